From an optimization exercise on the open Yosys and OpenROAD flow, aimed at small area, a short achievable clock period and few clock cycles per item; shortcuts taken in it are not production practice. Only simulation tests tie the RTL to the original design; equivalence was not proved. Runs are listed by start time; runs that overlapped did not see each other's results, and the first one shown may already differ from the original design. The series may have gaps, and a smaller design here may also do less where the tests do not look. Power is estimated from default activity; no workload was simulated.

### flow/config.mk
export PLATFORM = sky130hd
export DESIGN_NAME = sfe_ctr128
export DESIGN_NICKNAME = sfe_ctr128
export VERILOG_FILES = /design/flow/design.v
export SDC_FILE = /design/flow/constraint.sdc
export NUM_CORES = 4
export LEC_CHECK = 0
export CAP_MARGIN = 20
export CORE_MARGIN = 2
export CORE_UTILIZATION = 30
export SLEW_MARGIN = 20
### flow/constraint.sdc
create_clock -name core_clock -period 7.0 [get_ports {clk}]
set_input_delay 1.4000 -clock core_clock [delete_from_list [all_inputs] [get_ports {clk}]]
set_output_delay 1.4000 -clock core_clock [all_outputs]
set_load 0.01 [all_outputs]
### flow/design.v
module aes_sbox (
    input  wire [7:0] a,
    output reg  [7:0] s
);
  always @(*) begin
    case (a)
      8'h00: s = 8'h63;
      8'h01: s = 8'h7c;
      8'h02: s = 8'h77;
      8'h03: s = 8'h7b;
      8'h04: s = 8'hf2;
      8'h05: s = 8'h6b;
      8'h06: s = 8'h6f;
      8'h07: s = 8'hc5;
      8'h08: s = 8'h30;
      8'h09: s = 8'h01;
      8'h0a: s = 8'h67;
      8'h0b: s = 8'h2b;
      8'h0c: s = 8'hfe;
      8'h0d: s = 8'hd7;
      8'h0e: s = 8'hab;
      8'h0f: s = 8'h76;
      8'h10: s = 8'hca;
      8'h11: s = 8'h82;
      8'h12: s = 8'hc9;
      8'h13: s = 8'h7d;
      8'h14: s = 8'hfa;
      8'h15: s = 8'h59;
      8'h16: s = 8'h47;
      8'h17: s = 8'hf0;
      8'h18: s = 8'had;
      8'h19: s = 8'hd4;
      8'h1a: s = 8'ha2;
      8'h1b: s = 8'haf;
      8'h1c: s = 8'h9c;
      8'h1d: s = 8'ha4;
      8'h1e: s = 8'h72;
      8'h1f: s = 8'hc0;
      8'h20: s = 8'hb7;
      8'h21: s = 8'hfd;
      8'h22: s = 8'h93;
      8'h23: s = 8'h26;
      8'h24: s = 8'h36;
      8'h25: s = 8'h3f;
      8'h26: s = 8'hf7;
      8'h27: s = 8'hcc;
      8'h28: s = 8'h34;
      8'h29: s = 8'ha5;
      8'h2a: s = 8'he5;
      8'h2b: s = 8'hf1;
      8'h2c: s = 8'h71;
      8'h2d: s = 8'hd8;
      8'h2e: s = 8'h31;
      8'h2f: s = 8'h15;
      8'h30: s = 8'h04;
      8'h31: s = 8'hc7;
      8'h32: s = 8'h23;
      8'h33: s = 8'hc3;
      8'h34: s = 8'h18;
      8'h35: s = 8'h96;
      8'h36: s = 8'h05;
      8'h37: s = 8'h9a;
      8'h38: s = 8'h07;
      8'h39: s = 8'h12;
      8'h3a: s = 8'h80;
      8'h3b: s = 8'he2;
      8'h3c: s = 8'heb;
      8'h3d: s = 8'h27;
      8'h3e: s = 8'hb2;
      8'h3f: s = 8'h75;
      8'h40: s = 8'h09;
      8'h41: s = 8'h83;
      8'h42: s = 8'h2c;
      8'h43: s = 8'h1a;
      8'h44: s = 8'h1b;
      8'h45: s = 8'h6e;
      8'h46: s = 8'h5a;
      8'h47: s = 8'ha0;
      8'h48: s = 8'h52;
      8'h49: s = 8'h3b;
      8'h4a: s = 8'hd6;
      8'h4b: s = 8'hb3;
      8'h4c: s = 8'h29;
      8'h4d: s = 8'he3;
      8'h4e: s = 8'h2f;
      8'h4f: s = 8'h84;
      8'h50: s = 8'h53;
      8'h51: s = 8'hd1;
      8'h52: s = 8'h00;
      8'h53: s = 8'hed;
      8'h54: s = 8'h20;
      8'h55: s = 8'hfc;
      8'h56: s = 8'hb1;
      8'h57: s = 8'h5b;
      8'h58: s = 8'h6a;
      8'h59: s = 8'hcb;
      8'h5a: s = 8'hbe;
      8'h5b: s = 8'h39;
      8'h5c: s = 8'h4a;
      8'h5d: s = 8'h4c;
      8'h5e: s = 8'h58;
      8'h5f: s = 8'hcf;
      8'h60: s = 8'hd0;
      8'h61: s = 8'hef;
      8'h62: s = 8'haa;
      8'h63: s = 8'hfb;
      8'h64: s = 8'h43;
      8'h65: s = 8'h4d;
      8'h66: s = 8'h33;
      8'h67: s = 8'h85;
      8'h68: s = 8'h45;
      8'h69: s = 8'hf9;
      8'h6a: s = 8'h02;
      8'h6b: s = 8'h7f;
      8'h6c: s = 8'h50;
      8'h6d: s = 8'h3c;
      8'h6e: s = 8'h9f;
      8'h6f: s = 8'ha8;
      8'h70: s = 8'h51;
      8'h71: s = 8'ha3;
      8'h72: s = 8'h40;
      8'h73: s = 8'h8f;
      8'h74: s = 8'h92;
      8'h75: s = 8'h9d;
      8'h76: s = 8'h38;
      8'h77: s = 8'hf5;
      8'h78: s = 8'hbc;
      8'h79: s = 8'hb6;
      8'h7a: s = 8'hda;
      8'h7b: s = 8'h21;
      8'h7c: s = 8'h10;
      8'h7d: s = 8'hff;
      8'h7e: s = 8'hf3;
      8'h7f: s = 8'hd2;
      8'h80: s = 8'hcd;
      8'h81: s = 8'h0c;
      8'h82: s = 8'h13;
      8'h83: s = 8'hec;
      8'h84: s = 8'h5f;
      8'h85: s = 8'h97;
      8'h86: s = 8'h44;
      8'h87: s = 8'h17;
      8'h88: s = 8'hc4;
      8'h89: s = 8'ha7;
      8'h8a: s = 8'h7e;
      8'h8b: s = 8'h3d;
      8'h8c: s = 8'h64;
      8'h8d: s = 8'h5d;
      8'h8e: s = 8'h19;
      8'h8f: s = 8'h73;
      8'h90: s = 8'h60;
      8'h91: s = 8'h81;
      8'h92: s = 8'h4f;
      8'h93: s = 8'hdc;
      8'h94: s = 8'h22;
      8'h95: s = 8'h2a;
      8'h96: s = 8'h90;
      8'h97: s = 8'h88;
      8'h98: s = 8'h46;
      8'h99: s = 8'hee;
      8'h9a: s = 8'hb8;
      8'h9b: s = 8'h14;
      8'h9c: s = 8'hde;
      8'h9d: s = 8'h5e;
      8'h9e: s = 8'h0b;
      8'h9f: s = 8'hdb;
      8'ha0: s = 8'he0;
      8'ha1: s = 8'h32;
      8'ha2: s = 8'h3a;
      8'ha3: s = 8'h0a;
      8'ha4: s = 8'h49;
      8'ha5: s = 8'h06;
      8'ha6: s = 8'h24;
      8'ha7: s = 8'h5c;
      8'ha8: s = 8'hc2;
      8'ha9: s = 8'hd3;
      8'haa: s = 8'hac;
      8'hab: s = 8'h62;
      8'hac: s = 8'h91;
      8'had: s = 8'h95;
      8'hae: s = 8'he4;
      8'haf: s = 8'h79;
      8'hb0: s = 8'he7;
      8'hb1: s = 8'hc8;
      8'hb2: s = 8'h37;
      8'hb3: s = 8'h6d;
      8'hb4: s = 8'h8d;
      8'hb5: s = 8'hd5;
      8'hb6: s = 8'h4e;
      8'hb7: s = 8'ha9;
      8'hb8: s = 8'h6c;
      8'hb9: s = 8'h56;
      8'hba: s = 8'hf4;
      8'hbb: s = 8'hea;
      8'hbc: s = 8'h65;
      8'hbd: s = 8'h7a;
      8'hbe: s = 8'hae;
      8'hbf: s = 8'h08;
      8'hc0: s = 8'hba;
      8'hc1: s = 8'h78;
      8'hc2: s = 8'h25;
      8'hc3: s = 8'h2e;
      8'hc4: s = 8'h1c;
      8'hc5: s = 8'ha6;
      8'hc6: s = 8'hb4;
      8'hc7: s = 8'hc6;
      8'hc8: s = 8'he8;
      8'hc9: s = 8'hdd;
      8'hca: s = 8'h74;
      8'hcb: s = 8'h1f;
      8'hcc: s = 8'h4b;
      8'hcd: s = 8'hbd;
      8'hce: s = 8'h8b;
      8'hcf: s = 8'h8a;
      8'hd0: s = 8'h70;
      8'hd1: s = 8'h3e;
      8'hd2: s = 8'hb5;
      8'hd3: s = 8'h66;
      8'hd4: s = 8'h48;
      8'hd5: s = 8'h03;
      8'hd6: s = 8'hf6;
      8'hd7: s = 8'h0e;
      8'hd8: s = 8'h61;
      8'hd9: s = 8'h35;
      8'hda: s = 8'h57;
      8'hdb: s = 8'hb9;
      8'hdc: s = 8'h86;
      8'hdd: s = 8'hc1;
      8'hde: s = 8'h1d;
      8'hdf: s = 8'h9e;
      8'he0: s = 8'he1;
      8'he1: s = 8'hf8;
      8'he2: s = 8'h98;
      8'he3: s = 8'h11;
      8'he4: s = 8'h69;
      8'he5: s = 8'hd9;
      8'he6: s = 8'h8e;
      8'he7: s = 8'h94;
      8'he8: s = 8'h9b;
      8'he9: s = 8'h1e;
      8'hea: s = 8'h87;
      8'heb: s = 8'he9;
      8'hec: s = 8'hce;
      8'hed: s = 8'h55;
      8'hee: s = 8'h28;
      8'hef: s = 8'hdf;
      8'hf0: s = 8'h8c;
      8'hf1: s = 8'ha1;
      8'hf2: s = 8'h89;
      8'hf3: s = 8'h0d;
      8'hf4: s = 8'hbf;
      8'hf5: s = 8'he6;
      8'hf6: s = 8'h42;
      8'hf7: s = 8'h68;
      8'hf8: s = 8'h41;
      8'hf9: s = 8'h99;
      8'hfa: s = 8'h2d;
      8'hfb: s = 8'h0f;
      8'hfc: s = 8'hb0;
      8'hfd: s = 8'h54;
      8'hfe: s = 8'hbb;
      8'hff: s = 8'h16;
      default: s = 8'h00;
    endcase
  end
endmodule
module aes_key_step (
    input  wire [127:0] key_in,
    input  wire [7:0]   rcon,
    output wire [127:0] key_out
);
  wire [31:0] w0 = key_in[127:96];
  wire [31:0] w1 = key_in[95:64];
  wire [31:0] w2 = key_in[63:32];
  wire [31:0] w3 = key_in[31:0];
  wire [31:0] sub_rot;
  aes_sbox u_s0 (.a(w3[23:16]), .s(sub_rot[31:24]));
  aes_sbox u_s1 (.a(w3[15:8]),  .s(sub_rot[23:16]));
  aes_sbox u_s2 (.a(w3[7:0]),   .s(sub_rot[15:8]));
  aes_sbox u_s3 (.a(w3[31:24]), .s(sub_rot[7:0]));
  wire [31:0] n0 = w0 ^ sub_rot ^ {rcon, 24'h000000};
  wire [31:0] n1 = w1 ^ n0;
  wire [31:0] n2 = w2 ^ n1;
  wire [31:0] n3 = w3 ^ n2;
  assign key_out = {n0, n1, n2, n3};
endmodule
module aes_round (
    input  wire [127:0] state_in,
    input  wire [127:0] round_key,
    input  wire         last,
    output wire [127:0] state_out
);
  wire [127:0] sub;
  wire [127:0] shifted;
  wire [127:0] mixed;
  genvar i, c;
  generate
    for (i = 0; i < 16; i = i + 1) begin : g_sub
      aes_sbox u_sbox (.a(state_in[127-8*i -: 8]), .s(sub[127-8*i -: 8]));
    end
    for (i = 0; i < 16; i = i + 1) begin : g_shift
      localparam integer R = i % 4;
      localparam integer C = i / 4;
      localparam integer SRC = 4 * ((C + R) % 4) + R;
      assign shifted[127-8*i -: 8] = sub[127-8*SRC -: 8];
    end
    for (c = 0; c < 4; c = c + 1) begin : g_mix
      wire [7:0] b0 = shifted[127-32*c -: 8];
      wire [7:0] b1 = shifted[119-32*c -: 8];
      wire [7:0] b2 = shifted[111-32*c -: 8];
      wire [7:0] b3 = shifted[103-32*c -: 8];
      wire [7:0] x0 = {b0[6:0], 1'b0} ^ (b0[7] ? 8'h1b : 8'h00);
      wire [7:0] x1 = {b1[6:0], 1'b0} ^ (b1[7] ? 8'h1b : 8'h00);
      wire [7:0] x2 = {b2[6:0], 1'b0} ^ (b2[7] ? 8'h1b : 8'h00);
      wire [7:0] x3 = {b3[6:0], 1'b0} ^ (b3[7] ? 8'h1b : 8'h00);
      assign mixed[127-32*c -: 8] = x0 ^ (x1 ^ b1) ^ b2 ^ b3;
      assign mixed[119-32*c -: 8] = b0 ^ x1 ^ (x2 ^ b2) ^ b3;
      assign mixed[111-32*c -: 8] = b0 ^ b1 ^ x2 ^ (x3 ^ b3);
      assign mixed[103-32*c -: 8] = (x0 ^ b0) ^ b1 ^ b2 ^ x3;
    end
  endgenerate
  assign state_out = (last ? shifted : mixed) ^ round_key;
endmodule
module sfe_ctr128 (
    input  wire         clk,
    input  wire         rst,
    input  wire         key_load,
    input  wire [127:0] key,
    input  wire [127:0] iv,
    input  wire         in_valid,
    output wire         in_ready,
    input  wire [127:0] in_data,
    output reg          out_valid,
    output reg  [127:0] out_data
);
  reg [127:0] key_r;      
  reg [127:0] ctr;        
  reg [127:0] state;      
  reg [127:0] rkey;       
  reg [127:0] cdata;      
  reg [3:0]   round;      
  reg         busy;
  reg [7:0] rcon;
  always @(*) begin
    case (round)
      4'd1:    rcon = 8'h01;
      4'd2:    rcon = 8'h02;
      4'd3:    rcon = 8'h04;
      4'd4:    rcon = 8'h08;
      4'd5:    rcon = 8'h10;
      4'd6:    rcon = 8'h20;
      4'd7:    rcon = 8'h40;
      4'd8:    rcon = 8'h80;
      4'd9:    rcon = 8'h1b;
      4'd10:   rcon = 8'h36;
      default: rcon = 8'h00;
    endcase
  end
  wire [127:0] rkey_next;
  wire [127:0] state_next;
  wire         last_round = (round == 4'd10);
  aes_key_step u_key_step (
      .key_in (rkey),
      .rcon   (rcon),
      .key_out(rkey_next)
  );
  aes_round u_round (
      .state_in (state),
      .round_key(rkey_next),
      .last     (last_round),
      .state_out(state_next)
  );
  assign in_ready = !busy;
  always @(posedge clk) begin
    if (rst) begin
      busy      <= 1'b0;
      out_valid <= 1'b0;
      round     <= 4'd0;
    end else begin
      out_valid <= 1'b0;
      if (key_load) begin
        key_r <= key;
        ctr   <= iv;
      end else if (!busy) begin
        if (in_valid) begin
          state <= ctr ^ key_r;    
          rkey  <= key_r;
          cdata <= in_data;
          ctr   <= ctr + 128'd1;
          round <= 4'd1;
          busy  <= 1'b1;
        end
      end else begin
        state <= state_next;
        rkey  <= rkey_next;
        round <= round + 4'd1;
        if (last_round) begin
          out_data  <= state_next ^ cdata;
          out_valid <= 1'b1;
          busy      <= 1'b0;
        end
      end
    end
  end
endmodule
### flow/run.sh
#!/bin/bash
# synth_recipe.tcl (not shown) runs the flow's synth.tcl, then flattens the netlist and writes it again
# the make line also repeats each setting of config.mk as NAME=value (left out here)
make -C /OpenROAD-flow-scripts/flow DESIGN_CONFIG=/design/flow/config.mk WORK_HOME=/design/flow/orfs CLKGATE_MAP_FILE= SYNTH_SCRIPT=/design/flow/synth_recipe.tcl finish
==> results of run 1 <==
cell usage after synthesis (89+ instances only):
cell type / number
sky130_fd_sc_hd__buf_1: 149
sky130_fd_sc_hd__nand2_1: 1777
sky130_fd_sc_hd__a221oi_1: 181
sky130_fd_sc_hd__o311ai_0: 191
sky130_fd_sc_hd__a31oi_1: 340
sky130_fd_sc_hd__clkbuf_1: 837
sky130_fd_sc_hd__ha_1: 265
sky130_fd_sc_hd__buf_2: 474
sky130_fd_sc_hd__xnor2_1: 516
sky130_fd_sc_hd__o21ai_0: 1448
sky130_fd_sc_hd__xor2_1: 319
sky130_fd_sc_hd__a21oi_1: 1355
sky130_fd_sc_hd__o211ai_1: 346
sky130_fd_sc_hd__o31ai_1: 92
sky130_fd_sc_hd__mux2i_1: 157
sky130_fd_sc_hd__inv_1: 95
sky130_fd_sc_hd__nor2_1: 1405
sky130_fd_sc_hd__dfxtp_1: 174
sky130_fd_sc_hd__xnor3_1: 153
sky130_fd_sc_hd__a311oi_1: 196
sky130_fd_sc_hd__o22ai_1: 186
sky130_fd_sc_hd__nor4_1: 94
sky130_fd_sc_hd__a211oi_1: 287
sky130_fd_sc_hd__nor3_1: 536
sky130_fd_sc_hd__o221ai_1: 157
sky130_fd_sc_hd__edfxtp_1: 768
sky130_fd_sc_hd__nand4_1: 111
sky130_fd_sc_hd__nand3_1: 568
sky130_fd_sc_hd__and3_1: 89
worst register-to-register path, delay by kind of cell (launching register included):
| family | cells | cell delay (ns) |
|---|---|---|
| AOI/OAI and AO/OA | 5 | 1.72 |
| xor gates and xnor gates | 3 | 1.56 |
| buffers and inverters | 2 | 0.46 |
| DFF | 1 | 0.82 |
| and+or+nand+nor | 3 | 1.32 |
final timing paths:
kind	cells past startpoint	from	endpoint	slack, ns
max	13	u_key_step.u_s2.s[3]$_DFF_P_	u_round.g_mix[0].b2[1]$_DFF_P_	0.99
min	1	cdata[6]$_DFFE_PP_	out_data[6]$_DFFE_PP_	0.54
max reg2reg	13	u_key_step.u_s2.s[3]$_DFF_P_	u_round.g_mix[0].b2[1]$_DFF_P_	0.99
min reg2reg	1	cdata[6]$_DFFE_PP_	out_data[6]$_DFFE_PP_	0.54
area by class of cell:
class,count,area (µm²),share of cell area
Antenna cell,19,47.5,0.000364
Clock inverter,77,907,0.00694
Inverter,131,524,0.00401
Timing Repair Buffer,1624,14400,0.110
Sequential cell,942,26500,0.203
Clock buffer,169,3670,0.0281
Multi-Input combinational cell,12296,78500,0.600
Tap cell,4950,6190,0.0474
metal layers:
metal | vias to the layer above | global-route usage | share of wire
met1 | 67520 | 0.517 | 0.40
li1 | 57135 | - | -
met2 | 9539 | 0.588 | 0.43
met5 | - | 0 | 0.00017
met4 | 22 | 0.244 | 0.077
met3 | 1997 | 0.0747 | 0.097
stage by stage:
| step | instances | setup WS, ns | instance area, µm² | hold slack (ns) | utilization |
|---|---|---|---|---|---|
| after floorplan | 14885 | 0.687 | 111000 | 0.498 | - |
| after global placement | 19942 | 0.175 | 126000 | 0.523 | 0.342 |
| after detailed placement | 19942 | 0.269 | 126000 | 0.532 | 0.342 |
| after CTS | 20188 | 1.19 | 131000 | 0.537 | 0.354 |
| after global routing | 20197 | 0.907 | 131000 | 0.547 | 0.354 |
| final | 20208 | 0.987 | 131000 | 0.541 | 0.354 |
power groups by stage:
stage	Clock [W]	Combinational, W	Sequential, W
CTS	0.00769	0.0463	0.00990
floorplan	0	0.0257	0.00827
global route	0.00786	0.0491	0.00995
detailed placement	0	0.0461	0.0100
finish	0.00756	0.0480	0.0100
global placement	0	0.0470	0.0100
cells by family (layout without fill, tap and decap cells):
kind of cell | count (synthesis) | count (layout) | share of synthesized area
compound gates | 5753 | 5753 | 0.338
xor+xnor | 1049 | 1049 | 0.109
fa+ha+maj | 265 | 265 | 0.0298
buf+inv | 1647 | 2001 | 0.0629
flops | 942 | 942 | 0.239
mux | 243 | 243 | 0.0231
other cells | 0 | 19 | 0
simple gates | 4986 | 4986 | 0.199
flip-flops by register name, indices dropped and copies added (netlist names), 8 cells and up:
name               count
cdata                128
ctr                  128
key_r                128
out_data             128
rkey                 128
state                128
u_key_step.rcon        8
u_key_step.u_s0.s      8
u_key_step.u_s1.s      8
u_key_step.u_s2.s      8
u_key_step.u_s3.s      8
u_round.g_mix.b0      32
u_round.g_mix.b1      32
u_round.g_mix.b2      32
u_round.g_mix.b3      32
==> impl_results.html, run 1 <==
<table>
<tr><th>Metric</th><th>Value</th></tr>
<tr><th colspan="2">Floorplanning</th></tr>
<tr><td>Placeable core region</td><td>369000 µm²</td></tr>
<tr><td>Ports placed on the boundary</td><td>518</td></tr>
<tr><td>Overall die area</td><td>376000 µm²</td></tr>
<tr><td>FP Rows</td><td>223</td></tr>
<tr><td>DIE WIDTH</td><td>613 µm</td></tr>
<tr><td>DIE HEIGHT</td><td>613 µm</td></tr>
<tr><td>Starting density of the core</td><td>0.301</td></tr>
<tr><th colspan="2">Logic synthesis</th></tr>
<tr><td>Dominant synthesized flop cell</td><td>sky130_fd_sc_hd__edfxtp_1</td></tr>
<tr><td>Number of flops mapped to enable cells by yosys</td><td>768</td></tr>
<tr><td>Instance count of the mapped netlist</td><td>14885</td></tr>
<tr><td>Post-synthesis net count</td><td>15538</td></tr>
<tr><td>Cell Area, Synth</td><td>111000 µm²</td></tr>
<tr><td>Number of warnings reported in the yosys synthesis log</td><td>2</td></tr>
<tr><td>Cell taking the most area after synthesis</td><td>sky130_fd_sc_hd__edfxtp_1</td></tr>
<tr><td>Sequential cell area fraction in the yosys report</td><td>0.239</td></tr>
<tr><td>Number of distinct library cells after synthesis</td><td>118</td></tr>
<tr><td>Ys async rst share</td><td>0</td></tr>
<tr><td>Yosys reg bits</td><td>942</td></tr>
<tr><td>Average cell area after synthesis</td><td>7.47 µm²</td></tr>
<tr><td>Top cells by area, synth</td><td>sky130_fd_sc_hd__edfxtp_1 (21%), sky130_fd_sc_hd__o21ai_0 (6.5%), sky130_fd_sc_hd__a21oi_1 (6.1%)</td></tr>
<tr><td>Top cell type's share of synthesized area</td><td>0.207</td></tr>
<tr><th colspan="2">Pwr</th></tr>
<tr><td>Total net switching power</td><td>0.0377 W</td></tr>
<tr><td>Pint</td><td>0.0278 W</td></tr>
<tr><td>Power density cells</td><td>501 nW/µm²</td></tr>
<tr><td>Relative contribution of sequential cells to total power</td><td>0.153</td></tr>
<tr><td>Leak pwr</td><td>~46 nW</td></tr>
<tr><td>Highest ir drop seen on vdd</td><td>437 µV</td></tr>
<tr><td>Sum of internal, switching and leakage power</td><td>0.0655 W</td></tr>
<tr><td>Switching Fraction</td><td>0.575</td></tr>
<tr><td>Combinational share of power</td><td>0.732</td></tr>
<tr><td>Clock share of power</td><td>0.115</td></tr>
<tr><th colspan="2">GRT</th></tr>
<tr><td>Initial antenna violation count</td><td>39</td></tr>
<tr><td>Global-route wire length before repair</td><td>1060000 µm</td></tr>
<tr><td>Global Route Usage Sum</td><td>0.392</td></tr>
<tr><td>Aggregate global routing overflow</td><td>0</td></tr>
<tr><td>Maximum number of pins on one net before global-route repair</td><td>~130</td></tr>
<tr><td>Via count of the first global-routing pass</td><td>~130k</td></tr>
<tr><th colspan="2">STA</th></tr>
<tr><td>Fin Clk Skew</td><td>0.0630 ns</td></tr>
<tr><td>Total negative setup slack</td><td>0 ns</td></tr>
<tr><td>Unrepaired setup endpoints after global routing</td><td>no</td></tr>
<tr><td>Fmax achieved</td><td>166 MHz</td></tr>
<tr><td>Period utilization</td><td>0.859</td></tr>
<tr><td>Slew at the pin closest to its max-slew limit</td><td>approximately 1.3 ns</td></tr>
<tr><td>Relative slew margins</td><td>0.145</td></tr>
<tr><td>Minimum clock period after layout</td><td>about 6 ns</td></tr>
<tr><td>Slew Viols, Final</td><td>0</td></tr>
<tr><td>Number of failing setup endpoints in the final timing report</td><td>0</td></tr>
<tr><td>Final-report hold violation count</td><td>0</td></tr>
<tr><th colspan="2">Clocking</th></tr>
<tr><td>Number of gates resized after CTS</td><td>0</td></tr>
<tr><td>Root buffer cell</td><td>sky130_fd_sc_hd__clkbuf_16</td></tr>
<tr><td>Clk slew on worst S/H paths</td><td>0.06 ns</td></tr>
<tr><td>Postcts setup bufs</td><td>0</td></tr>
<tr><td>Clock net sink count</td><td>942</td></tr>
<tr><td>Clock Path Buffers</td><td>4</td></tr>
<tr><td>TritonCTS Buffers</td><td>139</td></tr>
<tr><td>Number of hold buffers added after CTS</td><td>0</td></tr>
<tr><td>Insertion delay of the later-clocked pin in the worst-skew pair</td><td>around 0.9 ns</td></tr>
<tr><td>Clock tree from TritonCTS</td><td>built</td></tr>
<tr><td>Deepest level of the CTS H-tree</td><td>4</td></tr>
<tr><th colspan="2">Critical path</th></tr>
<tr><td>Type of element capturing the critical path</td><td>register</td></tr>
<tr><td>Cells along the critical path</td><td>xor3_2 -&gt; xnor2_1 -&gt; buf_4 -&gt; xor2_1 -&gt; o21ai_1 -&gt; and2_2 -&gt; buf_4 -&gt; nor2_1 -&gt; o21ai_0 -&gt; a21oi_1 -&gt; nand4b_1 -&gt; a31oi_1 -&gt; a221o_1</td></tr>
<tr><td>Crit path launch type</td><td>register</td></tr>
<tr><td>Critical path arrival</td><td>6.77 ns</td></tr>
<tr><td>Highest fanout seen on the critical path</td><td>17</td></tr>
<tr><td>Type of the worst setup path</td><td>register to register</td></tr>
<tr><td>Maximum cell stage delay along the critical path</td><td>about 0.82 ns</td></tr>
<tr><td>Critical path buffers and inverters</td><td>2</td></tr>
<tr><td>Cell family with most CP delay</td><td>compound AO/OA/AOI/OAI gates</td></tr>
<tr><td>Cell seen most often among critical-path stages</td><td>sky130_fd_sc_hd__buf_4</td></tr>
<tr><td>CP max-delay cell</td><td>sky130_fd_sc_hd__dfxtp_1</td></tr>
<tr><td>Required time at the worst-slack endpoint</td><td>7.75 ns</td></tr>
<tr><th colspan="2">Outcome</th></tr>
<tr><td>Result of the run</td><td>complete, no violations</td></tr>
<tr><th colspan="2">Finish</th></tr>
<tr><td>Most common library cell in the layout ignoring fill and taps</td><td>sky130_fd_sc_hd__nand2_1</td></tr>
<tr><td>Nets</td><td>15787</td></tr>
<tr><td>Layout cell share with drive strength beyond 1</td><td>0.110</td></tr>
<tr><td>Commonest non-fill, non-tap cells in the layout</td><td>sky130_fd_sc_hd__nand2_1 (1775), sky130_fd_sc_hd__o21ai_0 (1437), sky130_fd_sc_hd__nor2_1 (1397), sky130_fd_sc_hd__a21oi_1 (1340), sky130_fd_sc_hd__buf_4 (1035)</td></tr>
<tr><td>Number of fill cells</td><td>39302</td></tr>
<tr><td>Area growth from synthesis to layout</td><td>17.5%</td></tr>
<tr><th colspan="2">Detailed routing</th></tr>
<tr><td>Total routed wirelength</td><td>about 770000 µm</td></tr>
<tr><td>Via density per instance</td><td>roughly 6.7</td></tr>
<tr><td>Number of nets with antenna violations after detailed routing</td><td>0</td></tr>
<tr><td>First-pass detailed-route iteration total</td><td>7</td></tr>
<tr><td>Number of remaining DRC errors</td><td>0</td></tr>
<tr><td>Routed length per placed instance</td><td>38.2 µm</td></tr>
<tr><td>Via count</td><td>136213</td></tr>
<tr><td>Number of design-rule violations left by the first detailed-router iteration</td><td>roughly 22000</td></tr>
<tr><th colspan="2">Job</th></tr>
<tr><td>MaxCap Viol Count</td><td>0</td></tr>
<tr><th colspan="2">Placement</th></tr>
<tr><td>Number of port buffers</td><td>517</td></tr>
<tr><td>Routability-driven placement congestion ratio</td><td>1.03</td></tr>
<tr><td>HPWL Detailed</td><td>583000 µm</td></tr>
<tr><th colspan="2">Hold path</th></tr>
<tr><td>Type of the tightest min-delay check</td><td>register to register</td></tr>
</table>
Testbench counts, summed over its fixed seeds: cycles 45,184, items 4,096.
==> run 2, diff against run 1 <==
==> flow/design.v (replaced) <==
module gf_inv8 (input wire [7:0] a, output wire [7:0] o);
  wire [3:0] h = a[7:4];
  wire [3:0] l = a[3:0];
  wire [3:0] hl, d, mh, ml;
  reg [3:0] di;
  wire m0_p00 = h[0] & l[0];
  wire m0_p01 = h[0] & l[1];
  wire m0_p02 = h[0] & l[2];
  wire m0_p03 = h[0] & l[3];
  wire m0_p10 = h[1] & l[0];
  wire m0_p11 = h[1] & l[1];
  wire m0_p12 = h[1] & l[2];
  wire m0_p13 = h[1] & l[3];
  wire m0_p20 = h[2] & l[0];
  wire m0_p21 = h[2] & l[1];
  wire m0_p22 = h[2] & l[2];
  wire m0_p23 = h[2] & l[3];
  wire m0_p30 = h[3] & l[0];
  wire m0_p31 = h[3] & l[1];
  wire m0_p32 = h[3] & l[2];
  wire m0_p33 = h[3] & l[3];
  wire m0_c0 = m0_p00;
  wire m0_c1 = m0_p01 ^ m0_p10;
  wire m0_c2 = m0_p02 ^ m0_p11 ^ m0_p20;
  wire m0_c3 = m0_p03 ^ m0_p12 ^ m0_p21 ^ m0_p30;
  wire m0_c4 = m0_p13 ^ m0_p22 ^ m0_p31;
  wire m0_c5 = m0_p23 ^ m0_p32;
  wire m0_c6 = m0_p33;
  assign hl[0] = m0_c0 ^ m0_c4;
  assign hl[1] = m0_c1 ^ m0_c4 ^ m0_c5;
  assign hl[2] = m0_c2 ^ m0_c5 ^ m0_c6;
  assign hl[3] = m0_c3 ^ m0_c6;
  assign d[0] = h[0] ^ h[1] ^ h[3] ^ l[0] ^ l[2] ^ hl[0];
  assign d[1] = h[3] ^ l[2] ^ hl[1];
  assign d[2] = h[0] ^ h[2] ^ l[1] ^ l[3] ^ hl[2];
  assign d[3] = h[0] ^ l[3] ^ hl[3];
  always @(*) begin
    case (d)
      4'd0: di = 4'd0;
      4'd1: di = 4'd1;
      4'd2: di = 4'd9;
      4'd3: di = 4'd14;
      4'd4: di = 4'd13;
      4'd5: di = 4'd11;
      4'd6: di = 4'd7;
      4'd7: di = 4'd6;
      4'd8: di = 4'd15;
      4'd9: di = 4'd2;
      4'd10: di = 4'd12;
      4'd11: di = 4'd5;
      4'd12: di = 4'd10;
      4'd13: di = 4'd4;
      4'd14: di = 4'd3;
      4'd15: di = 4'd8;
      default: di = 4'd0;
    endcase
  end
  wire m1_p00 = h[0] & di[0];
  wire m1_p01 = h[0] & di[1];
  wire m1_p02 = h[0] & di[2];
  wire m1_p03 = h[0] & di[3];
  wire m1_p10 = h[1] & di[0];
  wire m1_p11 = h[1] & di[1];
  wire m1_p12 = h[1] & di[2];
  wire m1_p13 = h[1] & di[3];
  wire m1_p20 = h[2] & di[0];
  wire m1_p21 = h[2] & di[1];
  wire m1_p22 = h[2] & di[2];
  wire m1_p23 = h[2] & di[3];
  wire m1_p30 = h[3] & di[0];
  wire m1_p31 = h[3] & di[1];
  wire m1_p32 = h[3] & di[2];
  wire m1_p33 = h[3] & di[3];
  wire m1_c0 = m1_p00;
  wire m1_c1 = m1_p01 ^ m1_p10;
  wire m1_c2 = m1_p02 ^ m1_p11 ^ m1_p20;
  wire m1_c3 = m1_p03 ^ m1_p12 ^ m1_p21 ^ m1_p30;
  wire m1_c4 = m1_p13 ^ m1_p22 ^ m1_p31;
  wire m1_c5 = m1_p23 ^ m1_p32;
  wire m1_c6 = m1_p33;
  assign mh[0] = m1_c0 ^ m1_c4;
  assign mh[1] = m1_c1 ^ m1_c4 ^ m1_c5;
  assign mh[2] = m1_c2 ^ m1_c5 ^ m1_c6;
  assign mh[3] = m1_c3 ^ m1_c6;
  wire m2_p00 = l[0] & di[0];
  wire m2_p01 = l[0] & di[1];
  wire m2_p02 = l[0] & di[2];
  wire m2_p03 = l[0] & di[3];
  wire m2_p10 = l[1] & di[0];
  wire m2_p11 = l[1] & di[1];
  wire m2_p12 = l[1] & di[2];
  wire m2_p13 = l[1] & di[3];
  wire m2_p20 = l[2] & di[0];
  wire m2_p21 = l[2] & di[1];
  wire m2_p22 = l[2] & di[2];
  wire m2_p23 = l[2] & di[3];
  wire m2_p30 = l[3] & di[0];
  wire m2_p31 = l[3] & di[1];
  wire m2_p32 = l[3] & di[2];
  wire m2_p33 = l[3] & di[3];
  wire m2_c0 = m2_p00;
  wire m2_c1 = m2_p01 ^ m2_p10;
  wire m2_c2 = m2_p02 ^ m2_p11 ^ m2_p20;
  wire m2_c3 = m2_p03 ^ m2_p12 ^ m2_p21 ^ m2_p30;
  wire m2_c4 = m2_p13 ^ m2_p22 ^ m2_p31;
  wire m2_c5 = m2_p23 ^ m2_p32;
  wire m2_c6 = m2_p33;
  assign ml[0] = m2_c0 ^ m2_c4;
  assign ml[1] = m2_c1 ^ m2_c4 ^ m2_c5;
  assign ml[2] = m2_c2 ^ m2_c5 ^ m2_c6;
  assign ml[3] = m2_c3 ^ m2_c6;
  assign o = {mh, ml};
endmodule
module map_t (input wire [7:0] a, output wire [7:0] y);
  wire [7:0] q_in = a;
  wire q_t8 = q_in[2] ^ q_in[7];
  wire q_t9 = q_in[3] ^ q_t8;
  wire q_t10 = q_in[1] ^ q_in[6];
  wire q_t11 = q_in[4] ^ q_t10;
  wire q_t12 = q_in[6] ^ q_t9;
  assign y[0] = q_in[0] ^ q_in[1] ^ q_t9;
  assign y[1] = q_t11;
  assign y[2] = q_t12;
  assign y[3] = q_t8 ^ q_t10;
  assign y[4] = q_in[4] ^ q_t12;
  assign y[5] = q_in[5] ^ q_t9;
  assign y[6] = q_in[5] ^ q_t11;
  assign y[7] = q_in[5] ^ q_in[7];
endmodule
module map_ti (input wire [7:0] a, output wire [7:0] y);
  wire [7:0] q_in = a;
  wire q_t8 = q_in[1] ^ q_in[6];
  wire q_t9 = q_in[2] ^ q_in[4];
  wire q_t10 = q_in[3] ^ q_in[6];
  wire q_t11 = q_t9 ^ q_t10;
  assign y[0] = q_in[0] ^ q_in[1] ^ q_in[4];
  assign y[1] = q_in[4] ^ q_in[5] ^ q_in[6];
  assign y[2] = q_in[7] ^ q_t11;
  assign y[3] = q_in[5] ^ q_t11;
  assign y[4] = q_t9;
  assign y[5] = q_t8;
  assign y[6] = q_in[2] ^ q_in[5] ^ q_t8;
  assign y[7] = q_in[7] ^ q_t8;
endmodule
module map_sb (input wire [7:0] a, output wire [7:0] y);
  wire [7:0] q_in = a;
  wire q_t8 = q_in[1] ^ q_in[5];
  wire q_t9 = q_in[6] ^ q_in[7];
  wire q_t10 = q_t8 ^ q_t9;
  assign y[0] = q_in[4] ^ q_in[5] ^ q_t9;
  assign y[1] = q_t10;
  assign y[2] = q_in[2] ^ q_in[6];
  assign y[3] = q_in[7];
  assign y[4] = q_in[0] ^ q_t10;
  assign y[5] = q_in[4] ^ q_t8;
  assign y[6] = q_in[2];
  assign y[7] = q_in[3] ^ q_in[7];
endmodule
module map_t128 (input wire [127:0] a, output wire [127:0] y);
  genvar i;
  generate for (i = 0; i < 16; i = i + 1) begin : g
    map_t u (.a(a[8*i+7:8*i]), .y(y[8*i+7:8*i]));
  end endgenerate
endmodule
module map_ti128 (input wire [127:0] a, output wire [127:0] y);
  genvar i;
  generate for (i = 0; i < 16; i = i + 1) begin : g
    map_ti u (.a(a[8*i+7:8*i]), .y(y[8*i+7:8*i]));
  end endgenerate
endmodule
module aes_key_sub_t (input wire [127:0] key_in, output wire [31:0] core);
  wire [31:0] w3 = key_in[31:0];
  wire [31:0] rot = {w3[23:0], w3[31:24]};
  genvar i;
  generate for (i = 0; i < 4; i = i + 1) begin : g_s
    gf_inv8 u_inv (.a(rot[8*i+7:8*i]), .o(core[8*i+7:8*i]));
  end endgenerate
endmodule
module aes_key_step_t (input wire [127:0] key_in, input wire [31:0] core, input wire [7:0] rc, output wire [127:0] key_out);
  wire [31:0] w0 = key_in[127:96];
  wire [31:0] w1 = key_in[95:64];
  wire [31:0] w2 = key_in[63:32];
  wire [31:0] w3 = key_in[31:0];
  wire [31:0] sub;
  genvar i;
  generate for (i = 0; i < 4; i = i + 1) begin : g_s
    map_sb u_map (.a(core[8*i+7:8*i]), .y(sub[8*i+7:8*i]));
  end endgenerate
  wire [31:0] f = sub ^ {rc, 24'hf4f4f4};
  wire [31:0] p1 = w0 ^ w1;
  wire [31:0] p2 = p1 ^ w2;
  wire [31:0] p3 = p2 ^ w3;
  assign key_out = {w0 ^ f, p1 ^ f, p2 ^ f, p3 ^ f};
endmodule
module aes_core16_t (input wire [127:0] s, output wire [127:0] y);
  genvar i;
  generate
    for (i = 0; i < 16; i = i + 1) begin : g_inv
      localparam integer R = i % 4;
      localparam integer C = i / 4;
      localparam integer SRC = 4 * ((C + R) % 4) + R;
      gf_inv8 u_inv (.a(s[127-8*SRC -: 8]), .o(y[127-8*i -: 8]));
    end
  endgenerate
endmodule
module aes_mix_t (input wire [127:0] s, input wire [127:0] rk, output wire [127:0] y);
  genvar c;
  generate
    for (c = 0; c < 4; c = c + 1) begin : g_col
      wire [31:0] ci = {s[103-32*c -: 8], s[111-32*c -: 8], s[119-32*c -: 8], s[127-32*c -: 8]};
      wire [31:0] rkc = {rk[103-32*c -: 8], rk[111-32*c -: 8], rk[119-32*c -: 8], rk[127-32*c -: 8]};
      wire [31:0] yc;
      aes_mixcol_t u_mc (.c_in(ci), .rk(rkc), .y(yc));
      assign y[127-32*c -: 8] = yc[7:0];
      assign y[119-32*c -: 8] = yc[15:8];
      assign y[111-32*c -: 8] = yc[23:16];
      assign y[103-32*c -: 8] = yc[31:24];
    end
  endgenerate
endmodule
module aes_final_t (input wire [127:0] s, input wire [127:0] rk, output wire [127:0] y);
  genvar i;
  generate
    for (i = 0; i < 16; i = i + 1) begin : g_b
      wire [7:0] af;
      map_fin u_map (.a(s[127-8*i -: 8]), .y(af));
      assign y[127-8*i -: 8] = af ^ rk[127-8*i -: 8];
    end
  endgenerate
endmodule
module aes_mixcol_t (input wire [31:0] c_in, input wire [31:0] rk, output wire [31:0] y);
  wire c_t32 = c_in[25] ^ c_in[29];
  wire c_t33 = c_in[13] ^ c_in[21];
  wire c_t34 = c_in[1] ^ c_in[5];
  wire c_t35 = c_in[23] ^ c_in[31];
  wire c_t36 = c_in[7] ^ c_in[15];
  wire c_t37 = c_in[22] ^ c_in[30];
  wire c_t38 = c_in[6] ^ c_in[14];
  wire c_t39 = c_in[18] ^ c_in[26];
  wire c_t40 = c_in[2] ^ c_in[10];
  wire c_t41 = c_in[9] ^ c_in[17];
  wire c_t42 = c_in[4] ^ c_in[28];
  wire c_t43 = c_t33 ^ c_t41;
  wire c_t44 = c_t32 ^ c_t34;
  wire c_t45 = c_in[12] ^ c_in[20];
  wire c_t46 = c_in[0] ^ c_in[8];
  wire c_t47 = c_in[16] ^ c_in[24];
  wire c_t48 = c_in[7] ^ c_t35;
  wire c_t49 = c_in[31] ^ c_t36;
  wire c_t50 = c_in[23] ^ c_t36;
  wire c_t51 = c_in[15] ^ c_t35;
  wire c_t52 = c_in[22] ^ c_t38;
  wire c_t53 = c_in[6] ^ c_t37;
  wire c_t54 = c_in[30] ^ c_t38;
  wire c_t55 = c_in[8] ^ c_in[16];
  wire c_t56 = c_in[3] ^ c_in[27];
  wire c_t57 = c_in[5] ^ c_in[29];
  wire c_t58 = c_in[2] ^ c_in[26];
  wire c_t59 = c_in[14] ^ c_t37;
  wire c_t60 = c_in[10] ^ c_in[18];
  wire c_t61 = c_in[11] ^ c_in[19];
  wire c_t62 = c_in[0] ^ c_in[24];
  wire c_t63 = c_in[9] ^ c_in[13];
  wire c_t64 = c_in[17] ^ c_in[21];
  wire c_t65 = c_in[28] ^ c_t49;
  wire c_t66 = c_t48 ^ c_t60;
  wire c_t67 = c_t33 ^ c_t45;
  wire c_t68 = c_t44 ^ c_t46;
  wire c_t69 = c_t50 ^ c_t58;
  wire c_t70 = c_in[4] ^ c_in[12];
  wire c_t71 = c_in[20] ^ c_t65;
  wire c_t72 = c_t43 ^ c_t47;
  wire c_t73 = c_t34 ^ c_t39;
  wire c_t74 = c_t51 ^ c_t70;
  wire c_t75 = c_t42 ^ c_t57;
  wire c_t76 = c_t39 ^ c_t71;
  wire c_t77 = c_in[27] ^ c_t63;
  wire c_t78 = c_in[3] ^ c_t74;
  wire c_t79 = c_t42 ^ c_t44;
  wire c_t80 = c_in[5] ^ c_in[13];
  wire c_t81 = c_t43 ^ c_t45;
  wire c_t82 = c_t32 ^ c_t64;
  wire c_t83 = c_t64 ^ c_t68;
  wire c_t84 = c_t32 ^ c_t59;
  wire c_t85 = c_in[10] ^ c_t39;
  wire c_t86 = c_in[18] ^ c_t40;
  wire c_t87 = c_in[11] ^ c_t78;
  wire c_t88 = c_t45 ^ c_t83;
  wire c_t89 = c_t42 ^ c_t72;
  wire c_t90 = c_in[26] ^ c_t40;
  wire c_t91 = c_in[21] ^ c_t53;
  wire c_t92 = c_in[13] ^ c_t54;
  wire c_t93 = c_in[21] ^ c_in[29];
  wire c_t94 = c_in[5] ^ c_t52;
  assign y[0] = c_in[20] ^ c_t46 ^ c_t51 ^ c_t75 ^ c_t91 ^ rk[0];
  assign y[1] = c_in[1] ^ c_in[17] ^ c_t33 ^ c_t40 ^ c_t51 ^ c_t84 ^ rk[1];
  assign y[2] = c_in[2] ^ c_t53 ^ c_t63 ^ c_t73 ^ rk[2];
  assign y[3] = c_t40 ^ c_t80 ^ c_t87 ^ rk[3];
  assign y[4] = c_in[0] ^ c_t72 ^ c_t84 ^ c_t87 ^ rk[4];
  assign y[5] = c_in[28] ^ c_t40 ^ c_t88 ^ rk[5];
  assign y[6] = c_t36 ^ c_t46 ^ c_t80 ^ c_t85 ^ rk[6];
  assign y[7] = c_t34 ^ c_t40 ^ c_t46 ^ c_t61 ^ c_t74 ^ c_t77 ^ rk[7];
  assign y[8] = c_in[12] ^ c_t48 ^ c_t55 ^ c_t75 ^ c_t92 ^ rk[8];
  assign y[9] = c_in[9] ^ c_t44 ^ c_t66 ^ c_t91 ^ rk[9];
  assign y[10] = c_t43 ^ c_t54 ^ c_t90 ^ rk[10];
  assign y[11] = c_t61 ^ c_t66 ^ c_t67 ^ rk[11];
  assign y[12] = c_in[24] ^ c_t48 ^ c_t53 ^ c_t61 ^ c_t88 ^ rk[12];
  assign y[13] = c_in[20] ^ c_t55 ^ c_t60 ^ c_t63 ^ c_t79 ^ rk[13];
  assign y[14] = c_in[2] ^ c_in[15] ^ c_in[23] ^ c_t33 ^ c_t39 ^ c_t55 ^ rk[14];
  assign y[15] = c_in[19] ^ c_t55 ^ c_t56 ^ c_t66 ^ c_t81 ^ rk[15];
  assign y[16] = c_in[4] ^ c_t47 ^ c_t49 ^ c_t67 ^ c_t94 ^ rk[16];
  assign y[17] = c_in[29] ^ c_t41 ^ c_t49 ^ c_t73 ^ c_t92 ^ rk[17];
  assign y[18] = c_t52 ^ c_t82 ^ c_t86 ^ rk[18];
  assign y[19] = c_in[19] ^ c_in[27] ^ c_t76 ^ c_t93 ^ rk[19];
  assign y[20] = c_in[16] ^ c_in[19] ^ c_t54 ^ c_t68 ^ c_t71 ^ c_t77 ^ rk[20];
  assign y[21] = c_in[12] ^ c_t73 ^ c_t89 ^ rk[21];
  assign y[22] = c_t35 ^ c_t47 ^ c_t90 ^ c_t93 ^ rk[22];
  assign y[23] = c_in[11] ^ c_t47 ^ c_t56 ^ c_t76 ^ c_t82 ^ rk[23];
  assign y[24] = c_in[28] ^ c_in[29] ^ c_t50 ^ c_t59 ^ c_t62 ^ c_t67 ^ rk[24];
  assign y[25] = c_in[25] ^ c_t43 ^ c_t69 ^ c_t94 ^ rk[25];
  assign y[26] = c_t44 ^ c_t59 ^ c_t85 ^ rk[26];
  assign y[27] = c_t56 ^ c_t69 ^ c_t75 ^ rk[27];
  assign y[28] = c_in[8] ^ c_t34 ^ c_t50 ^ c_t52 ^ c_t56 ^ c_t89 ^ rk[28];
  assign y[29] = c_in[4] ^ c_t32 ^ c_t58 ^ c_t62 ^ c_t81 ^ rk[29];
  assign y[30] = c_in[7] ^ c_in[31] ^ c_t57 ^ c_t62 ^ c_t86 ^ rk[30];
  assign y[31] = c_in[3] ^ c_t61 ^ c_t62 ^ c_t69 ^ c_t79 ^ rk[31];
endmodule
module map_fin (input wire [7:0] a, output wire [7:0] y);
  wire [7:0] q_in = a;
  wire q_t8 = q_in[1] ^ q_in[5];
  wire q_t9 = q_in[0] ^ q_in[7];
  wire q_t10 = q_in[2] ^ q_t8;
  wire q_t11 = q_in[4] ^ q_in[6];
  wire q_t12 = q_t9 ^ q_t11;
  wire q_t13 = q_in[6] ^ q_t10;
  assign y[0] = q_in[5] ^ q_t12;
  assign y[1] = q_in[2] ^ q_t12;
  assign y[2] = q_in[3] ^ q_t8 ^ q_t9;
  assign y[3] = q_in[0] ^ q_in[4];
  assign y[4] = q_t9 ^ q_t10;
  assign y[5] = q_in[7] ^ q_t13;
  assign y[6] = q_in[4] ^ q_in[7];
  assign y[7] = q_in[3] ^ q_t13;
endmodule
module sfe_ctr128 (
    input  wire         clk,
    input  wire         rst,
    input  wire         key_load,
    input  wire [127:0] key,
    input  wire [127:0] iv,
    input  wire         in_valid,
    output wire         in_ready,
    input  wire [127:0] in_data,
    output reg          out_valid,
    output reg  [127:0] out_data
);
  localparam integer NST = 20;    
  reg  [127:0] kr;                
  reg  [31:0]  kc;                
  reg  [127:0] rk [0:10];         
  reg  [3:0]   kcnt;              
  reg          kph;               
  reg  [7:0]   rc;
  always @(*) begin
    case (kcnt)
      4'd1: rc = 8'hf5;
      4'd2: rc = 8'hbf;
      4'd3: rc = 8'hc9;
      4'd4: rc = 8'hc1;
      4'd5: rc = 8'ha6;
      4'd6: rc = 8'h14;
      4'd7: rc = 8'haa;
      4'd8: rc = 8'h49;
      4'd9: rc = 8'hd9;
      4'd10: rc = 8'h30;
      default: rc = 8'hf4;
    endcase
  end
  wire [127:0] key_t, kr_next, kr_next_std;
  wire [31:0]  kc_next;
  map_t128       u_key_t (.a(key), .y(key_t));
  aes_key_sub_t  u_ksub  (.key_in(kr), .core(kc_next));
  aes_key_step_t u_kstep (.key_in(kr), .core(kc), .rc(rc), .key_out(kr_next));
  map_ti128      u_k10   (.a(kr_next), .y(kr_next_std));
  always @(posedge clk) begin
    if (key_load) begin
      kr    <= key_t;
      rk[0] <= key_t;
      kcnt  <= 4'd1;
      kph   <= 1'b0;
    end else if (kcnt <= 4'd10) begin
      kph <= ~kph;
      if (!kph) kc <= kc_next;
      else begin
        kr   <= kr_next;
        kcnt <= kcnt + 4'd1;
      end
    end
  end
  genvar gi;
  generate
    for (gi = 1; gi <= 9; gi = gi + 1) begin : g_rk
      always @(posedge clk)
        if (kph && kcnt == gi) rk[gi] <= kr_next ^ 128'hf4f4f4f4f4f4f4f4f4f4f4f4f4f4f4f4;
    end
  endgenerate
  always @(posedge clk)
    if (kph && kcnt == 4'd10) rk[10] <= kr_next_std ^ {16{8'h63}};
  reg  [127:0] inj, nxt;
  reg  [14:0]  inj_f, nxt_f;      
  reg          inj_p, nxt_p;      
  reg          rw;                
  reg          keyed;             
  reg  [NST:1] v;                 
  wire         head = v[NST];
  wire         accept = in_valid & head & ~key_load;
  wire         miss = head & ~accept;
  wire         inject = keyed & ~key_load & ~miss & ~rw & ~inj_p;
  wire [119:0] inj_up1, nxt_up1;
  up_inc u_ii (.up(inj[127:8]), .f(inj_f), .y(inj_up1));
  up_inc u_in (.up(nxt[127:8]), .f(nxt_f), .y(nxt_up1));
  genvar gb;
  generate
    for (gb = 0; gb < 15; gb = gb + 1) begin : g_f
      always @(posedge clk) begin
        inj_f[gb] <= &inj[8*gb+15:8*gb+8];
        nxt_f[gb] <= &nxt[8*gb+15:8*gb+8];
      end
    end
  endgenerate
  always @(posedge clk) begin
    if (rst) begin
      keyed <= 1'b0;
      rw    <= 1'b0;
      v     <= {NST{1'b0}};
    end else begin
      if (key_load) keyed <= 1'b1;
      rw <= miss & ~key_load;
      if (key_load || miss) v <= {NST{1'b0}};
      else v <= {v[NST-1:1], inject};
    end
  end
  always @(posedge clk) begin
    if (key_load) begin
      inj   <= iv;
      inj_p <= 1'b0;
    end else if (rw) begin
      inj   <= nxt;
      inj_p <= 1'b0;
    end else if (inj_p) begin
      inj[127:8] <= inj_up1;
      inj_p      <= 1'b0;
    end else if (inject) begin
      inj[7:0] <= inj[7:0] + 8'd1;
      inj_p    <= &inj[7:0];
    end
  end
  always @(posedge clk) begin
    if (key_load) begin
      nxt   <= iv;
      nxt_p <= 1'b0;
    end else begin
      if (nxt_p) nxt[127:8] <= nxt_up1;
      if (accept) nxt[7:0] <= nxt[7:0] + 8'd1;
      nxt_p <= accept & (&nxt[7:0]);
    end
  end
  wire [127:0] ctr_t;
  map_t128 u_ctr_t (.a(inj), .y(ctr_t));
  reg  [127:0] x [0:9];           
  reg  [127:0] y [1:10];          
  wire [127:0] xn [1:9];
  wire [127:0] yn [1:10];
  always @(posedge clk) x[0] <= ctr_t ^ rk[0];
  generate
    for (gi = 1; gi <= 10; gi = gi + 1) begin : g_core
      aes_core16_t u_c (.s(x[gi-1]), .y(yn[gi]));
      always @(posedge clk) y[gi] <= yn[gi];
    end
    for (gi = 1; gi <= 9; gi = gi + 1) begin : g_mix
      aes_mix_t u_m (.s(y[gi]), .rk(rk[gi]), .y(xn[gi]));
      always @(posedge clk) x[gi] <= xn[gi];
    end
  endgenerate
  wire [127:0] ks;
  aes_final_t u_fin (.s(y[10]), .rk(rk[10]), .y(ks));
  assign in_ready = head;
  always @(posedge clk) begin
    out_valid <= accept & ~rst;
    out_data  <= in_data ^ ks;
  end
endmodule
module up_inc (input wire [119:0] up, input wire [14:0] f, output wire [119:0] y);
  reg [14:0]  pb;                 
  reg [119:0] m;                  
  reg         t;
  integer b, i;
  always @(*) begin
    pb[0] = 1'b1;
    for (b = 1; b < 15; b = b + 1) pb[b] = pb[b-1] & f[b-1];
    for (b = 0; b < 15; b = b + 1) begin
      t = pb[b];
      for (i = 0; i < 8; i = i + 1) begin
        m[8*b+i] = t;
        t = t & up[8*b+i];
      end
    end
  end
  assign y = up ^ m;
endmodule
--- a/flow/config.mk
+++ b/flow/config.mk
@@ -9,3 +9,5 @@
 export CORE_MARGIN = 2
-export CORE_UTILIZATION = 30
+export CORE_UTILIZATION = 60
+export PLACE_DENSITY = 0.68
+export SETUP_SLACK_MARGIN = 3.75
 export SLEW_MARGIN = 20
==> impl_results.html, run 2 <==
<table>
<tr><th>Metric</th><th>Value</th></tr>
<tr><th colspan="2">Outcome</th></tr>
<tr><td>Result of the run</td><td>failed layout checks</td></tr>
<tr><td>Set of violated layout checks</td><td>antenna rules</td></tr>
<tr><th colspan="2">GRT</th></tr>
<tr><td>Global-route wire length before repair</td><td>1690000 µm (+59%)</td></tr>
<tr><td>Maximum number of pins on one net before global-route repair</td><td>233 (+81%)</td></tr>
<tr><td>Via count of the first global-routing pass</td><td>247047 (+95%)</td></tr>
<tr><td>Global Route Usage Sum</td><td>0.380 (-0.0126)</td></tr>
<tr><td>Aggregate global routing overflow</td><td>0 (unchanged)</td></tr>
<tr><td>Initial antenna violation count</td><td>231 (+490%)</td></tr>
<tr><th colspan="2">Placement</th></tr>
<tr><td>Routability-driven placement congestion ratio</td><td>0.989 (-4.2%)</td></tr>
<tr><td>Number of port buffers</td><td>517 (unchanged)</td></tr>
<tr><td>Worst setup slack after placement</td><td>2.35 ns (+2.08 ns)</td></tr>
<tr><td>Cell count after placement</td><td>43734 (+120%)</td></tr>
<tr><td>HPWL Detailed</td><td>872000 µm (+50%)</td></tr>
<tr><th colspan="2">Detailed routing</th></tr>
<tr><td>Number of design-rule violations left by the first detailed-router iteration</td><td>27956 (+25%)</td></tr>
<tr><td>First-pass detailed-route iteration total</td><td>7 (unchanged)</td></tr>
<tr><td>Via count</td><td>268072 (+97%)</td></tr>
<tr><td>Number of nets with antenna violations after detailed routing</td><td>2 (+2)</td></tr>
<tr><td>Number of remaining DRC errors</td><td>0 (unchanged)</td></tr>
<tr><td>Routed length per placed instance</td><td>25.8 µm (-32%)</td></tr>
<tr><td>Via density per instance</td><td>5.67 (-16%)</td></tr>
<tr><td>Total routed wirelength</td><td>1220000 µm (+58%)</td></tr>
<tr><th colspan="2">Hold path</th></tr>
<tr><td>Min-Delay Startpoint</td><td>v[16]$_SDFF_PP0_</td></tr>
<tr><td>Type of the tightest min-delay check</td><td>register to register</td></tr>
<tr><td>Endpoint of the worst hold path</td><td>v[17]$_SDFF_PP0_</td></tr>
<tr><td>Hold Crit Depth</td><td>1 (unchanged)</td></tr>
<tr><th colspan="2">STA</th></tr>
<tr><td>Slew Viols, Final</td><td>0 (unchanged)</td></tr>
<tr><td>Final-report hold violation count</td><td>0 (unchanged)</td></tr>
<tr><td>Total negative setup slack</td><td>0 ns (unchanged)</td></tr>
<tr><td>Period utilization</td><td>0.510 (-0.349)</td></tr>
<tr><td>Fin Clk Skew</td><td>0.0830 ns (+0.0200 ns)</td></tr>
<tr><td>Number of failing setup endpoints in the final timing report</td><td>0 (unchanged)</td></tr>
<tr><td>Relative slew margins</td><td>0.0549 (-0.0906)</td></tr>
<tr><td>Unrepaired setup endpoints after global routing</td><td>yes</td></tr>
<tr><td>Min setup slack post-route</td><td>3.43 ns (+2.44 ns)</td></tr>
<tr><td>Minimum clock period after layout</td><td>3.57 ns (-2.44 ns)</td></tr>
<tr><td>Fmax achieved</td><td>280 MHz (+68%)</td></tr>
<tr><td>Slew at the pin closest to its max-slew limit</td><td>1.41 ns (+0.140 ns)</td></tr>
<tr><th colspan="2">Critical path</th></tr>
<tr><td>Crit path launch type</td><td>register</td></tr>
<tr><td>Required time at the worst-slack endpoint</td><td>7.89 ns (+0.14 ns)</td></tr>
<tr><td>Cell seen most often among critical-path stages</td><td>sky130_fd_sc_hd__ha_4</td></tr>
<tr><td>Critical path arrival</td><td>4.46 ns (-2.31 ns)</td></tr>
<tr><td>Startpoint of the most critical register-to-register path</td><td>inj_f[2]$_DFF_P_</td></tr>
<tr><td>Slack of the worst reg-to-reg path</td><td>3.43 ns (+2.44 ns)</td></tr>
<tr><td>Highest fanout seen on the critical path</td><td>2 (-15)</td></tr>
<tr><td>Cells along the critical path</td><td>and3_4 -&gt; and2_4 -&gt; and3_4 -&gt; and3_4 -&gt; and3_4 -&gt; and3_4 -&gt; buf_6 -&gt; and2_4 -&gt; ha_4 -&gt; ha_4 -&gt; ha_4 -&gt; ha_4 -&gt; ha_4 -&gt; ha_4 -&gt; ha_4 -&gt; xnor2_2 -&gt; nor2_1 -&gt; a21oi_2 -&gt; o21ai_1</td></tr>
<tr><td>Type of the worst setup path</td><td>register to register</td></tr>
<tr><td>Maximum cell stage delay along the critical path</td><td>0.32 ns (-0.50 ns)</td></tr>
<tr><td>Reg2Reg Depth</td><td>19 (+6)</td></tr>
<tr><td>CP max-delay cell</td><td>sky130_fd_sc_hd__dfxtp_2</td></tr>
<tr><td>RR Endpoint</td><td>inj[119]$_DFFE_PP_</td></tr>
<tr><td>Type of element capturing the critical path</td><td>register</td></tr>
<tr><th colspan="2">Logic synthesis</th></tr>
<tr><td>Top cell type's share of synthesized area</td><td>0.292 (+0.0847)</td></tr>
<tr><td>Sequential cell area fraction in the yosys report</td><td>0.308 (+0.0696)</td></tr>
<tr><td>Ys async rst share</td><td>0 (unchanged)</td></tr>
<tr><td>Number of distinct library cells after synthesis</td><td>83 (-30%)</td></tr>
<tr><td>Post-synthesis net count</td><td>38776 (+150%)</td></tr>
<tr><td>Instance count of the mapped netlist</td><td>36843 (+150%)</td></tr>
<tr><td>Number of warnings reported in the yosys synthesis log</td><td>9 (+7)</td></tr>
<tr><td>Average cell area after synthesis</td><td>9.68 µm² (+29%)</td></tr>
<tr><td>Cell Area, Synth</td><td>357000 µm² (+220%)</td></tr>
<tr><td>Dominant synthesized flop cell</td><td>sky130_fd_sc_hd__dfxtp_1</td></tr>
<tr><td>Yosys reg bits</td><td>4578 (+390%)</td></tr>
<tr><td>Most common library cells after synthesis</td><td>sky130_fd_sc_hd__xnor2_1 (11889), sky130_fd_sc_hd__nand2_1 (6452), sky130_fd_sc_hd__xor2_1 (3637), sky130_fd_sc_hd__dfxtp_1 (2754), sky130_fd_sc_hd__edfxtp_1 (1824)</td></tr>
<tr><td>Number of flops mapped to enable cells by yosys</td><td>1824 (+140%)</td></tr>
<tr><td>Top cells by area, synth</td><td>sky130_fd_sc_hd__xnor2_1 (29%), sky130_fd_sc_hd__dfxtp_1 (15%), sky130_fd_sc_hd__edfxtp_1 (15%)</td></tr>
<tr><td>Cell taking the most area after synthesis</td><td>sky130_fd_sc_hd__xnor2_1</td></tr>
<tr><td>Most repeated cell in the gate-level netlist after synthesis</td><td>sky130_fd_sc_hd__xnor2_1</td></tr>
<tr><th colspan="2">Finish</th></tr>
<tr><td>Layout cell share with drive strength beyond 1</td><td>0.195 (+0.0850)</td></tr>
<tr><td>Most common library cell in the layout ignoring fill and taps</td><td>sky130_fd_sc_hd__xnor2_1</td></tr>
<tr><td>Regs by FF count</td><td>rk: 1408 flops, x: 1280 flops, y: 1280 flops</td></tr>
<tr><td>Number of fill cells</td><td>43405 (+10%)</td></tr>
<tr><td>Commonest non-fill, non-tap cells in the layout</td><td>sky130_fd_sc_hd__xnor2_1 (10943), sky130_fd_sc_hd__nand2_1 (6329), sky130_fd_sc_hd__xor2_1 (3455), sky130_fd_sc_hd__buf_4 (1943), sky130_fd_sc_hd__edfxtp_1 (1824)</td></tr>
<tr><td>Area growth from synthesis to layout</td><td>19.1%</td></tr>
<tr><td>Largest register FFs</td><td>approximately 1400</td></tr>
<tr><td>Nets</td><td>40355 (+160%)</td></tr>
<tr><td>Final Instance Count excl. Fillers</td><td>47284 (+130%)</td></tr>
<tr><td>Largest register by flop count</td><td>rk</td></tr>
<tr><th colspan="2">Floorplanning</th></tr>
<tr><td>Starting density of the core</td><td>0.601 (+0.300)</td></tr>
<tr><td>Placeable core region</td><td>593000 µm² (+61%)</td></tr>
<tr><td>DIE HEIGHT</td><td>775 µm (+26%)</td></tr>
<tr><td>Overall die area</td><td>600000 µm² (+60%)</td></tr>
<tr><td>DIE WIDTH</td><td>775 µm (+26%)</td></tr>
<tr><td>FP Rows</td><td>283 (+27%)</td></tr>
<tr><td>Ports placed on the boundary</td><td>518 (unchanged)</td></tr>
<tr><th colspan="2">Clocking</th></tr>
<tr><td>TritonCTS Buffers</td><td>536 (+290%)</td></tr>
<tr><td>Clock Path Buffers</td><td>4 (unchanged)</td></tr>
<tr><td>Number of hold buffers added after CTS</td><td>0 (unchanged)</td></tr>
<tr><td>Insertion delay of the later-clocked pin in the worst-skew pair</td><td>1.18 ns (+0.26 ns)</td></tr>
<tr><td>Clk slew on worst S/H paths</td><td>0.07 ns (about the same)</td></tr>
<tr><td>Deepest level of the CTS H-tree</td><td>6 (+2)</td></tr>
<tr><td>Root buffer cell</td><td>sky130_fd_sc_hd__clkbuf_16</td></tr>
<tr><td>Clock tree from TritonCTS</td><td>built</td></tr>
<tr><td>Clock net sink count</td><td>4578 (+390%)</td></tr>
<tr><th colspan="2">Job</th></tr>
<tr><td>MaxCap Viol Count</td><td>0 (unchanged)</td></tr>
</table>
run 2: per-stage QoR:
| step | util | hold WS (ns) | area (µm²) |
|---|---|---|---|
| 6_report | 0.716 | 0.425 | 425000 |
| 4_1_cts | 0.677 | 0.424 | 402000 |
| 3_3_place_gp | 0.619 | 0.408 | 367000 |
| 5_1_grt | 0.715 | 0.441 | 424000 |
| 3_5_place_dp | 0.619 | 0.410 | 367000 |
| 2_1_floorplan | - | 0.406 | 357000 |
run 2: timing repair:
item / 4_1_cts / 5_1_grt
cloned: 8 / 37
pin swaps: 605 / 1102
endpoints found under the hold margin: 0 / 0
endpoints found under the setup margin: 1939 / 1385
setup buffers: 847 / 1094
resized for setup: 2427 / 2585
run 2: cells by family after synthesis:
family / count (synthesis) / synth area share
fa+ha+maj: 1545 / 0.0542
compound gates: 1827 / 0.0349
buf+inv: 2675 / 0.0310
flops: 4578 / 0.308
simple gates: 8704 / 0.101
mux: 1133 / 0.0388
xor+xnor: 16381 / 0.432
run 2: routing by layer:
metal,GRT usage,share of wire,up-vias
met5,0.00458,0.00067,-
met4,0.278,0.073,62
met3,0.0885,0.099,3496
met2,0.576,0.45,14014
met1,0.474,0.38,129847
li1,-,-,120653
run 2: layout make-up:
class                   count  area, µm²  share of cell area
diodes                    569       1420             0.00335
clock buffers             714      15400              0.0362
clock inverters           280       3100             0.00730
multi-input cells       29616     255000               0.601
well taps                7837       9810              0.0231
inverters                 994       3830             0.00902
repair buffers           2696      23400              0.0550
flip-flops and latches   4578     113000               0.265
run 2: worst max-delay path by stage:
stage / startpoint / to / slack (ns) / cells past startpoint
global route: kr[3]$_DFFE_PP_ / kc[14]$_DFFE_PP_ / 3.39 / 13
detailed placement: kc[29]$_DFFE_PP_ / kr[61]$_DFFE_PP_ / 2.35 / 8
global placement: kc[29]$_DFFE_PP_ / kr[29]$_DFFE_PP_ / 2.24 / 8
floorplan: key_load / inj[100]$_DFFE_PP_ / 2.99 / 4
finish: inj_f[2]$_DFF_P_ / inj[119]$_DFFE_PP_ / 3.43 / 19
CTS: kr[7]$_DFFE_PP_ / kc[13]$_DFFE_PP_ / 3.56 / 16
run 2: critical path: cells and delay by family (launching register included):
family,cells,cell delay [ns]
AND/OR/NAND/NOR,8,1.32
adder cells (fa/ha/maj),7,1.09
flip-flops,1,0.32
AO/OA/AOI/OAI,2,0.30
XOR/XNOR,1,0.14
buffers and inverters,1,0.12
Testbench counts for the RTL of run 2, summed over its fixed seeds: cycles 5,519, items 4,096.
Power of run 2 is not shown: default switching activity piles up to over one toggle a cycle in this logic, so the estimate is an artifact.
==> run 3, diff against run 2 <==
--- a/flow/config.mk
+++ b/flow/config.mk
@@ -7,7 +7,6 @@
 export LEC_CHECK = 0
-export CAP_MARGIN = 20
+export CAP_MARGIN = 30
 export CORE_MARGIN = 2
-export CORE_UTILIZATION = 60
-export PLACE_DENSITY = 0.68
-export SETUP_SLACK_MARGIN = 3.75
-export SLEW_MARGIN = 20
+export CORE_UTILIZATION = 55
+export PLACE_DENSITY = 0.65
+export SLEW_MARGIN = 30
==> impl_results.html, run 3 <==
<table>
<tr><th>Metric</th><th>Value</th></tr>
<tr><th colspan="2">Clocking</th></tr>
<tr><td>TritonCTS Buffers</td><td>537 (+0.19%)</td></tr>
<tr><td>Number of hold buffers added after CTS</td><td>0 (unchanged)</td></tr>
<tr><td>Insertion delay of the later-clocked pin in the worst-skew pair</td><td>1.15 ns (-0.03 ns)</td></tr>
<tr><td>Clock net sink count</td><td>4578 (unchanged)</td></tr>
<tr><td>Deepest level of the CTS H-tree</td><td>6 (unchanged)</td></tr>
<tr><td>Clock Path Buffers</td><td>4 (unchanged)</td></tr>
<tr><td>Clk slew on worst S/H paths</td><td>0.06 ns (about the same)</td></tr>
<tr><td>Clock tree from TritonCTS</td><td>built</td></tr>
<tr><td>Number of gates resized after CTS</td><td>0 (-100%)</td></tr>
<tr><td>Postcts setup bufs</td><td>0 (-100%)</td></tr>
<tr><td>Root buffer cell</td><td>sky130_fd_sc_hd__clkbuf_16</td></tr>
<tr><th colspan="2">Detailed routing</th></tr>
<tr><td>Number of design-rule violations left by the first detailed-router iteration</td><td>25988 (-7.0%)</td></tr>
<tr><td>Via density per instance</td><td>5.51 (-2.9%)</td></tr>
<tr><td>First-pass detailed-route iteration total</td><td>6 (-1)</td></tr>
<tr><td>Routed length per placed instance</td><td>25.7 µm (-0.53%)</td></tr>
<tr><td>Number of nets with antenna violations after detailed routing</td><td>5 (+3)</td></tr>
<tr><td>Via count</td><td>253367 (-5.5%)</td></tr>
<tr><td>Number of remaining DRC errors</td><td>0 (unchanged)</td></tr>
<tr><td>Total routed wirelength</td><td>1180000 µm (-3.2%)</td></tr>
<tr><th colspan="2">Logic synthesis</th></tr>
<tr><td>Top cells by area, synth</td><td>sky130_fd_sc_hd__xnor2_1 (29%), sky130_fd_sc_hd__dfxtp_1 (15%), sky130_fd_sc_hd__edfxtp_1 (15%)</td></tr>
<tr><td>Multiplexer fraction of the synthesized cell area</td><td>0.0388 (unchanged)</td></tr>
<tr><td>Parity-gate share of the synthesized area counting xor and xnor cells</td><td>0.432 (unchanged)</td></tr>
<tr><td>Number of distinct library cells after synthesis</td><td>83 (unchanged)</td></tr>
<tr><td>Most repeated cell in the gate-level netlist after synthesis</td><td>sky130_fd_sc_hd__xnor2_1</td></tr>
<tr><td>Cell taking the most area after synthesis</td><td>sky130_fd_sc_hd__xnor2_1</td></tr>
<tr><td>Average cell area after synthesis</td><td>9.68 µm² (unchanged)</td></tr>
<tr><td>Post-synthesis net count</td><td>38776 (unchanged)</td></tr>
<tr><td>Number of flops mapped to enable cells by yosys</td><td>1824 (unchanged)</td></tr>
<tr><td>Top cell type's share of synthesized area</td><td>0.292 (unchanged)</td></tr>
<tr><td>Most common library cells after synthesis</td><td>sky130_fd_sc_hd__xnor2_1 (11889), sky130_fd_sc_hd__nand2_1 (6452), sky130_fd_sc_hd__xor2_1 (3637), sky130_fd_sc_hd__dfxtp_1 (2754), sky130_fd_sc_hd__edfxtp_1 (1824)</td></tr>
<tr><td>Ys async rst share</td><td>0 (unchanged)</td></tr>
<tr><td>Adder and majority cell fraction of the synthesized area</td><td>0.0542 (unchanged)</td></tr>
<tr><td>Yosys reg bits</td><td>4578 (unchanged)</td></tr>
<tr><td>Dominant synthesized flop cell</td><td>sky130_fd_sc_hd__dfxtp_1</td></tr>
<tr><td>Number of warnings reported in the yosys synthesis log</td><td>9 (unchanged)</td></tr>
<tr><td>Combinational family with the most area after synthesis</td><td>XOR/XNOR gates</td></tr>
<tr><td>Area fraction in and, or, nand and nor cells after synthesis</td><td>0.101 (unchanged)</td></tr>
<tr><td>Instance count of the mapped netlist</td><td>36843 (unchanged)</td></tr>
<tr><td>Sequential cell area fraction in the yosys report</td><td>0.308 (unchanged)</td></tr>
<tr><td>Post-synthesis compound-gate area fraction</td><td>0.0349 (unchanged)</td></tr>
<tr><td>Cell Area, Synth</td><td>357000 µm² (unchanged)</td></tr>
<tr><th colspan="2">Finish</th></tr>
<tr><td>Number of fill cells</td><td>54962 (+27%)</td></tr>
<tr><td>Commonest non-fill, non-tap cells in the layout</td><td>sky130_fd_sc_hd__xnor2_1 (11836), sky130_fd_sc_hd__nand2_1 (6451), sky130_fd_sc_hd__xor2_1 (3608), sky130_fd_sc_hd__dfxtp_1 (2753), sky130_fd_sc_hd__edfxtp_1 (1824)</td></tr>
<tr><td>Area growth from synthesis to layout</td><td>8.87%</td></tr>
<tr><td>Area of the multi-input gates</td><td>237000 µm² (-7.2%)</td></tr>
<tr><td>Final standard cell utilization of the core</td><td>0.601 (-0.115)</td></tr>
<tr><td>Nets</td><td>38378 (-4.9%)</td></tr>
<tr><td>Regs by FF count</td><td>rk: 1408 flops, x: 1280 flops, y: 1280 flops</td></tr>
<tr><td>Largest register FFs</td><td>1408 (unchanged)</td></tr>
<tr><td>Layout cell share with drive strength beyond 1</td><td>0.0585 (-0.136)</td></tr>
<tr><td>Footprint of the flip-flops and latches</td><td>110000 µm² (-2.5%)</td></tr>
<tr><td>Most common library cell in the layout ignoring fill and taps</td><td>sky130_fd_sc_hd__xnor2_1</td></tr>
<tr><td>Largest register by flop count</td><td>rk</td></tr>
<tr><th colspan="2">Floorplanning</th></tr>
<tr><td>Overall die area</td><td>655000 µm² (+9.0%)</td></tr>
<tr><td>FP Rows</td><td>295 (+4.2%)</td></tr>
<tr><td>Starting density of the core</td><td>0.552 (-0.0489)</td></tr>
<tr><td>Placeable core region</td><td>646000 µm² (+8.8%)</td></tr>
<tr><td>DIE WIDTH</td><td>809 µm (+4.4%)</td></tr>
<tr><td>DIE HEIGHT</td><td>809 µm (+4.4%)</td></tr>
<tr><td>Ports placed on the boundary</td><td>518 (unchanged)</td></tr>
<tr><th colspan="2">STA</th></tr>
<tr><td>Period utilization</td><td>0.642 (+0.132)</td></tr>
<tr><td>Total negative setup slack</td><td>0 ns (unchanged)</td></tr>
<tr><td>Number of failing setup endpoints in the final timing report</td><td>0 (unchanged)</td></tr>
<tr><td>Unrepaired setup endpoints after global routing</td><td>no</td></tr>
<tr><td>Minimum clock period after layout</td><td>4.49 ns (+0.922 ns)</td></tr>
<tr><td>Final-report hold violation count</td><td>0 (unchanged)</td></tr>
<tr><td>Relative slew margins</td><td>0.214 (+0.159)</td></tr>
<tr><td>Min setup slack post-route</td><td>2.51 ns (-0.922 ns)</td></tr>
<tr><td>Slew Viols, Final</td><td>0 (unchanged)</td></tr>
<tr><td>Fin Clk Skew</td><td>0.0773 ns (-0.00576 ns)</td></tr>
<tr><td>Fmax achieved</td><td>223 MHz (-21%)</td></tr>
<tr><td>Slew at the pin closest to its max-slew limit</td><td>1.17 ns (-0.238 ns)</td></tr>
<tr><th colspan="2">Critical path</th></tr>
<tr><td>Required time at the worst-slack endpoint</td><td>7.75 ns (-0.14 ns)</td></tr>
<tr><td>Type of element capturing the critical path</td><td>register</td></tr>
<tr><td>Type of the worst setup path</td><td>register to register</td></tr>
<tr><td>Crit path launch type</td><td>register</td></tr>
<tr><td>Highest fanout seen on the critical path</td><td>10 (+8)</td></tr>
<tr><td>Critical path arrival</td><td>5.25 ns (+0.79 ns)</td></tr>
<tr><th colspan="2">Job</th></tr>
<tr><td>MaxCap Viol Count</td><td>0 (unchanged)</td></tr>
<tr><th colspan="2">GRT</th></tr>
<tr><td>Met2 usage in global routing</td><td>0.542 (-0.0341)</td></tr>
<tr><td>Initial antenna violation count</td><td>179 (-23%)</td></tr>
<tr><td>Met3 global-route usage</td><td>0.0626 (-0.0259)</td></tr>
<tr><td>Aggregate global routing overflow</td><td>0 (unchanged)</td></tr>
<tr><td>Global-route wire length before repair</td><td>1670000 µm (-0.80%)</td></tr>
<tr><td>Via count of the first global-routing pass</td><td>238815 (-3.3%)</td></tr>
<tr><td>Top Usage Layer GRT</td><td>met2</td></tr>
<tr><td>Global Route Usage Sum</td><td>0.347 (-0.0332)</td></tr>
<tr><td>GRT met1 Usage</td><td>0.445 (-0.0286)</td></tr>
<tr><td>Maximum number of pins on one net before global-route repair</td><td>162 (-30%)</td></tr>
<tr><th colspan="2">Placement</th></tr>
<tr><td>Number of port buffers</td><td>517 (unchanged)</td></tr>
<tr><td>Worst setup slack after placement</td><td>2.69 ns (+0.341 ns)</td></tr>
<tr><td>Routability-driven placement congestion ratio</td><td>0.988 (-0.14%)</td></tr>
<tr><td>HPWL Detailed</td><td>900000 µm (+3.1%)</td></tr>
<tr><th colspan="2">Outcome</th></tr>
<tr><td>Set of violated layout checks</td><td>antenna rules</td></tr>
<tr><td>Result of the run</td><td>failed layout checks</td></tr>
<tr><th colspan="2">Hold path</th></tr>
<tr><td>Type of the tightest min-delay check</td><td>register to register</td></tr>
</table>
run 3: cell counts after synthesis:
No cell type changed its count.
run 3: final cells by class:
class	instances	share of cell area
inverter	994	0.00971
sequential	4578	0.283
antenna	497	0.00320
tap	8613	0.0278
timing repair buffer	744	0.0184
clock buffer	704	0.0391
clock inverter	292	0.00845
multi-input combinational	29590	0.610
run 3: critical path, stage by stage (launching register included):
cell and delay (ns):
sky130_fd_sc_hd__edfxtp_1 0.54, sky130_fd_sc_hd__xor2_1 0.42, sky130_fd_sc_hd__xnor2_4 0.12, sky130_fd_sc_hd__xnor2_2 0.78, sky130_fd_sc_hd__xor2_1 0.66, sky130_fd_sc_hd__clkinv_2 0.93
sky130_fd_sc_hd__buf_4 0.60
run 3: cell families after synthesis:
family          after synthesis
simple gates               8704
flops                      4578
buf+inv                    2675
mux                        1133
compound gates             1827
xor+xnor                  16381
fa+ha+maj                  1545
run 3: worst paths after layout:
check / slack (ns) / end / cells after the start / start
setup / recovery: 2.51 / rk[7][62]$_DFFE_PP_ / 6 / kr[126]$_DFFE_PP_
hold / removal: 0.42 / v[16]$_SDFF_PP0_ / 1 / v[15]$_SDFF_PP0_
setup reg to reg: 2.51 / rk[7][62]$_DFFE_PP_ / 6 / kr[126]$_DFFE_PP_
hold reg to reg: 0.42 / v[16]$_SDFF_PP0_ / 1 / v[15]$_SDFF_PP0_
run 3: through the flow:
stage / std cells / instance area, µm² / hold slack, ns
after floorplan: 36843 / 357000 / 0.406
after global placement: 44505 / 368000 / 0.409
after detailed placement: 44514 / 368000 / 0.411
after CTS: 45510 / 387000 / 0.425
after global routing: 45661 / 387000 / 0.446
final: 46012 / 388000 / 0.422
run 3: per-layer routing:
metal  up-vias  routed length (µm)
met5         -                 138
met4        20               67300
met3      2269               97300
met2     10906              544000
met1    123611              474000
li1     116561                   -
Power of run 3 is left out for the same reason.
==> run 4, diff against run 3 <==
==> flow/design.v (replaced) <==
module aes_sbox (
    input  wire [7:0] a,
    output wire [7:0] s
);
  wire [7:0] t, c;
  sbox_map_in  u_in  (.a(a), .y(t));
  gf_inv8      u_inv (.a(t), .o(c));
  sbox_map_out u_out (.a(c), .y(s));
endmodule
module sbox_map_in (input wire [7:0] a, output wire [7:0] y);
  wire [7:0] q_in = a;
  wire q_t8 = q_in[2] ^ q_in[7];
  wire q_t9 = q_in[3] ^ q_t8;
  wire q_t10 = q_in[1] ^ q_in[6];
  wire q_t11 = q_in[4] ^ q_t10;
  wire q_t12 = q_in[6] ^ q_t9;
  assign y[0] = q_in[0] ^ q_in[1] ^ q_t9;
  assign y[1] = q_t11;
  assign y[2] = q_t12;
  assign y[3] = q_t8 ^ q_t10;
  assign y[4] = q_in[4] ^ q_t12;
  assign y[5] = q_in[5] ^ q_t9;
  assign y[6] = q_in[5] ^ q_t11;
  assign y[7] = q_in[5] ^ q_in[7];
endmodule
module sbox_map_out (input wire [7:0] a, output wire [7:0] y);
  wire [7:0] q_in = a;
  wire q_t8 = q_in[1] ^ q_in[5];
  wire q_t9 = q_in[0] ^ q_in[7];
  wire q_t10 = q_in[2] ^ q_t8;
  wire q_t11 = q_in[4] ^ q_in[6];
  wire q_t12 = q_t9 ^ q_t11;
  wire q_t13 = q_in[6] ^ q_t10;
  assign y[0] = ~(q_in[5] ^ q_t12);
  assign y[1] = ~(q_in[2] ^ q_t12);
  assign y[2] = q_in[3] ^ q_t8 ^ q_t9;
  assign y[3] = q_in[0] ^ q_in[4];
  assign y[4] = q_t9 ^ q_t10;
  assign y[5] = ~(q_in[7] ^ q_t13);
  assign y[6] = ~(q_in[4] ^ q_in[7]);
  assign y[7] = q_in[3] ^ q_t13;
endmodule
module gf_inv8 (input wire [7:0] a, output wire [7:0] o);
  wire [3:0] h = a[7:4];
  wire [3:0] l = a[3:0];
  wire [3:0] hl, d, mh, ml;
  reg [3:0] di;
  wire m0_p00 = h[0] & l[0];
  wire m0_p01 = h[0] & l[1];
  wire m0_p02 = h[0] & l[2];
  wire m0_p03 = h[0] & l[3];
  wire m0_p10 = h[1] & l[0];
  wire m0_p11 = h[1] & l[1];
  wire m0_p12 = h[1] & l[2];
  wire m0_p13 = h[1] & l[3];
  wire m0_p20 = h[2] & l[0];
  wire m0_p21 = h[2] & l[1];
  wire m0_p22 = h[2] & l[2];
  wire m0_p23 = h[2] & l[3];
  wire m0_p30 = h[3] & l[0];
  wire m0_p31 = h[3] & l[1];
  wire m0_p32 = h[3] & l[2];
  wire m0_p33 = h[3] & l[3];
  wire m0_c0 = m0_p00;
  wire m0_c1 = m0_p01 ^ m0_p10;
  wire m0_c2 = m0_p02 ^ m0_p11 ^ m0_p20;
  wire m0_c3 = m0_p03 ^ m0_p12 ^ m0_p21 ^ m0_p30;
  wire m0_c4 = m0_p13 ^ m0_p22 ^ m0_p31;
  wire m0_c5 = m0_p23 ^ m0_p32;
  wire m0_c6 = m0_p33;
  assign hl[0] = m0_c0 ^ m0_c4;
  assign hl[1] = m0_c1 ^ m0_c4 ^ m0_c5;
  assign hl[2] = m0_c2 ^ m0_c5 ^ m0_c6;
  assign hl[3] = m0_c3 ^ m0_c6;
  assign d[0] = h[0] ^ h[1] ^ h[3] ^ l[0] ^ l[2] ^ hl[0];
  assign d[1] = h[3] ^ l[2] ^ hl[1];
  assign d[2] = h[0] ^ h[2] ^ l[1] ^ l[3] ^ hl[2];
  assign d[3] = h[0] ^ l[3] ^ hl[3];
  always @(*) begin
    case (d)
      4'd0: di = 4'd0;
      4'd1: di = 4'd1;
      4'd2: di = 4'd9;
      4'd3: di = 4'd14;
      4'd4: di = 4'd13;
      4'd5: di = 4'd11;
      4'd6: di = 4'd7;
      4'd7: di = 4'd6;
      4'd8: di = 4'd15;
      4'd9: di = 4'd2;
      4'd10: di = 4'd12;
      4'd11: di = 4'd5;
      4'd12: di = 4'd10;
      4'd13: di = 4'd4;
      4'd14: di = 4'd3;
      4'd15: di = 4'd8;
      default: di = 4'd0;
    endcase
  end
  wire m1_p00 = h[0] & di[0];
  wire m1_p01 = h[0] & di[1];
  wire m1_p02 = h[0] & di[2];
  wire m1_p03 = h[0] & di[3];
  wire m1_p10 = h[1] & di[0];
  wire m1_p11 = h[1] & di[1];
  wire m1_p12 = h[1] & di[2];
  wire m1_p13 = h[1] & di[3];
  wire m1_p20 = h[2] & di[0];
  wire m1_p21 = h[2] & di[1];
  wire m1_p22 = h[2] & di[2];
  wire m1_p23 = h[2] & di[3];
  wire m1_p30 = h[3] & di[0];
  wire m1_p31 = h[3] & di[1];
  wire m1_p32 = h[3] & di[2];
  wire m1_p33 = h[3] & di[3];
  wire m1_c0 = m1_p00;
  wire m1_c1 = m1_p01 ^ m1_p10;
  wire m1_c2 = m1_p02 ^ m1_p11 ^ m1_p20;
  wire m1_c3 = m1_p03 ^ m1_p12 ^ m1_p21 ^ m1_p30;
  wire m1_c4 = m1_p13 ^ m1_p22 ^ m1_p31;
  wire m1_c5 = m1_p23 ^ m1_p32;
  wire m1_c6 = m1_p33;
  assign mh[0] = m1_c0 ^ m1_c4;
  assign mh[1] = m1_c1 ^ m1_c4 ^ m1_c5;
  assign mh[2] = m1_c2 ^ m1_c5 ^ m1_c6;
  assign mh[3] = m1_c3 ^ m1_c6;
  wire m2_p00 = l[0] & di[0];
  wire m2_p01 = l[0] & di[1];
  wire m2_p02 = l[0] & di[2];
  wire m2_p03 = l[0] & di[3];
  wire m2_p10 = l[1] & di[0];
  wire m2_p11 = l[1] & di[1];
  wire m2_p12 = l[1] & di[2];
  wire m2_p13 = l[1] & di[3];
  wire m2_p20 = l[2] & di[0];
  wire m2_p21 = l[2] & di[1];
  wire m2_p22 = l[2] & di[2];
  wire m2_p23 = l[2] & di[3];
  wire m2_p30 = l[3] & di[0];
  wire m2_p31 = l[3] & di[1];
  wire m2_p32 = l[3] & di[2];
  wire m2_p33 = l[3] & di[3];
  wire m2_c0 = m2_p00;
  wire m2_c1 = m2_p01 ^ m2_p10;
  wire m2_c2 = m2_p02 ^ m2_p11 ^ m2_p20;
  wire m2_c3 = m2_p03 ^ m2_p12 ^ m2_p21 ^ m2_p30;
  wire m2_c4 = m2_p13 ^ m2_p22 ^ m2_p31;
  wire m2_c5 = m2_p23 ^ m2_p32;
  wire m2_c6 = m2_p33;
  assign ml[0] = m2_c0 ^ m2_c4;
  assign ml[1] = m2_c1 ^ m2_c4 ^ m2_c5;
  assign ml[2] = m2_c2 ^ m2_c5 ^ m2_c6;
  assign ml[3] = m2_c3 ^ m2_c6;
  assign o = {mh, ml};
endmodule
module aes_key_step (
    input  wire [127:0] key_in,
    input  wire [7:0]   rcon,
    output wire [127:0] key_out
);
  wire [31:0] w0 = key_in[127:96];
  wire [31:0] w1 = key_in[95:64];
  wire [31:0] w2 = key_in[63:32];
  wire [31:0] w3 = key_in[31:0];
  wire [31:0] sub_rot;
  aes_sbox u_s0 (.a(w3[23:16]), .s(sub_rot[31:24]));
  aes_sbox u_s1 (.a(w3[15:8]),  .s(sub_rot[23:16]));
  aes_sbox u_s2 (.a(w3[7:0]),   .s(sub_rot[15:8]));
  aes_sbox u_s3 (.a(w3[31:24]), .s(sub_rot[7:0]));
  wire [31:0] n0 = w0 ^ sub_rot ^ {rcon, 24'h000000};
  wire [31:0] n1 = w1 ^ n0;
  wire [31:0] n2 = w2 ^ n1;
  wire [31:0] n3 = w3 ^ n2;
  assign key_out = {n0, n1, n2, n3};
endmodule
module aes_round (
    input  wire [127:0] state_in,
    input  wire [127:0] round_key,
    input  wire         last,
    output wire [127:0] state_out
);
  wire [127:0] sub;
  wire [127:0] shifted;
  wire [127:0] mixed;
  genvar i, c;
  generate
    for (i = 0; i < 16; i = i + 1) begin : g_sub
      aes_sbox u_sbox (.a(state_in[127-8*i -: 8]), .s(sub[127-8*i -: 8]));
    end
    for (i = 0; i < 16; i = i + 1) begin : g_shift
      localparam integer R = i % 4;
      localparam integer C = i / 4;
      localparam integer SRC = 4 * ((C + R) % 4) + R;
      assign shifted[127-8*i -: 8] = sub[127-8*SRC -: 8];
    end
    for (c = 0; c < 4; c = c + 1) begin : g_mix
      wire [7:0] b0 = shifted[127-32*c -: 8];
      wire [7:0] b1 = shifted[119-32*c -: 8];
      wire [7:0] b2 = shifted[111-32*c -: 8];
      wire [7:0] b3 = shifted[103-32*c -: 8];
      wire [7:0] x0 = {b0[6:0], 1'b0} ^ (b0[7] ? 8'h1b : 8'h00);
      wire [7:0] x1 = {b1[6:0], 1'b0} ^ (b1[7] ? 8'h1b : 8'h00);
      wire [7:0] x2 = {b2[6:0], 1'b0} ^ (b2[7] ? 8'h1b : 8'h00);
      wire [7:0] x3 = {b3[6:0], 1'b0} ^ (b3[7] ? 8'h1b : 8'h00);
      assign mixed[127-32*c -: 8] = x0 ^ (x1 ^ b1) ^ b2 ^ b3;
      assign mixed[119-32*c -: 8] = b0 ^ x1 ^ (x2 ^ b2) ^ b3;
      assign mixed[111-32*c -: 8] = b0 ^ b1 ^ x2 ^ (x3 ^ b3);
      assign mixed[103-32*c -: 8] = (x0 ^ b0) ^ b1 ^ b2 ^ x3;
    end
  endgenerate
  assign state_out = (last ? shifted : mixed) ^ round_key;
endmodule
module sfe_ctr128 (
    input  wire         clk,
    input  wire         rst,
    input  wire         key_load,
    input  wire [127:0] key,
    input  wire [127:0] iv,
    input  wire         in_valid,
    output wire         in_ready,
    input  wire [127:0] in_data,
    output reg          out_valid,
    output reg  [127:0] out_data
);
  reg [127:0] key_r;      
  reg [127:0] ctr;        
  reg [127:0] state;      
  reg [127:0] rkey;       
  reg [127:0] cdata;      
  reg [3:0]   round;      
  reg         busy;
  reg [7:0] rcon;
  always @(*) begin
    case (round)
      4'd1:    rcon = 8'h01;
      4'd2:    rcon = 8'h02;
      4'd3:    rcon = 8'h04;
      4'd4:    rcon = 8'h08;
      4'd5:    rcon = 8'h10;
      4'd6:    rcon = 8'h20;
      4'd7:    rcon = 8'h40;
      4'd8:    rcon = 8'h80;
      4'd9:    rcon = 8'h1b;
      4'd10:   rcon = 8'h36;
      default: rcon = 8'h00;
    endcase
  end
  wire [127:0] rkey_next;
  wire [127:0] state_next;
  wire         last_round = (round == 4'd10);
  aes_key_step u_key_step (
      .key_in (rkey),
      .rcon   (rcon),
      .key_out(rkey_next)
  );
  aes_round u_round (
      .state_in (state),
      .round_key(rkey_next),
      .last     (last_round),
      .state_out(state_next)
  );
  assign in_ready = !busy;
  always @(posedge clk) begin
    if (rst) begin
      busy      <= 1'b0;
      out_valid <= 1'b0;
      round     <= 4'd0;
    end else begin
      out_valid <= 1'b0;
      if (key_load) begin
        key_r <= key;
        ctr   <= iv;
      end else if (!busy) begin
        if (in_valid) begin
          state <= ctr ^ key_r;    
          rkey  <= key_r;
          cdata <= in_data;
          ctr   <= ctr + 128'd1;
          round <= 4'd1;
          busy  <= 1'b1;
        end
      end else begin
        state <= state_next;
        rkey  <= rkey_next;
        round <= round + 4'd1;
        if (last_round) begin
          out_data  <= state_next ^ cdata;
          out_valid <= 1'b1;
          busy      <= 1'b0;
        end
      end
    end
  end
endmodule
--- a/flow/config.mk
+++ b/flow/config.mk
@@ -7,6 +7,5 @@
 export LEC_CHECK = 0
-export CAP_MARGIN = 30
+export CAP_MARGIN = 20
 export CORE_MARGIN = 2
-export CORE_UTILIZATION = 55
-export PLACE_DENSITY = 0.65
-export SLEW_MARGIN = 30
+export CORE_UTILIZATION = 30
+export SLEW_MARGIN = 20
==> impl_results.html, run 4 <==
<table>
<tr><th>Metric</th><th>Value</th></tr>
<tr><th colspan="2">Detailed routing</th></tr>
<tr><td>Via density per instance</td><td>5.00 (-9.2%)</td></tr>
<tr><td>Total routed wirelength</td><td>299000 µm (-75%)</td></tr>
<tr><td>Routed length per placed instance</td><td>23.6 µm (-8.3%)</td></tr>
<tr><td>First-pass detailed-route iteration total</td><td>6 (unchanged)</td></tr>
<tr><td>Number of design-rule violations left by the first detailed-router iteration</td><td>5907 (-77%)</td></tr>
<tr><td>Number of nets with antenna violations after detailed routing</td><td>0 (-5)</td></tr>
<tr><td>Number of remaining DRC errors</td><td>0 (unchanged)</td></tr>
<tr><td>Via count</td><td>63438 (-75%)</td></tr>
<tr><th colspan="2">Logic synthesis</th></tr>
<tr><td>Most common library cells after synthesis</td><td>sky130_fd_sc_hd__xnor2_1 (1406), sky130_fd_sc_hd__nor2_1 (807), sky130_fd_sc_hd__edfxtp_1 (768), sky130_fd_sc_hd__xor2_1 (708), sky130_fd_sc_hd__nand2_1 (636)</td></tr>
<tr><td>Top cell type's share of synthesized area</td><td>0.306 (+0.0142)</td></tr>
<tr><td>Cell taking the most area after synthesis</td><td>sky130_fd_sc_hd__edfxtp_1</td></tr>
<tr><td>Number of distinct library cells after synthesis</td><td>109 (+31%)</td></tr>
<tr><td>Most repeated cell in the gate-level netlist after synthesis</td><td>sky130_fd_sc_hd__xnor2_1</td></tr>
<tr><td>Dominant synthesized flop cell</td><td>sky130_fd_sc_hd__edfxtp_1</td></tr>
<tr><td>Sequential cell area fraction in the yosys report</td><td>0.310 (+0.00168)</td></tr>
<tr><td>Yosys reg bits</td><td>782 (-83%)</td></tr>
<tr><td>Instance count of the mapped netlist</td><td>7639 (-79%)</td></tr>
<tr><td>Average cell area after synthesis</td><td>9.86 µm² (+1.9%)</td></tr>
<tr><td>Post-synthesis net count</td><td>8231 (-79%)</td></tr>
<tr><td>Top cells by area, synth</td><td>sky130_fd_sc_hd__edfxtp_1 (31%), sky130_fd_sc_hd__xnor2_1 (16%), sky130_fd_sc_hd__xor2_1 (8.2%)</td></tr>
<tr><td>Number of flops mapped to enable cells by yosys</td><td>768 (-58%)</td></tr>
<tr><td>Cell Area, Synth</td><td>75300 µm² (-79%)</td></tr>
<tr><td>Number of warnings reported in the yosys synthesis log</td><td>2 (-7)</td></tr>
<tr><td>Ys async rst share</td><td>0 (unchanged)</td></tr>
<tr><th colspan="2">STA</th></tr>
<tr><td>Number of failing setup endpoints in the final timing report</td><td>0 (unchanged)</td></tr>
<tr><td>Slew at the pin closest to its max-slew limit</td><td>1.03 ns (-0.141 ns)</td></tr>
<tr><td>Min setup slack post-route</td><td>0.105 ns (-2.40 ns)</td></tr>
<tr><td>Hold_ws</td><td>0.545 ns (+0.123 ns)</td></tr>
<tr><td>Period utilization</td><td>0.985 (+0.343)</td></tr>
<tr><td>Slew Viols, Final</td><td>0 (unchanged)</td></tr>
<tr><td>Fin Clk Skew</td><td>0.0755 ns (-0.00176 ns)</td></tr>
<tr><td>Unrepaired setup endpoints after global routing</td><td>yes</td></tr>
<tr><td>Minimum clock period after layout</td><td>6.89 ns (+2.40 ns)</td></tr>
<tr><td>Relative slew margins</td><td>0.311 (+0.0966)</td></tr>
<tr><td>Fmax achieved</td><td>145 MHz (-35%)</td></tr>
<tr><td>Final-report hold violation count</td><td>0 (unchanged)</td></tr>
<tr><th colspan="2">GRT</th></tr>
<tr><td>Aggregate global routing overflow</td><td>0 (unchanged)</td></tr>
<tr><td>Global-route wire length before repair</td><td>422000 µm (-75%)</td></tr>
<tr><td>Via count of the first global-routing pass</td><td>61452 (-74%)</td></tr>
<tr><td>Initial antenna violation count</td><td>10 (-94%)</td></tr>
<tr><td>Global Route Usage Sum</td><td>0.224 (-0.123)</td></tr>
<tr><td>Maximum number of pins on one net before global-route repair</td><td>128 (-21%)</td></tr>
<tr><th colspan="2">Placement</th></tr>
<tr><td>Number of port buffers</td><td>517 (unchanged)</td></tr>
<tr><td>Cell count after placement</td><td>12312 (-72%)</td></tr>
<tr><td>Worst setup slack after placement</td><td>-0.673 ns (-3.37 ns)</td></tr>
<tr><td>Post-placement cell area</td><td>92300 µm² (-75%)</td></tr>
<tr><td>Routability-driven placement congestion ratio</td><td>0.986 (-0.15%)</td></tr>
<tr><td>HPWL Detailed</td><td>242000 µm (-73%)</td></tr>
<tr><th colspan="2">Clocking</th></tr>
<tr><td>Root buffer cell</td><td>sky130_fd_sc_hd__clkbuf_16</td></tr>
<tr><td>TritonCTS Buffers</td><td>96 (-82%)</td></tr>
<tr><td>Clock Path Buffers</td><td>3 (-1)</td></tr>
<tr><td>Insertion delay of the later-clocked pin in the worst-skew pair</td><td>0.79 ns (-0.36 ns)</td></tr>
<tr><td>Clock tree from TritonCTS</td><td>built</td></tr>
<tr><td>Deepest level of the CTS H-tree</td><td>3 (-3)</td></tr>
<tr><td>Clk slew on worst S/H paths</td><td>0.06 ns (about the same)</td></tr>
<tr><td>Number of hold buffers added after CTS</td><td>0 (unchanged)</td></tr>
<tr><td>Clock net sink count</td><td>782 (-83%)</td></tr>
<tr><th colspan="2">Critical path</th></tr>
<tr><td>Type of element capturing the critical path</td><td>register</td></tr>
<tr><td>Maximum cell stage delay along the critical path</td><td>0.50 ns (-0.43 ns)</td></tr>
<tr><td>Critical path buffers and inverters</td><td>8 (+6)</td></tr>
<tr><td>Critical path arrival</td><td>7.39 ns (+2.14 ns)</td></tr>
<tr><td>Type of the worst setup path</td><td>register to register</td></tr>
<tr><td>CP max-delay cell</td><td>sky130_fd_sc_hd__edfxtp_1</td></tr>
<tr><td>Highest fanout seen on the critical path</td><td>4 (-6)</td></tr>
<tr><td>Required time at the worst-slack endpoint</td><td>7.49 ns (-0.26 ns)</td></tr>
<tr><td>Cell family with most CP delay</td><td>XOR/XNOR gates</td></tr>
<tr><td>Crit path launch type</td><td>register</td></tr>
<tr><th colspan="2">Hold path</th></tr>
<tr><td>Type of the tightest min-delay check</td><td>register to register</td></tr>
<tr><th colspan="2">Finish</th></tr>
<tr><td>Nets</td><td>9860 (-74%)</td></tr>
<tr><td>Number of fill cells</td><td>24186 (-56%)</td></tr>
<tr><td>Commonest non-fill, non-tap cells in the layout</td><td>sky130_fd_sc_hd__buf_4 (1303), sky130_fd_sc_hd__xnor2_1 (1164), sky130_fd_sc_hd__nor2_1 (788), sky130_fd_sc_hd__edfxtp_1 (768), sky130_fd_sc_hd__xor2_1 (639)</td></tr>
<tr><td>Area of the multi-input gates</td><td>53700 µm² (-77%)</td></tr>
<tr><td>Design Area, Final</td><td>101000 µm² (-74%)</td></tr>
<tr><td>Footprint of the flip-flops and latches</td><td>23300 µm² (-79%)</td></tr>
<tr><td>Most common library cell in the layout ignoring fill and taps</td><td>sky130_fd_sc_hd__buf_4</td></tr>
<tr><td>Final Instance Count excl. Fillers</td><td>12687 (-72%)</td></tr>
<tr><td>Area growth from synthesis to layout</td><td>34.2%</td></tr>
<tr><td>Layout cell share with drive strength beyond 1</td><td>0.250 (+0.191)</td></tr>
<tr><th colspan="2">Outcome</th></tr>
<tr><td>Result of the run</td><td>complete, no violations</td></tr>
<tr><th colspan="2">Floorplanning</th></tr>
<tr><td>Overall die area</td><td>255000 µm² (-61%)</td></tr>
<tr><td>Placeable core region</td><td>249000 µm² (-61%)</td></tr>
<tr><td>FP Rows</td><td>183 (-38%)</td></tr>
<tr><td>Ports placed on the boundary</td><td>518 (unchanged)</td></tr>
<tr><td>Starting density of the core</td><td>0.302 (-0.250)</td></tr>
<tr><td>DIE HEIGHT</td><td>505 µm (-38%)</td></tr>
<tr><td>DIE WIDTH</td><td>505 µm (-38%)</td></tr>
<tr><th colspan="2">Job</th></tr>
<tr><td>MaxCap Viol Count</td><td>0 (unchanged)</td></tr>
</table>
==> run 4: cell count changes after synthesis, sizes merged, moves of 267 or more <==
cell,previous run,this run
edfxtp,1824,768
inv,994,237
xor2,3724,722
xnor2,12062,1461
xnor3,577,275
a21oi,666,276
mux2i,838,160
dfxtp,2754,14
nand2,6453,636
clkbuf,897,230
buf,784,97
ha,1545,204
nor2b,314,47
==> run 4: final timing paths <==
kind / startpoint / endpoint / slack, ns / cells past startpoint
worst max register to register: state[38]$_DFFE_PP_ / state[28]$_DFFE_PP_ / 0.11 / 32
worst max-delay path: state[38]$_DFFE_PP_ / state[28]$_DFFE_PP_ / 0.11 / 32
worst min-delay path: cdata[31]$_DFFE_PP_ / out_data[31]$_DFFE_PP_ / 0.55 / 1
worst min register to register: cdata[31]$_DFFE_PP_ / out_data[31]$_DFFE_PP_ / 0.55 / 1
==> run 4: what timing repair did <==
action,4_1_cts,5_1_grt
cloned,0,1
resized for setup,133,561
setup buffers,28,160
pin swaps,32,247
endpoints found under the setup margin,161,270
==> run 4: cell type report <==
type,count,area share
sequential,782,0.231
clock inverter,71,0.00985
tap,3330,0.0412
multi-input combinational,6288,0.531
inverter,242,0.00911
antenna,7,0.000173
clock buffer,109,0.0245
timing repair buffer,1858,0.154
==> run 4: through the flow <==
| step | setup TNS, ns | utilization |
|---|---|---|
| after floorplan | -0.0604 | - |
| final | 0 | 0.406 |
| after detailed placement | -22.02 | 0.371 |
| after global placement | -9.59 | 0.370 |
| after global routing | -1.45 | 0.406 |
| after CTS | 0 | 0.388 |
==> run 4: cell families after synthesis <==
kind of cell	synth area share
AO/OA/AOI/OAI	0.0915
buffers and inverters	0.0302
adder cells (fa/ha/maj)	0.0342
AND/OR/NAND/NOR	0.133
multiplexers	0.0353
flip-flops	0.310
XOR/XNOR	0.367
==> run 4: routing by layer <==
metal  GRT usage  routed length, µm
met1       0.294             125000
met5           0                 14
met4       0.107              16800
met2       0.361             138000
met3      0.0311              19500
Testbench counts for the RTL of run 4, summed over its fixed seeds: cycles 45,184, items 4,096.
Power of run 4 is left out for the same reason.
==> run 5, diff against run 4 <==
--- a/flow/design.v
+++ b/flow/design.v
@@ -231,5 +231,8 @@
   reg         busy;
-  reg [7:0] rcon;
+  wire       last_round = (round == 4'd10);
+  wire       take = in_valid && (!busy || last_round);
+  wire [3:0] kround = round + 4'd1;
+  reg  [7:0] rcon;
   always @(*) begin
-    case (round)
+    case (kround)
       4'd1:    rcon = 8'h01;
@@ -249,3 +252,3 @@
   wire [127:0] state_next;
-  wire         last_round = (round == 4'd10);
+  wire [127:0] rkey_first;      
   aes_key_step u_key_step (
@@ -255,5 +258,10 @@
   );
+  aes_key_step u_key_first (
+      .key_in (key_r),
+      .rcon   (8'h01),
+      .key_out(rkey_first)
+  );
   aes_round u_round (
       .state_in (state),
-      .round_key(rkey_next),
+      .round_key(rkey),
       .last     (last_round),
@@ -261,3 +269,3 @@
   );
-  assign in_ready = !busy;
+  assign in_ready = !busy || last_round;
   always @(posedge clk) begin
@@ -269,15 +277,3 @@
       out_valid <= 1'b0;
-      if (key_load) begin
-        key_r <= key;
-        ctr   <= iv;
-      end else if (!busy) begin
-        if (in_valid) begin
-          state <= ctr ^ key_r;    
-          rkey  <= key_r;
-          cdata <= in_data;
-          ctr   <= ctr + 128'd1;
-          round <= 4'd1;
-          busy  <= 1'b1;
-        end
-      end else begin
+      if (busy) begin
         state <= state_next;
@@ -291,2 +287,13 @@
       end
+      if (key_load) begin
+        key_r <= key;
+        ctr   <= iv;
+      end else if (take) begin
+        state <= ctr ^ key_r;    
+        rkey  <= rkey_first;     
+        cdata <= in_data;
+        ctr   <= ctr + 128'd1;
+        round <= 4'd1;
+        busy  <= 1'b1;
+      end
     end
==> impl_results.html, run 5 <==
<table>
<tr><th>Metric</th><th>Value</th></tr>
<tr><th colspan="2">Hold path</th></tr>
<tr><td>Hold Crit Depth</td><td>1 (unchanged)</td></tr>
<tr><td>Min-Delay Startpoint</td><td>cdata[62]$_DFFE_PP_</td></tr>
<tr><td>Type of the tightest min-delay check</td><td>register to register</td></tr>
<tr><td>Endpoint of the worst hold path</td><td>out_data[62]$_DFFE_PP_</td></tr>
<tr><th colspan="2">Detailed routing</th></tr>
<tr><td>Routed length per placed instance</td><td>25.9 µm (+9.9%)</td></tr>
<tr><td>Number of design-rule violations left by the first detailed-router iteration</td><td>8304 (+41%)</td></tr>
<tr><td>Via count</td><td>75770 (+19%)</td></tr>
<tr><td>First-pass detailed-route iteration total</td><td>8 (+2)</td></tr>
<tr><td>Total routed wirelength</td><td>375000 µm (+25%)</td></tr>
<tr><td>Number of remaining DRC errors</td><td>0 (unchanged)</td></tr>
<tr><td>Via density per instance</td><td>5.23 (+4.6%)</td></tr>
<tr><td>Number of nets with antenna violations after detailed routing</td><td>0 (unchanged)</td></tr>
<tr><th colspan="2">Logic synthesis</th></tr>
<tr><td>Dominant synthesized flop cell</td><td>sky130_fd_sc_hd__edfxtp_1</td></tr>
<tr><td>Average cell area after synthesis</td><td>9.50 µm² (-3.6%)</td></tr>
<tr><td>Most common library cells after synthesis</td><td>sky130_fd_sc_hd__xnor2_1 (1720), sky130_fd_sc_hd__nor2_1 (835), sky130_fd_sc_hd__xor2_1 (788), sky130_fd_sc_hd__nand2_1 (778), sky130_fd_sc_hd__edfxtp_1 (768)</td></tr>
<tr><td>Instance count of the mapped netlist</td><td>8868 (+16%)</td></tr>
<tr><td>Sequential cell area fraction in the yosys report</td><td>0.275 (-0.0348)</td></tr>
<tr><td>Number of distinct library cells after synthesis</td><td>122 (+12%)</td></tr>
<tr><td>Cell Area, Synth</td><td>84300 µm² (+12%)</td></tr>
<tr><td>Top cell type's share of synthesized area</td><td>0.274 (-0.0325)</td></tr>
<tr><td>Number of warnings reported in the yosys synthesis log</td><td>2 (unchanged)</td></tr>
<tr><td>Top cells by area, synth</td><td>sky130_fd_sc_hd__edfxtp_1 (27%), sky130_fd_sc_hd__xnor2_1 (18%), sky130_fd_sc_hd__xnor3_1 (8.4%)</td></tr>
<tr><td>Yosys reg bits</td><td>774 (-1.0%)</td></tr>
<tr><td>Ys async rst share</td><td>0 (unchanged)</td></tr>
<tr><td>Number of flops mapped to enable cells by yosys</td><td>768 (unchanged)</td></tr>
<tr><td>Cell taking the most area after synthesis</td><td>sky130_fd_sc_hd__edfxtp_1</td></tr>
<tr><td>Post-synthesis net count</td><td>9503 (+15%)</td></tr>
<tr><td>Most repeated cell in the gate-level netlist after synthesis</td><td>sky130_fd_sc_hd__xnor2_1</td></tr>
<tr><th colspan="2">STA</th></tr>
<tr><td>Relative slew margins</td><td>0.0541 (-0.257)</td></tr>
<tr><td>Min setup slack post-route</td><td>-0.0564 ns (-0.162 ns)</td></tr>
<tr><td>Fmax achieved</td><td>142 MHz (-2.3%)</td></tr>
<tr><td>Number of failing setup endpoints in the final timing report</td><td>5 (+5)</td></tr>
<tr><td>Final-report hold violation count</td><td>0 (unchanged)</td></tr>
<tr><td>Hold_ws</td><td>0.546 ns (+0.000501 ns)</td></tr>
<tr><td>Minimum clock period after layout</td><td>7.06 ns (+0.162 ns)</td></tr>
<tr><td>Slew Viols, Final</td><td>0 (unchanged)</td></tr>
<tr><td>Fin Clk Skew</td><td>0.127 ns (+0.0514 ns)</td></tr>
<tr><td>Slew at the pin closest to its max-slew limit</td><td>1.42 ns (+0.383 ns)</td></tr>
<tr><td>Unrepaired setup endpoints after global routing</td><td>yes</td></tr>
<tr><td>Period utilization</td><td>1.01 (+0.0231)</td></tr>
<tr><th colspan="2">Finish</th></tr>
<tr><td>Area growth from synthesis to layout</td><td>35.6%</td></tr>
<tr><td>Design Area, Final</td><td>114000 µm² (+13%)</td></tr>
<tr><td>Number of fill cells</td><td>26830 (+11%)</td></tr>
<tr><td>Nets</td><td>11311 (+15%)</td></tr>
<tr><td>Most common library cell in the layout ignoring fill and taps</td><td>sky130_fd_sc_hd__buf_4</td></tr>
<tr><td>Footprint of the flip-flops and latches</td><td>23200 µm² (-0.69%)</td></tr>
<tr><td>Area of the multi-input gates</td><td>63700 µm² (+19%)</td></tr>
<tr><td>Layout cell share with drive strength beyond 1</td><td>0.262 (+0.0130)</td></tr>
<tr><td>Commonest non-fill, non-tap cells in the layout</td><td>sky130_fd_sc_hd__buf_4 (1537), sky130_fd_sc_hd__xnor2_1 (1421), sky130_fd_sc_hd__nor2_1 (807), sky130_fd_sc_hd__edfxtp_1 (768), sky130_fd_sc_hd__nand2_1 (765)</td></tr>
<tr><th colspan="2">Placement</th></tr>
<tr><td>Post-placement cell area</td><td>103000 µm² (+12%)</td></tr>
<tr><td>HPWL Detailed</td><td>303000 µm (+25%)</td></tr>
<tr><td>Number of port buffers</td><td>517 (unchanged)</td></tr>
<tr><td>Routability-driven placement congestion ratio</td><td>1.04 (+5.4%)</td></tr>
<tr><th colspan="2">Clocking</th></tr>
<tr><td>Clock net sink count</td><td>774 (-1.0%)</td></tr>
<tr><td>Root buffer cell</td><td>sky130_fd_sc_hd__clkbuf_16</td></tr>
<tr><td>Deepest level of the CTS H-tree</td><td>3 (unchanged)</td></tr>
<tr><td>Clock tree from TritonCTS</td><td>built</td></tr>
<tr><td>TritonCTS Buffers</td><td>99 (+3.1%)</td></tr>
<tr><td>Clk slew on worst S/H paths</td><td>0.07 ns (about the same)</td></tr>
<tr><td>Clock Path Buffers</td><td>4 (+1)</td></tr>
<tr><td>Insertion delay of the later-clocked pin in the worst-skew pair</td><td>0.91 ns (+0.12 ns)</td></tr>
<tr><th colspan="2">Critical path</th></tr>
<tr><td>Startpoint of the most critical register-to-register path</td><td>state[107]$_DFFE_PN_</td></tr>
<tr><td>Type of the worst setup path</td><td>register to register</td></tr>
<tr><td>Crit path launch type</td><td>register</td></tr>
<tr><td>RR Endpoint</td><td>state[63]$_DFFE_PN_</td></tr>
<tr><td>Maximum cell stage delay along the critical path</td><td>0.50 ns (about the same)</td></tr>
<tr><td>Reg2Reg Depth</td><td>28 (-13%)</td></tr>
<tr><td>Critical path arrival</td><td>7.62 ns (+0.23 ns)</td></tr>
<tr><td>CP max-delay cell</td><td>sky130_fd_sc_hd__edfxtp_1</td></tr>
<tr><td>Required time at the worst-slack endpoint</td><td>7.56 ns (+0.07 ns)</td></tr>
<tr><td>Type of element capturing the critical path</td><td>register</td></tr>
<tr><td>Highest fanout seen on the critical path</td><td>6 (+2)</td></tr>
<tr><td>Slack of the worst reg-to-reg path</td><td>-0.06 ns (-0.16 ns)</td></tr>
<tr><th colspan="2">Outcome</th></tr>
<tr><td>Set of violated layout checks</td><td>setup timing</td></tr>
<tr><td>Result of the run</td><td>failed layout checks</td></tr>
<tr><th colspan="2">Floorplanning</th></tr>
<tr><td>DIE WIDTH</td><td>534 µm (+5.7%)</td></tr>
<tr><td>FP Rows</td><td>194 (+6.0%)</td></tr>
<tr><td>Placeable core region</td><td>279000 µm² (+12%)</td></tr>
<tr><td>Ports placed on the boundary</td><td>518 (unchanged)</td></tr>
<tr><td>Starting density of the core</td><td>0.302 (-0.000785)</td></tr>
<tr><td>DIE HEIGHT</td><td>534 µm (+5.7%)</td></tr>
<tr><td>Overall die area</td><td>285000 µm² (+12%)</td></tr>
<tr><th colspan="2">GRT</th></tr>
<tr><td>Initial antenna violation count</td><td>25 (+15)</td></tr>
<tr><td>Global-route wire length before repair</td><td>518000 µm (+23%)</td></tr>
<tr><td>Aggregate global routing overflow</td><td>0 (unchanged)</td></tr>
<tr><td>Global Route Usage Sum</td><td>0.250 (+0.0260)</td></tr>
<tr><td>Maximum number of pins on one net before global-route repair</td><td>175 (+37%)</td></tr>
<tr><td>Via count of the first global-routing pass</td><td>72225 (+18%)</td></tr>
<tr><th colspan="2">Job</th></tr>
<tr><td>MaxCap Viol Count</td><td>0 (unchanged)</td></tr>
</table>
[run 5: worst max-delay path by stage]
stage	slack, ns	from	end	depth (start not counted)
floorplan	-0.05	state[15]$_DFFE_PN_	state[75]$_DFFE_PN_	29
global placement	-0.75	state[87]$_DFFE_PN_	out_data[101]$_DFFE_PP_	27
detailed placement	-0.77	state[2]$_DFFE_PN_	state[102]$_DFFE_PN_	25
CTS	-0.003	state[10]$_DFFE_PN_	state[73]$_DFFE_PN_	33
global route	-0.21	state[10]$_DFFE_PN_	state[75]$_DFFE_PN_	33
finish	-0.06	state[107]$_DFFE_PN_	state[63]$_DFFE_PN_	28
[run 5: through the flow]
stage | util | setup WS [ns] | cells | setup TNS, ns
after floorplan | - | -0.0533 | 8868 | -0.129
after global placement | 0.370 | -0.747 | 14038 | -14.26
after detailed placement | 0.370 | -0.775 | 14038 | -20.77
after CTS | 0.386 | -0.00331 | 14254 | -0.00331
after global routing | 0.409 | -0.214 | 14479 | -7.53
final | 0.409 | -0.0564 | 14482 | -0.114
[run 5: kinds of logic after synthesis]
| kind of cell | share of synthesized area |
|---|---|
| XOR/XNOR | 0.380 |
| buffers and inverters | 0.0359 |
| AND/OR/NAND/NOR | 0.130 |
| AO/OA/AOI/OAI | 0.109 |
| adder cells (fa/ha/maj) | 0.0375 |
| multiplexers | 0.0318 |
| flip-flops | 0.275 |
[run 5: cell type report]
type / count / area share
diodes: 3 / 0.0000657
clock buffers: 121 / 0.0230
clock inverters: 59 / 0.00571
inverters: 299 / 0.00992
multi-input cells: 7336 / 0.558
flip-flops and latches: 774 / 0.203
well taps: 3724 / 0.0408
repair buffers: 2166 / 0.160
[run 5: timing repair]
item / in CTS / in global routing
setup endpoints to repair: 190 / 296
pin swaps: 63 / 333
gates cloned: 0 / 1
hold buffers: 0 / 0
setup buffers: 36 / 230
resized for setup: 157 / 832
[run 5: layer usage]
| metal | vias to the layer above | GRT usage | wire length [µm] |
|---|---|---|---|
| met2 | 3744 | 0.379 | 162000 |
| met3 | 671 | 0.0585 | 39900 |
| met5 | - | 0 | 105 |
| met1 | 37139 | 0.330 | 150000 |
| met4 | 14 | 0.127 | 22500 |
| li1 | 34202 | - | - |
[run 5: worst max-delay path, delay by kind of cell (launching register included)]
kind	cells	cell delay (ns)
fa+ha+maj	2	0.54
xor+xnor	12	3.03
buf+inv	7	1.00
simple gates	2	0.60
compound gates	5	1.05
flops	1	0.50
Testbench counts for the RTL of run 5, summed over its fixed seeds: cycles 41,152, items 4,096.
Power of run 5 is left out for the same reason.
==> run 6, diff against run 5 <==
--- a/flow/config.mk
+++ b/flow/config.mk
@@ -7,2 +7,3 @@
 export LEC_CHECK = 0
+export ABC_AREA = 1
 export CAP_MARGIN = 20
==> impl_results.html, run 6 <==
<table>
<tr><th>Metric</th><th>Value</th></tr>
<tr><th colspan="2">Logic synthesis</th></tr>
<tr><td>Dominant synthesized flop cell</td><td>sky130_fd_sc_hd__edfxtp_1</td></tr>
<tr><td>Top cells by area, synth</td><td>sky130_fd_sc_hd__edfxtp_1 (25%), sky130_fd_sc_hd__nand2_1 (24%), sky130_fd_sc_hd__nand3_1 (12%)</td></tr>
<tr><td>Post-synthesis compound-gate area fraction</td><td>0.0521 (-0.0571)</td></tr>
<tr><td>Sequential cell area fraction in the yosys report</td><td>0.247 (-0.0280)</td></tr>
<tr><td>Post-synthesis net count</td><td>15675 (+65%)</td></tr>
<tr><td>Top cell type's share of synthesized area</td><td>0.246 (-0.0278)</td></tr>
<tr><td>Combinational family with the most area after synthesis</td><td>simple AND/OR/NAND/NOR gates</td></tr>
<tr><td>Most repeated cell in the gate-level netlist after synthesis</td><td>sky130_fd_sc_hd__nand2_1</td></tr>
<tr><td>Number of warnings reported in the yosys synthesis log</td><td>2 (unchanged)</td></tr>
<tr><td>Most common library cells after synthesis</td><td>sky130_fd_sc_hd__nand2_1 (6003), sky130_fd_sc_hd__nand3_1 (2222), sky130_fd_sc_hd__inv_1 (1568), sky130_fd_sc_hd__nor2_1 (782), sky130_fd_sc_hd__edfxtp_1 (768)</td></tr>
<tr><td>Cell taking the most area after synthesis</td><td>sky130_fd_sc_hd__edfxtp_1</td></tr>
<tr><td>Instance count of the mapped netlist</td><td>15040 (+70%)</td></tr>
<tr><td>Adder and majority cell fraction of the synthesized area</td><td>0.0330 (-0.00456)</td></tr>
<tr><td>Ys async rst share</td><td>0 (unchanged)</td></tr>
<tr><td>Area fraction in and, or, nand and nor cells after synthesis</td><td>0.452 (+0.322)</td></tr>
<tr><td>Parity-gate share of the synthesized area counting xor and xnor cells</td><td>0.131 (-0.249)</td></tr>
<tr><td>Yosys reg bits</td><td>774 (unchanged)</td></tr>
<tr><td>Number of distinct library cells after synthesis</td><td>74 (-39%)</td></tr>
<tr><td>Cell Area, Synth</td><td>93800 µm² (+11%)</td></tr>
<tr><td>Multiplexer fraction of the synthesized cell area</td><td>0 (-0.0318)</td></tr>
<tr><td>Number of flops mapped to enable cells by yosys</td><td>768 (unchanged)</td></tr>
<tr><td>Average cell area after synthesis</td><td>6.24 µm² (-34%)</td></tr>
<tr><th colspan="2">Hold path</th></tr>
<tr><td>Type of the tightest min-delay check</td><td>register to register</td></tr>
<tr><th colspan="2">Detailed routing</th></tr>
<tr><td>Routed length per placed instance</td><td>21.0 µm (-19%)</td></tr>
<tr><td>Number of remaining DRC errors</td><td>0 (unchanged)</td></tr>
<tr><td>Via count</td><td>101415 (+34%)</td></tr>
<tr><td>Via density per instance</td><td>5.08 (-2.9%)</td></tr>
<tr><td>First-pass detailed-route iteration total</td><td>9 (+1)</td></tr>
<tr><td>Total routed wirelength</td><td>419000 µm (+12%)</td></tr>
<tr><td>Number of design-rule violations left by the first detailed-router iteration</td><td>11407 (+37%)</td></tr>
<tr><td>Number of nets with antenna violations after detailed routing</td><td>0 (unchanged)</td></tr>
<tr><th colspan="2">GRT</th></tr>
<tr><td>Met2 usage in global routing</td><td>0.375 (-0.00328)</td></tr>
<tr><td>Global-route wire length before repair</td><td>597000 µm (+15%)</td></tr>
<tr><td>Aggregate global routing overflow</td><td>0 (unchanged)</td></tr>
<tr><td>GRT met1 Usage</td><td>0.348 (+0.0180)</td></tr>
<tr><td>Met3 global-route usage</td><td>0.0422 (-0.0163)</td></tr>
<tr><td>Maximum number of pins on one net before global-route repair</td><td>136 (-22%)</td></tr>
<tr><td>Initial antenna violation count</td><td>26 (+4.0%)</td></tr>
<tr><td>Top Usage Layer GRT</td><td>met2</td></tr>
<tr><td>Global Route Usage Sum</td><td>0.254 (+0.00410)</td></tr>
<tr><td>Via count of the first global-routing pass</td><td>89805 (+24%)</td></tr>
<tr><th colspan="2">STA</th></tr>
<tr><td>Total negative setup slack</td><td>0 ns (+0.114 ns)</td></tr>
<tr><td>Fmax achieved</td><td>150 MHz (+5.8%)</td></tr>
<tr><td>Relative slew margins</td><td>0.0875 (+0.0334)</td></tr>
<tr><td>Number of failing setup endpoints in the final timing report</td><td>0 (-5)</td></tr>
<tr><td>Slew at the pin closest to its max-slew limit</td><td>1.37 ns (-0.0486 ns)</td></tr>
<tr><td>Minimum clock period after layout</td><td>6.67 ns (-0.384 ns)</td></tr>
<tr><td>Slew Viols, Final</td><td>0 (unchanged)</td></tr>
<tr><td>Final-report hold violation count</td><td>0 (unchanged)</td></tr>
<tr><td>Fin Clk Skew</td><td>0.0757 ns (-0.0511 ns)</td></tr>
<tr><td>Period utilization</td><td>0.953 (-0.0549)</td></tr>
<tr><td>Unrepaired setup endpoints after global routing</td><td>yes</td></tr>
<tr><th colspan="2">Floorplanning</th></tr>
<tr><td>Ports placed on the boundary</td><td>518 (unchanged)</td></tr>
<tr><td>Overall die area</td><td>317000 µm² (+11%)</td></tr>
<tr><td>Placeable core region</td><td>311000 µm² (+11%)</td></tr>
<tr><td>DIE HEIGHT</td><td>563 µm (+5.5%)</td></tr>
<tr><td>FP Rows</td><td>205 (+5.7%)</td></tr>
<tr><td>Starting density of the core</td><td>0.301 (-0.000375)</td></tr>
<tr><td>DIE WIDTH</td><td>563 µm (+5.5%)</td></tr>
<tr><th colspan="2">Outcome</th></tr>
<tr><td>Result of the run</td><td>complete, no violations</td></tr>
<tr><th colspan="2">Clocking</th></tr>
<tr><td>TritonCTS Buffers</td><td>105 (+6.1%)</td></tr>
<tr><td>Clk slew on worst S/H paths</td><td>0.08 ns (about the same)</td></tr>
<tr><td>Clock tree from TritonCTS</td><td>built</td></tr>
<tr><td>Clock Path Buffers</td><td>4 (unchanged)</td></tr>
<tr><td>Root buffer cell</td><td>sky130_fd_sc_hd__clkbuf_16</td></tr>
<tr><td>Insertion delay of the later-clocked pin in the worst-skew pair</td><td>0.89 ns (-0.02 ns)</td></tr>
<tr><td>Deepest level of the CTS H-tree</td><td>3 (unchanged)</td></tr>
<tr><td>Clock net sink count</td><td>774 (unchanged)</td></tr>
<tr><th colspan="2">Critical path</th></tr>
<tr><td>Cell family with most CP delay</td><td>XOR/XNOR gates</td></tr>
<tr><td>Required time at the worst-slack endpoint</td><td>7.61 ns (+0.05 ns)</td></tr>
<tr><td>Highest fanout seen on the critical path</td><td>9 (+3)</td></tr>
<tr><td>CP max-delay cell</td><td>sky130_fd_sc_hd__edfxtp_1</td></tr>
<tr><td>Critical path buffers and inverters</td><td>6 (-1)</td></tr>
<tr><td>Critical path arrival</td><td>7.28 ns (-0.34 ns)</td></tr>
<tr><td>Crit path launch type</td><td>register</td></tr>
<tr><td>Maximum cell stage delay along the critical path</td><td>0.60 ns (+0.10 ns)</td></tr>
<tr><td>Cell seen most often among critical-path stages</td><td>sky130_fd_sc_hd__nand2_1</td></tr>
<tr><td>Type of element capturing the critical path</td><td>register</td></tr>
<tr><td>Type of the worst setup path</td><td>register to register</td></tr>
<tr><th colspan="2">Finish</th></tr>
<tr><td>Layout cell share with drive strength beyond 1</td><td>0.0913 (-0.171)</td></tr>
<tr><td>Final Instance Count excl. Fillers</td><td>19971 (+38%)</td></tr>
<tr><td>Commonest non-fill, non-tap cells in the layout</td><td>sky130_fd_sc_hd__nand2_1 (5962), sky130_fd_sc_hd__nand3_1 (2207), sky130_fd_sc_hd__inv_1 (1558), sky130_fd_sc_hd__nor2_1 (775), sky130_fd_sc_hd__edfxtp_1 (768)</td></tr>
<tr><td>Area growth from synthesis to layout</td><td>16.9%</td></tr>
<tr><td>Most common library cell in the layout ignoring fill and taps</td><td>sky130_fd_sc_hd__nand2_1</td></tr>
<tr><td>Nets</td><td>16377 (+45%)</td></tr>
<tr><th colspan="2">Job</th></tr>
<tr><td>MaxCap Viol Count</td><td>0 (unchanged)</td></tr>
<tr><th colspan="2">Placement</th></tr>
<tr><td>Cell count after placement</td><td>19731 (+41%)</td></tr>
<tr><td>HPWL Detailed</td><td>349000 µm (+15%)</td></tr>
<tr><td>Number of port buffers</td><td>517 (unchanged)</td></tr>
<tr><td>Routability-driven placement congestion ratio</td><td>1.03 (-0.48%)</td></tr>
</table>
==> run 6: final timing paths <==
check                                           from                      end  slack, ns  cells past startpoint
worst max-delay path             key_r[26]$_DFFE_PP_       rkey[35]$_DFFE_PN_       0.33                     32
worst min-delay path            cdata[114]$_DFFE_PP_  out_data[114]$_DFFE_PP_       0.52                      1
worst max register to register   key_r[26]$_DFFE_PP_       rkey[35]$_DFFE_PN_       0.33                     32
worst min register to register  cdata[114]$_DFFE_PP_  out_data[114]$_DFFE_PP_       0.52                      1
==> run 6: final cells by class <==
| cell class | instances | area [µm²] |
|---|---|---|
| fill | 33951 | 202000 |
| tap | 4140 | 5180 |
| multi-input combinational | 12238 | 63300 |
| clock buffer | 118 | 2720 |
| timing repair buffer | 845 | 7790 |
| antenna | 8 | 20.0 |
| sequential | 774 | 23200 |
| clock inverter | 70 | 761 |
| inverter | 1778 | 6700 |
==> run 6: routing by layer <==
metal	routed length, µm	vias up
li1	-	49564
met1	179000	46643
met2	173000	4508
met3	39400	690
met4	27500	10
met5	69	-
==> run 6: per-stage QoR <==
step                       util  hold slack, ns  cell area (µm²)  setup WS [ns]
after detailed placement  0.338           0.535           105000          0.273
after CTS                 0.349           0.526           109000          0.202
after floorplan               -           0.527            93800          0.744
final                     0.352           0.521           110000          0.328
after global placement    0.338           0.532           105000          0.395
after global routing      0.352           0.542           110000        -0.0238
==> run 6: kinds of logic (layout without fill, tap and decap cells) <==
kind of cell | Yosys count | after routing
AO/OA/AOI/OAI | 888 | 888
XOR/XNOR | 1257 | 1257
adder cells (fa/ha/maj) | 247 | 247
buffers and inverters | 2030 | 2811
flip-flops | 774 | 774
other | 0 | 8
AND/OR/NAND/NOR | 9844 | 9846
==> run 6: what timing repair did <==
| item | CTS | global route |
|---|---|---|
| hold buffers | 0 | 0 |
| gates resized for setup | 0 | 122 |
| endpoints found under the setup margin | 0 | 214 |
| setup buffers | 0 | 42 |
Power of run 6 is left out for the same reason.

what the ideal ports hide:
Ports are ideal in the flow. The routed layouts listed here were re-timed in OpenROAD.
Step 1: set_driving_cell puts a clkbuf_16 on clk and a buf_2 on each other input, an assumption about the parent block.
Step 2, shift: input delay + t, output delay - t, t = (earliest + latest rising clock arrival at the registers) / 2. This alone moves slack from input paths to output paths.
Slacks: ideal ports / drivers / drivers and shift; pairs: ideal ports / drivers.
| run | shift t [ns] | setup WS [ns] | latest minus earliest clock arrival (ns) | worst data-port slew with drivers (ns) | cell pins on the clock port's net |
|---|---|---|---|---|---|
| run 1 | 0.992 | 0.987 / 0.987 / 0.227 | 0.065 / 0.065 | 0.24 | 1 |
| run 2 | 1.271 | 3.428 / 3.428 / 2.676 | 0.092 / 0.091 | 0.18 | 1 |
| run 3 | 1.252 | 2.507 / 2.507 / 2.483 | 0.083 / 0.083 | 0.15 | 1 |
| run 4 | 0.834 | 0.105 / 0.105 / 0.105 | 0.076 / 0.076 | 0.11 | 1 |
| run 5 | 0.938 | -0.056 / -0.056 / -0.056 | 0.127 / 0.127 | 0.10 | 1 |
| run 6 | 0.959 | 0.328 / 0.328 / 0.328 | 0.076 / 0.076 | 0.12 | 1 |
For run 1, which loses most, drivers alone change the setup slack by 0.000 ns; drivers and shift together by -0.760 ns.
